Background: an optimization exercise with open tools, aiming at small area. Do not read the settings as production practice.
At most, simulation tests tie the RTL to the original design; equivalence was not proved.
The runs stand in the order in which they began. Some may have run side by side, so a run need not build on the results above it, and the first need not be the original design.
Some runs may be left out. An edit can pass the tests and still lose a function that they never use.
Only the layout flow was run in run 1; the RTL was not checked for function there.

<file path="design.v">
module mbrtu_slave (
    input  wire        clk,
    input  wire        rst,
    input  wire [7:0]  cfg_unit,
    input  wire [15:0] di,
    input  wire        rx_valid,
    input  wire [7:0]  rx_data,
    input  wire        rx_eof,
    output reg         tx_valid,
    output wire [7:0]  tx_data,
    input  wire        tx_ready,
    output reg         tx_dir,
    output wire        busy
);
    localparam [7:0] FC_RAW = 8'h41;
    localparam [3:0] S_IDLE  = 4'd0,
                     S_CHK   = 4'd1,
                     S_CRC   = 4'd2,
                     S_DEC   = 4'd3,
                     S_BUILD = 4'd4,
                     S_TCRC  = 4'd5,
                     S_DIR   = 4'd6,
                     S_SEND  = 4'd7;
    reg [3:0] state;
    reg [7:0] rxbuf [0:255];
    reg [7:0] txbuf [0:255];
    reg [8:0] rx_len;
    reg       rx_ovf;
    reg [63:0] coils;
    reg [15:0] hr [0:31];
    reg [15:0] cnt_ok;       
    reg [15:0] cnt_crc;      
    reg [15:0] cnt_exc;      
    reg [15:0] cnt_drop;     
    reg [8:0]  ptr;
    reg [15:0] crc;
    reg [7:0]  fc;
    reg [15:0] reg_a;
    reg [15:0] qty;
    reg [7:0]  kmax;
    reg [7:0]  k;
    reg [8:0]  tx_len;
    reg [8:0]  sptr;
    assign busy    = (state != S_IDLE);
    assign tx_data = txbuf[sptr[7:0]];
    function [15:0] crc_byte;
        input [15:0] c_in;
        input [7:0]  b;
        integer i;
        reg [15:0] c;
        begin
            c = c_in ^ {8'h00, b};
            for (i = 0; i < 8; i = i + 1)
                c = c[0] ? ((c >> 1) ^ 16'hA001) : (c >> 1);
            crc_byte = c;
        end
    endfunction
    wire [7:0]  f_fc   = rxbuf[1];
    wire [15:0] f_reg  = {rxbuf[2], rxbuf[3]};
    wire [15:0] f_qty  = {rxbuf[4], rxbuf[5]};
    wire [7:0]  f_bc   = rxbuf[6];
    wire [7:0]  f_q8   = rxbuf[5];
    wire [16:0] f_end  = {1'b0, f_reg} + {1'b0, f_qty};
    wire [16:0] f_end8 = {1'b0, f_reg} + {9'd0, f_q8};
    wire [13:0] f_c8   = (f_qty + 16'd7) >> 3;
    wire [8:0]  f_fit  = 9'd9 + {1'b0, f_bc};
    reg [7:0] d_exc;
    always @* begin
        d_exc = 8'h00;
        case (f_fc)
            8'h01, 8'h02: begin
                if (f_qty < 16'd1 || f_qty > 16'd2000) d_exc = 8'h03;
                else if (f_end > ((f_fc == 8'h01) ? 17'd64 : 17'd16)) d_exc = 8'h02;
            end
            8'h03, 8'h04: begin
                if (f_qty < 16'd1 || f_qty > 16'd125) d_exc = 8'h03;
                else if (f_end > ((f_fc == 8'h03) ? 17'd32 : 17'd4)) d_exc = 8'h02;
            end
            8'h05: begin
                if (f_qty != 16'h0000 && f_qty != 16'hFF00) d_exc = 8'h03;
                else if (f_reg >= 16'd64) d_exc = 8'h02;
            end
            8'h06: begin
                if (f_reg >= 16'd32) d_exc = 8'h02;
            end
            8'h0F: begin
                if (f_qty < 16'd1 || f_qty > 16'd1968) d_exc = 8'h03;
                else if ({6'd0, f_bc} != f_c8) d_exc = 8'h03;
                else if (f_fit > rx_len) d_exc = 8'h03;
                else if (f_end > 17'd64) d_exc = 8'h02;
            end
            8'h10: begin
                if (f_qty < 16'd1 || f_qty > 16'd123) d_exc = 8'h03;
                else if ({8'd0, f_bc} != {f_qty[14:0], 1'b0}) d_exc = 8'h03;
                else if (f_fit > rx_len) d_exc = 8'h03;
                else if (f_end > 17'd32) d_exc = 8'h02;
            end
            FC_RAW: begin
                if (f_q8 < 8'd1 || f_q8 > 8'd123) d_exc = 8'h03;
                else if (f_end8 > 17'd64) d_exc = 8'h02;
            end
            default: d_exc = 8'h01;
        endcase
    end
    wire [15:0] k16     = {8'd0, k};
    wire [6:0]  bit_pos = reg_a[6:0] + {k[3:0], 3'b000};
    wire [7:0]  bit_rem = qty[7:0] - {k[4:0], 3'b000};
    wire [63:0] bit_src = (fc == 8'h01) ? coils : {48'd0, di};
    wire [63:0] bit_shf = bit_src >> bit_pos;
    reg  [7:0]  bit_byte;
    integer bi;
    always @* begin
        for (bi = 0; bi < 8; bi = bi + 1)
            bit_byte[bi] = (bi < bit_rem) ? bit_shf[bi] : 1'b0;
    end
    wire [15:0] rr_idx = reg_a + {9'd0, k[7:1]};
    reg  [15:0] rr_val;
    always @* begin
        if (fc == 8'h04) begin
            case (rr_idx[1:0])
                2'd0: rr_val = cnt_ok;
                2'd1: rr_val = cnt_crc;
                2'd2: rr_val = cnt_exc;
                default: rr_val = cnt_drop;
            endcase
        end else begin
            rr_val = hr[rr_idx[4:0]];
        end
    end
    wire [7:0] rr_byte = k[0] ? rr_val[7:0] : rr_val[15:8];
    wire [15:0] raw_a    = reg_a + k16;
    wire [15:0] raw_val  = hr[raw_a[5:1]];
    wire [7:0]  raw_byte = raw_a[0] ? raw_val[7:0] : raw_val[15:8];
    wire [7:0]  wc_byte = rxbuf[8'd7 + {3'd0, k[7:3]}];
    wire [7:0]  wr_hi   = rxbuf[8'd7 + {k[6:0], 1'b0}];
    wire [7:0]  wr_lo   = rxbuf[8'd8 + {k[6:0], 1'b0}];
    wire [15:0] wa      = reg_a + k16;
    wire [7:0] rx_at_ptr = rxbuf[ptr[7:0]];
    wire [7:0] tx_at_ptr = txbuf[ptr[7:0]];
    wire [8:0] rx_crc_lo = rx_len - 9'd2;
    wire [8:0] rx_crc_hi = rx_len - 9'd1;
    integer j;
    always @(posedge clk) begin
        if (rst) begin
            state    <= S_IDLE;
            rx_len   <= 9'd0;
            rx_ovf   <= 1'b0;
            tx_valid <= 1'b0;
            tx_dir   <= 1'b0;
            coils    <= 64'd0;
            for (j = 0; j < 32; j = j + 1) hr[j] <= 16'd0;
            cnt_ok   <= 16'd0;
            cnt_crc  <= 16'd0;
            cnt_exc  <= 16'd0;
            cnt_drop <= 16'd0;
            ptr      <= 9'd0;
            crc      <= 16'hFFFF;
            fc       <= 8'd0;
            reg_a    <= 16'd0;
            qty      <= 16'd0;
            kmax     <= 8'd0;
            k        <= 8'd0;
            tx_len   <= 9'd0;
            sptr     <= 9'd0;
        end else begin
            case (state)
                S_IDLE: begin
                    if (rx_valid) begin
                        if (rx_len[8]) rx_ovf <= 1'b1;
                        else begin
                            rxbuf[rx_len[7:0]] <= rx_data;
                            rx_len <= rx_len + 9'd1;
                        end
                    end else if (rx_eof) begin
                        state <= S_CHK;
                    end
                end
                S_CHK: begin
                    ptr <= 9'd0;
                    crc <= 16'hFFFF;
                    if (rx_ovf || rx_len < 9'd8 ||
                        (cfg_unit != 8'd0 && rxbuf[0] != cfg_unit)) begin
                        cnt_drop <= cnt_drop + 16'd1;
                        rx_len   <= 9'd0;
                        rx_ovf   <= 1'b0;
                        state    <= S_IDLE;
                    end else begin
                        state <= S_CRC;
                    end
                end
                S_CRC: begin
                    if (ptr == rx_crc_lo) begin
                        if (rxbuf[rx_crc_lo[7:0]] == crc[7:0] &&
                            rxbuf[rx_crc_hi[7:0]] == crc[15:8]) begin
                            cnt_ok <= cnt_ok + 16'd1;
                            state  <= S_DEC;
                        end else begin
                            cnt_crc <= cnt_crc + 16'd1;
                            rx_len  <= 9'd0;
                            state   <= S_IDLE;
                        end
                    end else begin
                        crc <= crc_byte(crc, rx_at_ptr);
                        ptr <= ptr + 9'd1;
                    end
                end
                S_DEC: begin
                    fc       <= f_fc;
                    reg_a    <= f_reg;
                    k        <= 8'd0;
                    ptr      <= 9'd0;
                    crc      <= 16'hFFFF;
                    txbuf[0] <= rxbuf[0];
                    if (d_exc != 8'h00) begin
                        txbuf[1] <= f_fc | 8'h80;
                        txbuf[2] <= d_exc;
                        tx_len   <= 9'd3;
                        cnt_exc  <= cnt_exc + 16'd1;
                        state    <= S_TCRC;
                    end else begin
                        txbuf[1] <= f_fc;
                        case (f_fc)
                            8'h01, 8'h02: begin
                                qty      <= f_qty;
                                kmax     <= f_c8[7:0];
                                txbuf[2] <= f_c8[7:0];
                                tx_len   <= 9'd3 + {1'b0, f_c8[7:0]};
                                state    <= S_BUILD;
                            end
                            8'h03, 8'h04: begin
                                qty      <= f_qty;
                                kmax     <= {f_qty[6:0], 1'b0};
                                txbuf[2] <= {f_qty[6:0], 1'b0};
                                tx_len   <= 9'd3 + {f_qty[7:0], 1'b0};
                                state    <= S_BUILD;
                            end
                            FC_RAW: begin
                                qty      <= {8'd0, f_q8};
                                kmax     <= f_q8;
                                tx_len   <= 9'd2 + {1'b0, f_q8};
                                state    <= S_BUILD;
                            end
                            default: begin
                                qty      <= f_qty;
                                kmax     <= f_qty[7:0];
                                txbuf[2] <= rxbuf[2];
                                txbuf[3] <= rxbuf[3];
                                txbuf[4] <= rxbuf[4];
                                txbuf[5] <= rxbuf[5];
                                tx_len   <= 9'd6;
                                if (f_fc == 8'h05) begin
                                    coils[f_reg[5:0]] <= (f_qty == 16'hFF00);
                                    state <= S_TCRC;
                                end else if (f_fc == 8'h06) begin
                                    hr[f_reg[4:0]] <= f_qty;
                                    state <= S_TCRC;
                                end else begin
                                    state <= S_BUILD;
                                end
                            end
                        endcase
                    end
                end
                S_BUILD: begin
                    case (fc)
                        8'h01, 8'h02: txbuf[8'd3 + k] <= bit_byte;
                        8'h03, 8'h04: txbuf[8'd3 + k] <= rr_byte;
                        FC_RAW:       txbuf[8'd2 + k] <= raw_byte;
                        8'h0F:        coils[wa[5:0]] <= wc_byte[k[2:0]];
                        default:      hr[wa[4:0]] <= {wr_hi, wr_lo};
                    endcase
                    k <= k + 8'd1;
                    if (k + 8'd1 == kmax) begin
                        ptr   <= 9'd0;
                        crc   <= 16'hFFFF;
                        state <= S_TCRC;
                    end
                end
                S_TCRC: begin
                    if (ptr == tx_len) begin
                        txbuf[tx_len[7:0]]        <= crc[7:0];
                        txbuf[tx_len[7:0] + 8'd1] <= crc[15:8];
                        tx_len <= tx_len + 9'd2;
                        sptr   <= 9'd0;
                        tx_dir <= 1'b1;
                        state  <= S_DIR;
                    end else begin
                        crc <= crc_byte(crc, tx_at_ptr);
                        ptr <= ptr + 9'd1;
                    end
                end
                S_DIR: begin
                    tx_valid <= 1'b1;
                    state    <= S_SEND;
                end
                S_SEND: begin
                    if (tx_ready) begin
                        if (sptr + 9'd1 == tx_len) begin
                            tx_valid <= 1'b0;
                            tx_dir   <= 1'b0;
                            rx_len   <= 9'd0;
                            state    <= S_IDLE;
                        end
                        sptr <= sptr + 9'd1;
                    end
                end
                default: state <= S_IDLE;
            endcase
        end
    end
endmodule
</file>
<file path="run.sh">
#!/bin/bash
# synth_recipe.tcl (not shown) runs the flow's synth.tcl, then flattens the netlist and writes it again
# the make line also repeats each setting of config.mk as NAME=value (left out here)
make -C /OpenROAD-flow-scripts/flow DESIGN_CONFIG=/design/flow/config.mk WORK_HOME=/design/flow/orfs CLKGATE_MAP_FILE= SYNTH_SCRIPT=/design/flow/synth_recipe.tcl finish
</file>
<file path="config.mk">
export PLATFORM = sky130hd
export DESIGN_NAME = mbrtu_slave
export DESIGN_NICKNAME = mbrtu_slave
export VERILOG_FILES = /design/flow/design.v
export SDC_FILE = /design/flow/constraint.sdc
export NUM_CORES = 8
export LEC_CHECK = 0
export CAP_MARGIN = 20
export CORE_MARGIN = 2
export CORE_UTILIZATION = 25
export PLACE_DENSITY = 0.35
export SLEW_MARGIN = 20
</file>
<file path="constraint.sdc">
create_clock -name core_clock -period 10.0 [get_ports {clk}]
set_input_delay 2.0000 -clock core_clock [delete_from_list [all_inputs] [get_ports {clk}]]
set_output_delay 2.0000 -clock core_clock [all_outputs]
set_load 0.01 [all_outputs]
</file>
==> results of run 1 <==
## cell type report
type	instances	area, um^2
Timing Repair Buffer	1195	10740
Inverter	94	381.6
Tap cell	15920	19920
Fill cell	119600	848600
Antenna cell	118	295.3
Clock inverter	367	3951
Sequential cell	4849	143300
Multi-Input combinational cell	15060	147500
Clock buffer	785	16890
## registers in the layout, summed over array words and instances (netlist names), 9 cells and up, named ones only
signal    flops
cnt_crc      16
tx_len        9
cnt_ok       16
rxbuf      2048
txbuf      2048
cnt_drop     16
sptr          9
cnt_exc      16
ptr           9
hr          512
rx_len        9
coils        64
crc          16
## routing by layer
metal	up-vias	routed length, um	GRT usage
li1	88770	-	-
met2	15070	721200	0.3960
met1	123300	667500	0.3569
met4	58	84930	0.1168
met3	2611	160400	0.06692
met5	-	413	0.0002769
## logic make-up (layout without fill, tap and decap cells)
group,Yosys count,count (layout),synth area share
other,0,118,0
DFF,4849,4849,0.4796
xor gates and xnor gates,253,253,0.007492
muxes,4594,4594,0.3073
and+or+nand+nor,5622,5622,0.07815
buffers and inverters,2442,2441,0.03444
adders and majority gates,83,83,0.003604
AOI/OAI and AO/OA,4503,4503,0.08939
## through the flow
step             util  setup WS (ns)  hold WS, ns
3_3_place_gp   0.2695          1.299       0.4571
3_5_place_dp   0.2700          1.522       0.4664
6_report       0.2878          1.171       0.4700
4_1_cts        0.2875          1.484       0.4740
5_1_grt        0.2876          1.061       0.5028
2_1_floorplan       -          3.852       0.4439
## worst max-delay path by stage
stage | end | cells past startpoint | slack [ns] | startpoint
finish | cnt_ok[15] | 18 | 1.17 | rx_len[1]
detailed placement | cnt_ok[15] | 18 | 1.52 | rx_len[1]
floorplan | coils[37] | 19 | 3.85 | k[3]
global placement | cnt_ok[15] | 17 | 1.30 | rx_len[2]
CTS | cnt_ok[15] | 18 | 1.48 | rx_len[1]
global route | cnt_ok[15] | 18 | 1.06 | rx_len[1]
## cells in the final DEF, fill, tap and decap left out, types with 63 or more instances in the layout
cell type	count
edfxtp_1	4608
mux4_2	3649
nor2_1	2943
a21oi_1	2418
nand2_1	1433
buf_4	1013
mux2i_1	840
clkbuf_16	653
o21ai_0	420
a22oi_1	258
o22ai_1	224
nand3_1	215
dfxtp_1	211
nor2_2	176
o21ai_1	142
xnor2_1	138
clkinv_1	136
o211ai_1	128
clkbuf_1	127
nor3_1	126
a211oi_1	122
diode_2	118
buf_12	116
nor2b_1	113
mux2_2	103
o221ai_1	101
clkinv_2	99
nand4_1	96
a22o_1	91
and3_1	85
xor2_1	84
inv_1	78
ha_1	73
a31oi_1	72
bufinv_16	65
a221oi_1	64
nor2_4	63
## tightest hold or removal path, cell delays in order (launching register included)
cell and delay, ns:
dfxtp_1 0.32, nand2_1 0.05, a21oi_1 0.05
==> flow_summary_export.csv, run 1 <==
group,metric,value,unit
routing,drc_errors,0,
sta,worst_slew_pin_slew,1.363,ns
cts,h-tree-depth,6,
sta,fin_crit,8.829,ns
floorplan,die-area,1203000,um^2
critical_path,path_cells,"clkinv_2, ha_4, buf_12, mux4_2, o22ai_1, a211oi_1, o21ai_0, buf_4, o2111ai_1, a21oi_1, o21ai_0, a2111o_1, or4_1, nor4_4, buf_12, nand3_1, nor4_1, mux2_2",
routing,wl_per_cell,42.59,um
critical_path,crit_arrival,9.82,ns
outcome,status,"no timing/DRC/antenna violations",
routing,vias,229800,
synthesis,synth.top_cell.area_share,0.4634,
placement,dp_hpwl,1115,mm
sta,fmax,113.3,MHz
sta,final_hold_viol_count,0,
worst_hold_path,hold_depth,2,
critical_path,crit_required,10.99,ns
finish,stdcell_area,343000,um^2
sta,skew,0.1380,ns
synthesis,synthesis.nets,22470,
synthesis,ys_top_cells_by_count,"4,608 x edfxtp_1, 3,649 x mux4_2, 3,179 x nor2_1",
placement,placed_area,321700,um^2
sta,slew_viol_final,0,
critical_path,timing.rr.start,"rx_len[1]",
placement,port_buffers,47,
synthesis,synthTopCellsByArea,"edfxtp_1 46%, mux4_2 28%, a21oi_1 4.1%",
run,drv_cap,0,
critical_path,cpPeakStageDelay,1.01,ns
synthesis,syn_avg_cell_area,13.36,um^2
cts,cts_buffers,642,
cts,cts_root_buffer,"clkbuf_16",
sta,relSlewSlack,0.08565,
synthesis,yosysMostFrequentCell,"edfxtp_1",
sta,finalCritPeriodShare,0.8829,
global_route,antenna_found_initial,213,
routing,drt_iter0_drc,35000,
synthesis,ys_seq_area_frac,0.4796,
global_route,grt_max_degree,158,
synthesis,syn_inst,22350,
placement,dpl.cell_count,37110,
critical_path,endpoint_kind,"flop",
critical_path,start_kind,"flop",
routing,detail_route.vias_per_cell,5.986,
worst_hold_path,min-delay-path-class,"flop to flop",
synthesis,synth_cell_types,102,
global_route,grt_usage,0.2629,
critical_path,cpMaxStageDelayCell,"ha_4",
synthesis,yosysWarnings,1,
critical_path,critPathTopFamily,"compound AO/OA/AOI/OAI gates",
cts,ctsHoldBuffers,0,
sta,setup_viol,0,
cts,cts.sinks,4849,
critical_path,reg2reg_to,"cnt_ok[15]",
synthesis,syn_area,298600,um^2
routing,first_pass_iters,9,
floorplan,die_y,1.097,mm
finish,fin_nets,21960,
synthesis,synth_ff_type,"edfxtp_1",
finish,area_growth,14.86,%
critical_path,worst-r2r-cell-count,18,
worst_hold_path,hold_end,"reg_a[6]",
floorplan,initial_utilization,0.2506,
critical_path,critPathMaxFanout,84,
floorplan,pin_count,48,
critical_path,cp_num_buf_inv,4,
cts,post_cts_buffers,0,
routing,drt-total-wl,1635,mm
sta,tns,0,ns
floorplan,core,1192000,um^2
global_route,grt_pass1_wl,2152,mm
cts,cts_tree,"built",
cts,clock_latency,1.22,ns
finish,drive_gt1_frac,0.2858,
cts,clk_path_buf_depth,5,
global_route,grt_pass1_vias,215800,
critical_path,critPathKind,"flop to flop",
floorplan,die_w,1.097,mm
global_route,overflow,0,
floorplan,row_count,401,
cts,clk_pin_slew,0.06,ns
synthesis,async_flop_share,0,
cts,ctsResizeCount,0,
worst_hold_path,hp-start,"reg_a[6]",
critical_path,reg2reg_slack,1.17,ns
synthesis,synth_top_cell_by_area,"edfxtp_1",
synthesis,synth_edf_count,4608,
synthesis,ys_ff_latch,4849,
finish,instances_no_fill,38380,
sta,grt_setup_unrepaired,"no",
routing,ant_nets,0,
placement,gp_congestion,0.9183,
Power of run 1 is not shown: the default activity estimate is doubtful for this run.
==> run 2: changes to the inputs <==
==> design.v (replaced) <==
module mbrtu_slave (
    input  wire        clk,
    input  wire        rst,
    input  wire [7:0]  cfg_unit,
    input  wire [15:0] di,
    input  wire        rx_valid,
    input  wire [7:0]  rx_data,
    input  wire        rx_eof,
    output reg         tx_valid,
    output reg  [7:0]  tx_data,
    input  wire        tx_ready,
    output reg         tx_dir,
    output wire        busy
);
    localparam [2:0] S_IDLE  = 3'd0,
                     S_CHK   = 3'd1,
                     S_CWAIT = 3'd2,
                     S_CMT   = 3'd3,
                     S_WINC  = 3'd4,
                     S_FIN   = 3'd5,
                     S_DIR   = 3'd6,
                     S_TX    = 3'd7;
    localparam [2:0] T_UNIT = 3'd0,
                     T_FC   = 3'd1,
                     T_B2   = 3'd2,
                     T_B3   = 3'd3,
                     T_B4   = 3'd4,
                     T_B5   = 3'd5,
                     T_DATA = 3'd6,
                     T_CRCH = 3'd7;
    reg [2:0]  state;
    reg [2:0]  nk;           
    reg        last;         
    reg [511:0] hr;
    reg [511:0] pbuf;
    reg [63:0]  coils;
    reg [63:0]  cnts;
    reg [5:0]   ph;
    reg         clr;
    reg [3:0]   inc_req;
    reg         carry;
    reg [8:0]   len;
    reg         ovf;
    reg [15:0]  crc;
    reg [7:0]   unit;
    reg [7:0]   fc;
    reg         reg_hi_nz;
    reg [7:0]   reg_lo;
    reg [7:0]   qhi;
    reg [7:0]   qlo;
    reg [7:0]   hb;          
    reg         wpend;
    reg [5:0]   bp;          
    reg [6:0]   rem;         
    reg [2:0]   bcnt;        
    reg [1:0]   exc;
    assign busy = (state != S_IDLE);
    function [15:0] crc_byte;
        input [15:0] c_in;
        input [7:0]  b;
        integer i;
        reg [15:0] c;
        begin
            c = c_in ^ {8'h00, b};
            for (i = 0; i < 8; i = i + 1)
                c = c[0] ? ((c >> 1) ^ 16'hA001) : (c >> 1);
            crc_byte = c;
        end
    endfunction
    wire fc01 = (fc == 8'h01);
    wire fc02 = (fc == 8'h02);
    wire fc03 = (fc == 8'h03);
    wire fc04 = (fc == 8'h04);
    wire fc05 = (fc == 8'h05);
    wire fc06 = (fc == 8'h06);
    wire fc0F = (fc == 8'h0F);
    wire fc10 = (fc == 8'h10);
    wire fc41 = (fc == 8'h41);
    wire bitmode = fc01 | fc02 | fc04;
    wire [7:0]  bc     = tx_data;
    wire [15:0] q      = {qhi, qlo};
    wire        qz     = (q == 16'd0);
    wire        big    = reg_hi_nz | (qhi != 8'd0);
    wire [8:0]  end8   = {1'b0, reg_lo} + {1'b0, qlo};
    wire [11:0] c8     = {1'b0, qhi[2:0], qlo} + 12'd7;
    wire        nofit  = ({1'b0, bc} + 9'd9) > len;
    reg  [1:0]  d_exc;
    always @* begin
        d_exc = 2'd0;
        case (fc)
            8'h01: if (qz || q > 16'd2000) d_exc = 2'd3;
                   else if (big || end8 > 9'd64) d_exc = 2'd2;
            8'h02: if (qz || q > 16'd2000) d_exc = 2'd3;
                   else if (big || end8 > 9'd16) d_exc = 2'd2;
            8'h03: if (qz || q > 16'd125) d_exc = 2'd3;
                   else if (big || end8 > 9'd32) d_exc = 2'd2;
            8'h04: if (qz || q > 16'd125) d_exc = 2'd3;
                   else if (big || end8 > 9'd4) d_exc = 2'd2;
            8'h05: if (qlo != 8'd0 || (qhi != 8'h00 && qhi != 8'hFF)) d_exc = 2'd3;
                   else if (reg_hi_nz || reg_lo > 8'd63) d_exc = 2'd2;
            8'h06: if (reg_hi_nz || reg_lo > 8'd31) d_exc = 2'd2;
            8'h0F: if (qz || q > 16'd1968 || bc != c8[10:3] || nofit) d_exc = 2'd3;
                   else if (big || end8 > 9'd64) d_exc = 2'd2;
            8'h10: if (qz || q > 16'd123 || bc != {qlo[6:0], 1'b0} || nofit) d_exc = 2'd3;
                   else if (big || end8 > 9'd32) d_exc = 2'd2;
            8'h41: if (qlo == 8'd0 || qlo > 8'd123) d_exc = 2'd3;
                   else if (reg_hi_nz || end8 > 9'd64) d_exc = 2'd2;
            default: d_exc = 2'd1;
        endcase
    end
    wire drop = ovf || (len < 9'd8) || (cfg_unit != 8'd0 && unit != cfg_unit);
    wire [7:0] hr_tap   = hr[7:0];
    wire [7:0] pb_tap   = pbuf[7:0];
    wire       coil_tap = coils[0];
    wire       cnt_tap  = cnts[0];
    wire       wipe     = clr | rst;
    wire cmt_on = (state == S_CMT) || (state == S_CWAIT && ph == bp);
    wire hr_we  = cmt_on && (fc06 || fc10);
    wire co_we  = cmt_on && (fc05 || fc0F);
    wire co_bit = fc05 ? qhi[0] : ((bcnt == 3'd0) ? pb_tap[0] : tx_data[0]);
    wire [7:0] hr_in   = wipe ? 8'd0 : (hr_we ? pb_tap : hr_tap);
    wire       coil_in = ~wipe & (co_we ? co_bit : coil_tap);
    wire       cin     = (ph[3:0] == 4'd0) ? inc_req[ph[5:4]] : carry;
    wire       cnt_in  = ~wipe & (cnt_tap ^ cin);
    wire       inc_done = (inc_req == 4'd0) && !carry;
    wire [5:0] wd   = bp - ph;
    wire       fire = wpend && (wd[1:0] == 2'd0);
    reg [511:0] pb_nx;
    integer m;
    always @* begin
        pb_nx = {pbuf[7:0], pbuf[511:8]};
        for (m = 0; m < 16; m = m + 1)
            if (fire && wd[5:2] == m)
                pb_nx[8*((4*m + 63) % 64) +: 8] = hb;
    end
    wire       acc    = tx_valid && tx_ready;
    wire       free   = !tx_valid || tx_ready;
    wire [15:0] crc_nx = crc_byte(crc, (state == S_IDLE) ? rx_data : tx_data);
    wire       bit_src = fc01 ? coil_tap : fc02 ? di[ph[3:0]] : cnt_tap;
    wire       bit_in  = (rem != 7'd0) & bit_src;
    wire [5:0] bstart  = fc04 ? (bp ^ 6'd8) : bp;
    reg [7:0] b2;
    always @* begin
        if (exc != 2'd0)      b2 = {6'd0, exc};
        else if (fc01 | fc02) b2 = {4'd0, c8[6:3]};
        else if (fc03 | fc04) b2 = {qlo[6:0], 1'b0};
        else                  b2 = 8'd0;
    end
    always @(posedge clk) begin
        ph    <= rst ? 6'd0 : ph + 6'd1;
        hr    <= {hr_in, hr[511:8]};
        pbuf  <= pb_nx;
        coils <= {coil_in, coils[63:1]};
        cnts  <= {cnt_in, cnts[63:1]};
        if (rst) begin
            clr      <= 1'b1;
            state    <= S_IDLE;
            inc_req  <= 4'd0;
            carry    <= 1'b0;
            len      <= 9'd0;
            ovf      <= 1'b0;
            crc      <= 16'hFFFF;
            wpend    <= 1'b0;
            tx_valid <= 1'b0;
            tx_dir   <= 1'b0;
        end else begin
            if (ph == 6'd63) clr <= 1'b0;
            carry <= cnt_tap & cin;
            if (ph[3:0] == 4'd0) inc_req[ph[5:4]] <= 1'b0;
            if (fire) begin
                wpend <= 1'b0;
                bp    <= bp + (fc0F ? 6'd8 : 6'd1);
            end
            case (state)
                S_IDLE: begin
                    if (rx_valid) begin
                        crc <= crc_nx;
                        if (len[8]) ovf <= 1'b1;
                        else        len <= len + 9'd1;
                        hb <= rx_data;
                        case (len)
                            9'd0: unit <= rx_data;
                            9'd1: fc <= rx_data;
                            9'd2: reg_hi_nz <= (rx_data != 8'd0);
                            9'd3: begin
                                reg_lo <= rx_data;
                                bp <= fc0F ? rx_data[5:0] : {rx_data[4:0], 1'b0};
                            end
                            9'd4: qhi <= rx_data;
                            9'd5: qlo <= rx_data;
                            9'd6: tx_data <= rx_data;
                            default: ;
                        endcase
                        if ((fc06 && (len == 9'd4 || len == 9'd5)) ||
                            (fc0F && len >= 9'd7 && len < 9'd15) ||
                            (fc10 && len >= 9'd7 && len < 9'd71))
                            wpend <= 1'b1;
                    end else if (rx_eof) begin
                        state <= S_CHK;
                    end
                end
                S_CHK: begin
                    bcnt <= 3'd0;
                    exc  <= d_exc;
                    if (!clr) begin
                        if (drop) begin
                            inc_req[3] <= 1'b1;
                            state <= S_FIN;
                        end else if (crc != 16'd0) begin
                            inc_req[1] <= 1'b1;
                            state <= S_FIN;
                        end else begin
                            inc_req[0] <= 1'b1;
                            if (d_exc != 2'd0) begin
                                inc_req[2] <= 1'b1;
                                state <= S_WINC;
                            end else begin
                                state <= (fc05 | fc06 | fc0F | fc10) ? S_CWAIT : S_WINC;
                            end
                            case (fc)
                                8'h03, 8'h06, 8'h10: bp <= {reg_lo[4:0], 1'b0};
                                8'h04:               bp <= {reg_lo[1:0], 4'd0};
                                default:             bp <= reg_lo[5:0];
                            endcase
                            case (fc)
                                8'h03, 8'h10: rem <= {qlo[5:0], 1'b0};
                                8'h04:        rem <= {qlo[2:0], 4'd0};
                                8'h05:        rem <= 7'd1;
                                8'h06:        rem <= 7'd2;
                                default:      rem <= qlo[6:0];
                            endcase
                        end
                    end
                end
                S_CWAIT, S_CMT: begin
                    if (cmt_on) begin
                        state <= (rem == 7'd1) ? S_WINC : S_CMT;
                        rem   <= rem - 7'd1;
                        bcnt  <= bcnt + 3'd1;
                        tx_data <= (bcnt == 3'd0) ? {1'b0, pb_tap[7:1]} : {1'b0, tx_data[7:1]};
                    end
                end
                S_WINC: begin
                    if (inc_done) begin
                        tx_dir <= 1'b1;
                        nk     <= T_UNIT;
                        last   <= 1'b0;
                        state  <= S_DIR;
                    end
                end
                S_FIN: begin
                    if (inc_done) begin
                        len   <= 9'd0;
                        ovf   <= 1'b0;
                        crc   <= 16'hFFFF;
                        state <= S_IDLE;
                    end
                end
                S_DIR: begin
                    tx_valid <= 1'b1;
                    tx_data  <= unit;
                    nk       <= T_FC;
                    crc      <= 16'hFFFF;
                    state    <= S_TX;
                end
                S_TX: begin
                    if (acc) crc <= crc_nx;
                    if (free) begin
                        if (last) begin
                            tx_valid <= 1'b0;
                            tx_dir   <= 1'b0;
                            len      <= 9'd0;
                            ovf      <= 1'b0;
                            crc      <= 16'hFFFF;
                            state    <= S_IDLE;
                        end else begin
                            case (nk)
                                T_FC: begin
                                    tx_data <= (exc != 2'd0) ? (fc | 8'h80) : fc;
                                    nk <= (fc41 && exc == 2'd0) ? T_DATA : T_B2;
                                end
                                T_B2: begin
                                    tx_data <= b2;
                                    nk <= ((exc != 2'd0) | fc01 | fc02 | fc03 | fc04) ? T_DATA : T_B3;
                                end
                                T_B3: begin tx_data <= reg_lo; nk <= T_B4; end
                                T_B4: begin tx_data <= qhi;    nk <= T_B5; end
                                T_B5: begin tx_data <= qlo;    nk <= T_DATA; bcnt <= 3'd0; end
                                T_DATA: begin
                                    if ((rem == 7'd0 && bcnt == 3'd0) || exc != 2'd0) begin
                                        tx_valid <= 1'b1;
                                        tx_data  <= crc_nx[7:0];
                                        nk       <= T_CRCH;
                                    end else if (!bitmode) begin
                                        if (ph == bp) begin
                                            tx_valid <= 1'b1;
                                            tx_data  <= hr_tap;
                                            bp       <= bp + 6'd1;
                                            rem      <= rem - 7'd1;
                                        end else begin
                                            tx_valid <= 1'b0;
                                        end
                                    end else begin
                                        if (bcnt != 3'd0 || ph == bstart) begin
                                            tx_data <= {bit_in, tx_data[7:1]};
                                            bcnt    <= bcnt + 3'd1;
                                            if (rem != 7'd0) rem <= rem - 7'd1;
                                            tx_valid <= (bcnt == 3'd7);
                                            if (bcnt == 3'd7) bp <= bp + 6'd8;
                                        end else begin
                                            tx_valid <= 1'b0;
                                        end
                                    end
                                end
                                T_CRCH: begin
                                    tx_data <= crc[15:8];
                                    last    <= 1'b1;
                                end
                                default: ;
                            endcase
                        end
                    end
                end
                default: state <= S_IDLE;
            endcase
        end
    end
endmodule
==> flow_summary_export.csv, run 2 <==
group,metric,value,unit
sta,setup_viol,0,
synthesis,ys_top_cells_by_count,"1,196 x dfxtp_1, 125 x nor2_1, 123 x mux2_2",
synthesis,syn_inst,2425,
cts,cts_tree,"built",
global_route,grt_pass1_wl,121.9,mm
sta,slew_viol_final,0,
routing,route.met2.wl,33.68,mm
critical_path,cp_num_buf_inv,4,
critical_path,critPathMaxFanout,31,
placement,gp_congestion,0.8807,
cts,cts_buffers,134,
routing,met1_length,38.39,mm
sta,final_hold_viol_count,0,
worst_hold_path,min-delay-path-class,"flop to flop",
cts,cts_root_buffer,"clkbuf_16",
synthesis,synthesis.nets,2503,
cts,h-tree-depth,4,
critical_path,path_cells,"buf_4, nor3_4, buf_4, inv_1, clkdlybuf4s50_1",
routing,first_pass_iters,5,
synthesis,synth_top_cell_by_area,"dfxtp_1",
critical_path,endpoint_kind,"output pin",
finish,mostFrequentLayoutCell,"dfxtp_1",
global_route,grt_pass1_vias,18920,
finish,fin_nets,2645,
critical_path,critPathTopFamily,"buffers and inverters",
synthesis,syn_area,34170,um^2
cts,clk_path_buf_depth,3,
synthesis,synth_edf_count,79,
placement,dp_hpwl,51.49,mm
critical_path,crit_top_cell,"buf_4",
routing,ant_nets,0,
floorplan,die_w,373.7,um
synthesis,yosysMostFrequentCell,"dfxtp_1",
synthesis,yosysWarnings,1,
sta,skew,0.04866,ns
synthesis,async_flop_share,0,
cts,cts.sinks,1275,
floorplan,row_count,135,
routing,wl_per_cell,17.99,um
sta,worst_slew_pin_slew,1.166,ns
critical_path,crit_required,8.00,ns
sta,finalCritPeriodShare,0.4708,
routing,highest_layer,"met5",
floorplan,core,135500,um^2
floorplan,pin_count,48,
finish,final_cell_mix,"1,196 x dfxtp_1, 136 x clkbuf_16, 125 x nor2_1",
finish,drive_gt1_frac,0.1458,
cts,post_cts_buffers,0,
routing,drt-total-wl,80.17,mm
synthesis,synthTopCellsByArea,"dfxtp_1 70%, edfxtp_1 6.9%, mux2_2 4.1%",
synthesis,ys_ff_latch,1275,
sta,relSlewSlack,0.2224,
synthesis,ys_seq_area_frac,0.7702,
routing,drt_iter0_drc,1173,
routing,vias,18090,
synthesis,synth_ff_type,"dfxtp_1",
sta,fin_crit,4.708,ns
sta,grt_setup_unrepaired,"no",
critical_path,critPathKind,"flop to output pin",
floorplan,initial_utilization,0.2522,
floorplan,die_y,373.7,um
sta,fmax,212.4,MHz
cts,clock_latency,0.74,ns
cts,clk_pin_slew,0.06,ns
synthesis,synth.top_cell.area_share,0.7008,
finish,stdcell_area,41420,um^2
placement,placed_area,36840,um^2
critical_path,crit_arrival,2.71,ns
placement,port_buffers,47,
synthesis,synth_cell_types,81,
global_route,antenna_found_initial,1,
routing,wl_met3,4.701,mm
critical_path,start_kind,"flop",
sta,tns,0,ns
synthesis,syn_avg_cell_area,14.09,um^2
critical_path,cpPeakStageDelay,0.63,ns
routing,drc_errors,0,
floorplan,die-area,139600,um^2
critical_path,reg2reg_slack,5.87,ns
global_route,overflow,0,
routing,detail_route.vias_per_cell,4.058,
run,drv_cap,0,
cts,ctsResizeCount,0,
finish,area_growth,21.23,%
global_route,grt_usage,0.1160,
critical_path,cpMaxStageDelayCell,"clkdlybuf4s50_1",
outcome,status,"no timing/DRC/antenna violations",
global_route,grt_max_degree,44,
cts,ctsHoldBuffers,0,
==> run 2: changes by cell type after synthesis, moves of 277 or more <==
cell | before | now
nand2_1 | 1485 | 118
o21ai_0 | 560 | 38
mux4_2 | 3649 | 6
edfxtp_1 | 4608 | 79
buf_1 | 280 | 3
dfxtp_1 | 241 | 1196
mux2i_1 | 842 | 40
nor2_1 | 3179 | 125
clkbuf_1 | 1619 | 68
a21oi_1 | 2437 | 77
buf_2 | 288 | 2
==> run 2: path summary, 6_finish.rpt <==
path              from  cells after the start         to
max reg2reg      ph[1]                     10     len[3]
max           state[2]                      5       busy
min          pbuf[142]                      0  pbuf[134]
min reg2reg  pbuf[142]                      0  pbuf[134]
==> run 2: per-stage QoR <==
step,util,cells,worst slack (ns),hold WS [ns]
after CTS,0.3056,4456,5.180,0.2929
after detailed placement,0.2719,4212,4.397,0.3121
after floorplan,-,2425,5.513,0.3096
final,0.3058,4457,5.292,0.2934
after global placement,0.2719,4212,4.428,0.3097
after global routing,0.3057,4456,5.183,0.3008
==> run 2: logic make-up after synthesis <==
| family | synth area share |
|---|---|
| AOI/OAI and AO/OA | 0.05405 |
| xor gates and xnor gates | 0.02498 |
| adders and majority gates | 0.01523 |
| buffers and inverters | 0.01271 |
| DFF | 0.7702 |
| muxes | 0.06057 |
| and+or+nand+nor | 0.06222 |
==> run 2: area by class of cell <==
class                      count  area, um^2
tap                         1781        2228
clock buffer                 201        3958
inverter                      39       146.4
antenna                        1       2.502
multi-input combinational   1037        7440
timing repair buffer          80       718.2
clock inverter                43       611.8
sequential                  1275       26320
fill                       13510       94050
==> run 2: layer usage <==
layer | GRT usage | vias up
met5 | 0 | -
met4 | 0.05737 | 2
met3 | 0.03162 | 180
met2 | 0.1702 | 482
met1 | 0.1564 | 8805
li1 | - | 8618
==> run 2: worst register-to-register path, delay by kind of cell, from the launching register on <==
| kind | cells | cell delay (ns) |
|---|---|---|
| adders and majority gates | 1 | 0.36 |
| DFF | 1 | 0.65 |
| buffers and inverters | 1 | 0.17 |
| AOI/OAI and AO/OA | 1 | 0.78 |
| and+or+nand+nor | 7 | 2.08 |
Power of run 2 is not shown: the default activity estimate is doubtful for this run.
==> run 3: changes to the inputs <==
--- a/design.v
+++ b/design.v
@@ -22,3 +22,3 @@
                      S_TX    = 3'd7;
-    localparam [2:0] T_UNIT = 3'd0,
+    localparam [2:0] T_END  = 3'd0,
                      T_FC   = 3'd1,
@@ -32,3 +32,2 @@
     reg [2:0]  nk;           
-    reg        last;         
     reg [511:0] hr;
@@ -50,8 +49,7 @@
     reg [7:0]   qlo;
-    reg [7:0]   hb;          
+    reg         bc_ok;       
     reg         wpend;
     reg [5:0]   bp;          
-    reg [6:0]   rem;         
+    reg [7:0]   rem;         
     reg [2:0]   bcnt;        
-    reg [1:0]   exc;
     assign busy = (state != S_IDLE);
@@ -79,3 +77,2 @@
     wire bitmode = fc01 | fc02 | fc04;
-    wire [7:0]  bc     = tx_data;
     wire [15:0] q      = {qhi, qlo};
@@ -85,3 +82,5 @@
     wire [11:0] c8     = {1'b0, qhi[2:0], qlo} + 12'd7;
-    wire        nofit  = ({1'b0, bc} + 9'd9) > len;
+    wire [7:0]  bcx    = fc0F ? c8[10:3] : {qlo[6:0], 1'b0};
+    wire        nofit  = (rem != 8'd0) || (len == 9'd8);
+    reg  [1:0]  exc;
     reg  [1:0]  d_exc;
@@ -101,5 +100,5 @@
             8'h06: if (reg_hi_nz || reg_lo > 8'd31) d_exc = 2'd2;
-            8'h0F: if (qz || q > 16'd1968 || bc != c8[10:3] || nofit) d_exc = 2'd3;
+            8'h0F: if (qz || q > 16'd1968 || !bc_ok || nofit) d_exc = 2'd3;
                    else if (big || end8 > 9'd64) d_exc = 2'd2;
-            8'h10: if (qz || q > 16'd123 || bc != {qlo[6:0], 1'b0} || nofit) d_exc = 2'd3;
+            8'h10: if (qz || q > 16'd123 || !bc_ok || nofit) d_exc = 2'd3;
                    else if (big || end8 > 9'd32) d_exc = 2'd2;
@@ -133,3 +132,3 @@
             if (fire && wd[5:2] == m)
-                pb_nx[8*((4*m + 63) % 64) +: 8] = hb;
+                pb_nx[8*((4*m + 63) % 64) +: 8] = tx_data;
     end
@@ -139,3 +138,3 @@
     wire       bit_src = fc01 ? coil_tap : fc02 ? di[ph[3:0]] : cnt_tap;
-    wire       bit_in  = (rem != 7'd0) & bit_src;
+    wire       bit_in  = (rem != 8'd0) & bit_src;
     wire [5:0] bstart  = fc04 ? (bp ^ 6'd8) : bp;
@@ -179,3 +178,3 @@
                         else        len <= len + 9'd1;
-                        hb <= rx_data;
+                        tx_data <= rx_data;
                         case (len)
@@ -190,5 +189,9 @@
                             9'd5: qlo <= rx_data;
-                            9'd6: tx_data <= rx_data;
+                            9'd6: begin
+                                bc_ok <= (rx_data == bcx);
+                                rem   <= rx_data;
+                            end
                             default: ;
                         endcase
+                        if (len >= 9'd9 && rem != 8'd0) rem <= rem - 8'd1;
                         if ((fc06 && (len == 9'd4 || len == 9'd5)) ||
@@ -203,3 +206,3 @@
                     bcnt <= 3'd0;
-                    exc  <= d_exc;
+                    exc <= d_exc;
                     if (!clr) begin
@@ -225,7 +228,7 @@
                             case (fc)
-                                8'h03, 8'h10: rem <= {qlo[5:0], 1'b0};
-                                8'h04:        rem <= {qlo[2:0], 4'd0};
-                                8'h05:        rem <= 7'd1;
-                                8'h06:        rem <= 7'd2;
-                                default:      rem <= qlo[6:0];
+                                8'h03, 8'h10: rem <= {1'b0, qlo[5:0], 1'b0};
+                                8'h04:        rem <= {1'b0, qlo[2:0], 4'd0};
+                                8'h05:        rem <= 8'd1;
+                                8'h06:        rem <= 8'd2;
+                                default:      rem <= {1'b0, qlo[6:0]};
                             endcase
@@ -236,4 +239,4 @@
                     if (cmt_on) begin
-                        state <= (rem == 7'd1) ? S_WINC : S_CMT;
-                        rem   <= rem - 7'd1;
+                        state <= (rem == 8'd1) ? S_WINC : S_CMT;
+                        rem   <= rem - 8'd1;
                         bcnt  <= bcnt + 3'd1;
@@ -245,4 +248,2 @@
                         tx_dir <= 1'b1;
-                        nk     <= T_UNIT;
-                        last   <= 1'b0;
                         state  <= S_DIR;
@@ -268,3 +269,3 @@
                     if (free) begin
-                        if (last) begin
+                        if (nk == T_END) begin
                             tx_valid <= 1'b0;
@@ -289,3 +290,3 @@
                                 T_DATA: begin
-                                    if ((rem == 7'd0 && bcnt == 3'd0) || exc != 2'd0) begin
+                                    if ((rem == 8'd0 && bcnt == 3'd0) || exc != 2'd0) begin
                                         tx_valid <= 1'b1;
@@ -298,3 +299,3 @@
                                             bp       <= bp + 6'd1;
-                                            rem      <= rem - 7'd1;
+                                            rem      <= rem - 8'd1;
                                         end else begin
@@ -306,3 +307,3 @@
                                             bcnt    <= bcnt + 3'd1;
-                                            if (rem != 7'd0) rem <= rem - 7'd1;
+                                            if (rem != 8'd0) rem <= rem - 8'd1;
                                             tx_valid <= (bcnt == 3'd7);
@@ -315,4 +316,4 @@
                                 T_CRCH: begin
-                                    tx_data <= crc[15:8];
-                                    last    <= 1'b1;
+                                    tx_data <= crc_nx[7:0];
+                                    nk      <= T_END;
                                 end
==> flow/run.sh (new file) <==
#!/bin/bash
# Own layout flow: the standard ORFS flow with
#  - synthesis through flow/mysynth.tcl: the standard script, but ripple
#    adders and an area-oriented ABC script (flow/abc_deep.script) for the
#    combinational logic; registers are mapped as in the standard synthesis;
#  - CTS without dummy load cells, clkbuf_8 leaf buffers in small clusters;
#  - plain buf_1 cells as the port buffers.
# ORFS writes each step's full log under orfs/logs; make's output goes to
# flow_make.log here.
set -euo pipefail
F=$PWD/flow
export MY_ABC_SCRIPT=$F/abc_deep.script
export CTS_ARGS="-sink_clustering_enable -repair_clock_nets -dont_use_dummy_load -buf_list sky130_fd_sc_hd__clkbuf_8 -sink_clustering_size 16 -sink_clustering_max_diameter 50"
export BUFFER_PORTS_ARGS="-buffer_cell sky130_fd_sc_hd__buf_1"
bash standard.sh SYNTH_SCRIPT=$F/mysynth.tcl finish > flow_make.log 2>&1
==> flow/abc_deep.script (new file) <==
strash
&get -n
&deepsyn -T 60
&put
dch -f
map -a
strash
dch -f
map -a
topo
dnsize
==> flow/mysynth.tcl (new file) <==
proc synth {args} { yosys synth -nofsm -noshare {*}$args }
# Area-oriented mapping of the combinational logic: ripple adders instead of
# Kogge-Stone lookahead and the platform's full-adder cells, and an ABC script
# that maps for area twice.  Registers are mapped exactly as in the standard
# synthesis.
set ::env(SYNTH_OPERATIONS_ARGS) "-booth"
if {[info exists ::env(ADDER_MAP_FILE)]} { unset ::env(ADDER_MAP_FILE) }
proc abc {args} {
  set i [lsearch -exact $args -script]
  if {$i >= 0 && [info exists ::env(MY_ABC_SCRIPT)]} { lset args [expr {$i + 1}] $::env(MY_ABC_SCRIPT) }
  yosys abc {*}$args
}
source $::env(SCRIPTS_DIR)/synth.tcl
# left out here: clear keep_hierarchy, flatten, clean up, hide names made inside functions, write 1_2_yosys.v
==> standard.sh (new file) <==
#!/bin/bash
# synth_recipe.tcl (not shown) runs the flow's synth.tcl, then flattens the netlist and writes it again
# the make line also repeats each setting of config.mk as NAME=value (left out here)
make -C /OpenROAD-flow-scripts/flow DESIGN_CONFIG=/design/flow/config.mk WORK_HOME=/design/flow/orfs CLKGATE_MAP_FILE= SYNTH_SCRIPT=/design/flow/synth_recipe.tcl "${@:-finish}"
--- a/config.mk
+++ b/config.mk
@@ -9,4 +9,4 @@
 export CORE_MARGIN = 2
-export CORE_UTILIZATION = 25
-export PLACE_DENSITY = 0.35
+export CORE_UTILIZATION = 60
+export PLACE_DENSITY = 0.7
 export SLEW_MARGIN = 20
removed: run.sh
==> flow_summary_export.csv, run 3 <==
group,metric,value,unit
synthesis,ys_ff_latch,1268,
critical_path,timing.rr.start,"fc[1]",
critical_path,critPathMaxFanout,5,
cts,clock_latency,0.71,ns
critical_path,crit_top_cell,"clkinv_1",
sta,relSlewSlack,0.1469,
critical_path,critPathKind,"input pin to flop",
synthesis,ys_top_cells_by_count,"1,196 x dfxtp_1, 272 x nor2_1, 199 x clkinv_1",
synthesis,syn_inst,2435,
finish,final_cell_mix,"1,196 x dfxtp_1, 266 x nor2_1, 199 x clkinv_1",
placement,dpl.cell_count,3182,
cts,ctsHoldBuffers,0,
placement,port_buffers,47,
critical_path,critPathTopFamily,"compound AO/OA/AOI/OAI gates",
synthesis,synthesis.nets,2472,
worst_hold_path,min-delay-path-class,"flop to flop",
critical_path,crit_arrival,5.39,ns
routing,detail_route.vias_per_cell,5.234,
worst_hold_path,hold_end,"pbuf[143]",
cts,cts_buffers,95,
routing,first_pass_iters,5,
critical_path,reg2reg_slack,5.48,ns
global_route,grt_pass1_vias,16720,
finish,mostFrequentLayoutCell,"dfxtp_1",
worst_hold_path,hold_depth,0,
floorplan,die_w,233.8,um
routing,drt-total-wl,65.09,mm
floorplan,die_y,233.8,um
finish,stdcell_area,34130,um^2
routing,ant_nets,0,
synthesis,synthTopCellsByArea,"dfxtp_1 76%, edfxtp_1 6.8%, nor2_1 3.2%",
routing,drc_errors,0,
critical_path,endpoint_kind,"flop",
worst_hold_path,hp-start,"pbuf[151]",
critical_path,reg2reg_to,"bp[5]",
global_route,grt_max_degree,20,
synthesis,synth_edf_count,72,
outcome,status,"no timing/DRC/antenna violations",
placement,placed_area,32810,um^2
floorplan,pin_count,48,
critical_path,cp_num_buf_inv,4,
sta,finalCritPeriodShare,0.4889,
cts,ctsResizeCount,0,
synthesis,ys_seq_area_frac,0.8241,
critical_path,path_cells,"buf_1, xor2_1, a221oi_1, nand4_1, a211oi_1, nand2_1, nor2_1, clkinv_1, nor2_1, clkinv_1, nor3_1, clkinv_1, o21ai_0, a21oi_1, o21ai_0",
cts,post_cts_buffers,0,
sta,fin_crit,4.889,ns
synthesis,synth_ff_type,"dfxtp_1",
critical_path,crit_required,10.51,ns
placement,gp_congestion,0.9514,
global_route,grt_pass1_wl,97.99,mm
floorplan,core,52340,um^2
cts,cts.sinks,1268,
critical_path,cpPeakStageDelay,0.95,ns
finish,instances_no_fill,3278,
cts,cts_tree,"built",
global_route,antenna_found_initial,1,
synthesis,yosysMostFrequentCell,"dfxtp_1",
cts,clk_path_buf_depth,3,
cts,cts_root_buffer,"clkbuf_8",
routing,wl_per_cell,19.86,um
critical_path,start_kind,"input pin",
sta,setup_viol,0,
sta,slew_viol_final,0,
synthesis,synth_top_cell_by_area,"dfxtp_1",
synthesis,synth.top_cell.area_share,0.7558,
placement,dp_hpwl,44.76,mm
sta,worst_slew_pin_slew,1.247,ns
finish,fin_util,0.6521,
routing,drt_iter0_drc,1510,
sta,grt_setup_unrepaired,"no",
synthesis,async_flop_share,0,
synthesis,syn_area,31680,um^2
floorplan,row_count,84,
cts,clk_pin_slew,0.09,ns
global_route,grt_usage,0.2408,
finish,fin_nets,2628,
cts,h-tree-depth,3,
sta,fmax,204.6,MHz
run,drv_cap,0,
synthesis,synth_cell_types,35,
floorplan,initial_utilization,0.6052,
finish,area_growth,7.741,%
sta,skew,0.1287,ns
critical_path,worst-r2r-cell-count,17,
routing,vias,17160,
sta,tns,0,ns
critical_path,cpMaxStageDelayCell,"a211oi_1",
sta,final_hold_viol_count,0,
global_route,overflow,0,
floorplan,die-area,54650,um^2
synthesis,yosysWarnings,1,
finish,drive_gt1_frac,0.04519,
synthesis,syn_avg_cell_area,13.01,um^2
==> run 3: logic make-up after synthesis <==
logic type                Yosys count  share of synthesized area
DFF                              1268                     0.8241
xor gates and xnor gates           29                   0.008018
AOI/OAI and AO/OA                 387                    0.07276
and+or+nand+nor                   552                    0.07157
buffers and inverters             199                    0.02358
==> run 3: stage by stage <==
step	hold WS, ns	worst slack, ns
after detailed placement	0.3121	4.472
after floorplan	0.3096	5.666
final	0.2899	5.111
after global placement	0.3096	4.717
after CTS	0.2763	5.183
after global routing	0.2735	4.907
==> run 3: area by class of cell <==
| cell class | count | area, um^2 |
|---|---|---|
| fillers | 3766 | 18210 |
| flip-flops and latches | 1268 | 26110 |
| multi-input cells | 968 | 4841 |
| clock buffers | 95 | 1308 |
| well taps | 688 | 860.8 |
| diodes | 1 | 2.502 |
| repair buffers | 59 | 266.5 |
| inverters | 199 | 747.0 |
==> run 3: worst max path at each step <==
stage | startpoint | to | slack (ns) | cells past startpoint
after CTS | cfg_unit[0] | bp[2] | 5.18 | 15
after global placement | cfg_unit[0] | bp[2] | 4.72 | 15
after floorplan | cfg_unit[0] | rem[0] | 5.67 | 8
after detailed placement | cfg_unit[0] | bp[2] | 4.47 | 15
after global routing | cfg_unit[0] | bp[4] | 4.91 | 15
final | cfg_unit[0] | bp[2] | 5.11 | 15
==> run 3: layer usage <==
metal,global-route usage,part of all wire,vias to the layer above,wire [um]
met5,0,0,-,0
met4,0.08920,0.035,0,2300
met3,0.04560,0.060,132,3935
met2,0.3773,0.45,559,29300
met1,0.3360,0.45,8148,29550
li1,-,-,8319,-
Power of run 3 is not shown: the default activity estimate is doubtful for this run.
==> run 4: changes to the inputs <==
--- a/design.v
+++ b/design.v
@@ -45,4 +45,4 @@
     reg [7:0]   fc;
-    reg         reg_hi_nz;
-    reg [7:0]   reg_lo;
+    reg         reg_hi_nz;   
+    reg [5:0]   reg_lo;
     reg [7:0]   qhi;
@@ -53,3 +53,3 @@
     reg [7:0]   rem;         
-    reg [2:0]   bcnt;        
+    reg         shf;         
     assign busy = (state != S_IDLE);
@@ -80,3 +80,3 @@
     wire        big    = reg_hi_nz | (qhi != 8'd0);
-    wire [8:0]  end8   = {1'b0, reg_lo} + {1'b0, qlo};
+    wire [8:0]  end8   = {3'b0, reg_lo} + {1'b0, qlo};
     wire [11:0] c8     = {1'b0, qhi[2:0], qlo} + 12'd7;
@@ -98,4 +98,4 @@
             8'h05: if (qlo != 8'd0 || (qhi != 8'h00 && qhi != 8'hFF)) d_exc = 2'd3;
-                   else if (reg_hi_nz || reg_lo > 8'd63) d_exc = 2'd2;
-            8'h06: if (reg_hi_nz || reg_lo > 8'd31) d_exc = 2'd2;
+                   else if (reg_hi_nz) d_exc = 2'd2;
+            8'h06: if (reg_hi_nz || reg_lo[5]) d_exc = 2'd2;
             8'h0F: if (qz || q > 16'd1968 || !bc_ok || nofit) d_exc = 2'd3;
@@ -111,3 +111,3 @@
     wire [7:0] hr_tap   = hr[7:0];
-    wire [7:0] pb_tap   = pbuf[7:0];
+    wire [7:0] pb_tap   = ~pbuf[7:0];      
     wire       coil_tap = coils[0];
@@ -115,2 +115,5 @@
     wire       wipe     = clr | rst;
+    wire       byte0   = (ph[2:0] == bp[2:0]);            
+    wire [2:0] ph1     = ph[2:0] + 3'd1;
+    wire       byte7   = (ph1 == bp[2:0]);                
     wire cmt_on = (state == S_CMT) || (state == S_CWAIT && ph == bp);
@@ -118,3 +121,3 @@
     wire co_we  = cmt_on && (fc05 || fc0F);
-    wire co_bit = fc05 ? qhi[0] : ((bcnt == 3'd0) ? pb_tap[0] : tx_data[0]);
+    wire co_bit = fc05 ? qhi[0] : (byte0 ? pb_tap[0] : tx_data[0]);
     wire [7:0] hr_in   = wipe ? 8'd0 : (hr_we ? pb_tap : hr_tap);
@@ -131,4 +134,5 @@
         for (m = 0; m < 16; m = m + 1)
-            if (fire && wd[5:2] == m)
-                pb_nx[8*((4*m + 63) % 64) +: 8] = tx_data;
+            pb_nx[8*((4*m + 63) % 64) +: 8] =
+                (fire && wd[5:2] == m) ? (tx_data ^ {8{m[0]}})
+                                       : ~pbuf[8*((4*m) % 64) +: 8];
     end
@@ -162,2 +166,3 @@
             wpend    <= 1'b0;
+            shf      <= 1'b0;
             tx_valid <= 1'b0;
@@ -184,3 +189,4 @@
                             9'd3: begin
-                                reg_lo <= rx_data;
+                                reg_lo <= rx_data[5:0];
+                                if (rx_data[7:6] != 2'd0) reg_hi_nz <= 1'b1;
                                 bp <= fc0F ? rx_data[5:0] : {rx_data[4:0], 1'b0};
@@ -205,3 +211,2 @@
                 S_CHK: begin
-                    bcnt <= 3'd0;
                     exc <= d_exc;
@@ -241,4 +246,3 @@
                         rem   <= rem - 8'd1;
-                        bcnt  <= bcnt + 3'd1;
-                        tx_data <= (bcnt == 3'd0) ? {1'b0, pb_tap[7:1]} : {1'b0, tx_data[7:1]};
+                        tx_data <= byte0 ? {1'b0, pb_tap[7:1]} : {1'b0, tx_data[7:1]};
                     end
@@ -286,7 +290,7 @@
                                 end
-                                T_B3: begin tx_data <= reg_lo; nk <= T_B4; end
+                                T_B3: begin tx_data <= {2'b00, reg_lo}; nk <= T_B4; end
                                 T_B4: begin tx_data <= qhi;    nk <= T_B5; end
-                                T_B5: begin tx_data <= qlo;    nk <= T_DATA; bcnt <= 3'd0; end
+                                T_B5: begin tx_data <= qlo;    nk <= T_DATA; end
                                 T_DATA: begin
-                                    if ((rem == 8'd0 && bcnt == 3'd0) || exc != 2'd0) begin
+                                    if ((rem == 8'd0 && !shf) || exc != 2'd0) begin
                                         tx_valid <= 1'b1;
@@ -304,8 +308,8 @@
                                     end else begin
-                                        if (bcnt != 3'd0 || ph == bstart) begin
+                                        if (shf || ph == bstart) begin
                                             tx_data <= {bit_in, tx_data[7:1]};
-                                            bcnt    <= bcnt + 3'd1;
+                                            shf     <= !byte7;
                                             if (rem != 8'd0) rem <= rem - 8'd1;
-                                            tx_valid <= (bcnt == 3'd7);
-                                            if (bcnt == 3'd7) bp <= bp + 6'd8;
+                                            tx_valid <= byte7;
+                                            if (byte7) bp <= bp + 6'd8;
                                         end else begin
--- a/flow/run.sh
+++ b/flow/run.sh
@@ -5,3 +5,3 @@
 #    combinational logic; registers are mapped as in the standard synthesis;
-#  - CTS without dummy load cells, clkbuf_8 leaf buffers in small clusters;
+#  - CTS without dummy load cells, clkbuf_4 buffers in small clusters;
 #  - plain buf_1 cells as the port buffers.
@@ -12,3 +12,3 @@
 export MY_ABC_SCRIPT=$F/abc_deep.script
-export CTS_ARGS="-sink_clustering_enable -repair_clock_nets -dont_use_dummy_load -buf_list sky130_fd_sc_hd__clkbuf_8 -sink_clustering_size 16 -sink_clustering_max_diameter 50"
+export CTS_ARGS="-sink_clustering_enable -repair_clock_nets -dont_use_dummy_load -buf_list sky130_fd_sc_hd__clkbuf_4 -sink_clustering_size 12 -sink_clustering_max_diameter 35"
 export BUFFER_PORTS_ARGS="-buffer_cell sky130_fd_sc_hd__buf_1"
==> flow/abc_deep.script (replaced) <==
strash
&get -n
&deepsyn -T 60
&put
dch -f
map -a
strash
dch -f
amap
topo
dnsize
==> flow_summary_export.csv, run 4 <==
group,metric,value,unit
sta,relSlewSlack,0.2955,
routing,drt_iter0_drc,1295,
sta,finalCritPeriodShare,0.4769,
cts,cts_root_buffer,"clkbuf_4",
synthesis,synth_top_cell_by_area,"dfxtp_1",
sta,fmax,209.7,MHz
cts,ctsResizeCount,0,
synthesis,ys_top_cells_by_count,"1,197 x dfxtp_1, 190 x nor2_1, 189 x o22ai_1",
critical_path,critPathKind,"input pin to flop",
sta,setup_viol,0,
global_route,antenna_found_initial,2,
cts,cts_tree,"built",
cts,clock_latency,0.97,ns
floorplan,die_y,231.7,um
synthesis,yosysMostFrequentCell,"dfxtp_1",
synthesis,synthesis.nets,2290,
sta,slew_viol_final,0,
synthesis,syn_avg_cell_area,13.81,um^2
routing,drt-total-wl,66.45,mm
sta,grt_setup_unrepaired,"no",
cts,post_cts_buffers,0,
global_route,grt_pass1_wl,99.74,mm
sta,skew,0.1059,ns
cts,cts.sinks,1264,
cts,clk_pin_slew,0.12,ns
finish,seqCellArea,25970,um^2
outcome,status,"no timing/DRC/antenna violations",
synthesis,synthTopCellsByArea,"dfxtp_1 77%, edfxtp_1 6.5%, o22ai_1 3.8%",
synthesis,ys_seq_area_frac,0.8347,
sta,worst_hold_slack,0.2597,ns
cts,cts_buffers,143,
floorplan,initial_utilization,0.6066,
sta,fin_ws,5.231,ns
synthesis,syn_inst,2253,
placement,dp_hpwl,45.48,mm
routing,first_pass_iters,8,
cts,ctsHoldBuffers,0,
global_route,grt_use_met1,0.3618,
finish,final_cell_mix,"1,197 x dfxtp_1, 190 x nor2_1, 189 x o22ai_1",
synthesis,yosysWarnings,1,
finish,nFillCells,3698,
floorplan,core,51300,um^2
critical_path,crit_required,10.67,ns
synthesis,ys_ff_latch,1264,
global_route,grt_max_degree,17,
critical_path,crit_arrival,5.44,ns
floorplan,die_w,231.7,um
critical_path,start_kind,"input pin",
floorplan,row_count,83,
placement,port_buffers,47,
synthesis,syn_area,31120,um^2
worst_hold_path,min-delay-path-class,"flop to flop",
critical_path,critPathMaxFanout,9,
global_route,overflow,0,
floorplan,die-area,53700,um^2
global_route,grt-busiest-layer,"met1",
global_route,grt_util_met3,0.08657,
routing,detail_route.vias_per_cell,5.458,
finish,area_growth,7.370,%
synthesis,synth_cell_types,46,
sta,worst_slew_pin_slew,1.030,ns
routing,vias,17190,
synthesis,synth_edf_count,67,
placement,gp_congestion,0.9611,
finish,fin_nets,2504,
finish,drive_gt1_frac,0.06815,
floorplan,pin_count,48,
run,drv_cap,0,
global_route,grt_usage,0.2530,
sta,final_hold_viol_count,0,
finish,multi_input_area,4524,um^2
placement,dp_slack,4.425,ns
finish,mostFrequentLayoutCell,"dfxtp_1",
synthesis,synth.top_cell.area_share,0.7700,
synthesis,async_flop_share,0,
routing,drc_errors,0,
critical_path,endpoint_kind,"flop",
synthesis,synth_ff_type,"dfxtp_1",
global_route,use_met2,0.3575,
sta,tns,0,ns
cts,clk_path_buf_depth,3,
routing,ant_nets,0,
cts,h-tree-depth,4,
global_route,grt_pass1_vias,17020,
sta,fin_crit,4.769,ns
routing,wl_per_cell,21.10,um
-- run 4: cell types whose count changed in the layout (fill, tap and decap cells not counted), sizes merged, moves of 12 or more --
cell,delta
clkbuf,+48
clkinv,-29
nor2,-82
nand3,-12
xor2,-21
o22ai,+155
o22a,+23
o21ai,-70
a22oi,-20
nand2,-79
or3,+12
a21oi,-72
-- run 4: per-layer routing --
layer  share of wire  wire length [um]  up-vias
li1                -                 -     8154
met1            0.46             30750     8220
met2            0.42             27820      682
met3           0.092              6115      131
met4           0.027              1770        0
met5               0                 0        -
-- run 4: through the flow --
stage	cell area (um^2)	cells	utilization
2_1_floorplan	31120	2253	-
3_3_place_gp	32330	3002	0.6302
3_5_place_dp	32330	3002	0.6302
4_1_cts	33400	3145	0.6511
5_1_grt	33410	3149	0.6513
6_report	33410	3149	0.6513
-- run 4: area by class of cell --
| type | count | share of cell area |
|---|---|---|
| clock buffer | 143 | 0.03213 |
| multi-input combinational | 819 | 0.1354 |
| timing repair buffer | 69 | 0.01022 |
| antenna | 4 | 0.0002996 |
| inverter | 170 | 0.01910 |
| tap | 680 | 0.02546 |
| sequential | 1264 | 0.7774 |
-- run 4: worst paths after layout --
| path | startpoint | end | slack, ns | cells after the start |
|---|---|---|---|---|
| setup / recovery | rx_data[0] | tx_data[0] | 5.23 | 18 |
| hold / removal | hr[22] | hr[14] | 0.26 | 0 |
| setup reg to reg | state[1] | tx_data[0] | 5.54 | 19 |
| hold reg to reg | hr[22] | hr[14] | 0.26 | 0 |
-- run 4: worst max-delay path: stages --
cell	delay [ns]
buf_1	0.42
clkinv_1	0.39
o22ai_1	0.29
nand2_1	0.08
o21ai_0	0.12
clkinv_1	0.15
o22ai_1	0.30
nand2_1	0.08
o21ai_0	0.13
nor2_1	0.07
a21oi_1	0.17
clkinv_1	0.12
o22ai_1	0.24
a21oi_1	0.19
nand2_1	0.10
a31oi_1	0.08
a2111oi_0	0.38
o21ai_0	0.15
-- run 4: logic make-up (layout without fill, tap and decap cells) --
logic type / Yosys count / count (layout) / share of synthesized area
flip-flops: 1264 / 1264 / 0.8347
AO/OA/AOI/OAI: 420 / 420 / 0.08890
AND/OR/NAND/NOR: 399 / 399 / 0.05593
other: 0 / 4 / 0
buffers and inverters: 170 / 382 / 0.02050
Power of run 4 is not shown: the default activity estimate is doubtful for this run.
==> run 5: changes to the inputs <==
--- a/design.v
+++ b/design.v
@@ -43,2 +43,3 @@
     reg [15:0]  crc;
+    reg         rxp;         
     reg [7:0]   unit;
@@ -140,3 +141,3 @@
     wire       free   = !tx_valid || tx_ready;
-    wire [15:0] crc_nx = crc_byte(crc, (state == S_IDLE) ? rx_data : tx_data);
+    wire [15:0] crc_nx = crc_byte(crc, tx_data);
     wire       bit_src = fc01 ? coil_tap : fc02 ? di[ph[3:0]] : cnt_tap;
@@ -165,2 +166,3 @@
             crc      <= 16'hFFFF;
+            rxp      <= 1'b0;
             wpend    <= 1'b0;
@@ -179,4 +181,5 @@
                 S_IDLE: begin
+                    rxp <= rx_valid;
+                    if (rxp) crc <= crc_nx;
                     if (rx_valid) begin
-                        crc <= crc_nx;
                         if (len[8]) ovf <= 1'b1;
==> flow/abc_deep.script (replaced) <==
strash
&get -n
&deepsyn -T 60 -S 4
&put
dch -f
map -a
strash
dch -f
amap
topo
dnsize
==> flow_summary_export.csv, run 5 <==
group,metric,value,unit
outcome,status,"no timing/DRC/antenna violations",
sta,setup_viol,0,
finish,mostFrequentLayoutCell,"dfxtp_1",
sta,tns,0,ns
global_route,grt_max_degree,21,
placement,dpl.cell_count,2967,
run,drv_cap,0,
placement,gp_congestion,0.9613,
routing,first_pass_iters,6,
global_route,grt_util_met3,0.05081,
synthesis,yosysMostFrequentCell,"dfxtp_1",
routing,drt_iter0_drc,1203,
finish,instances_no_fill,3108,
routing,ant_nets,0,
synthesis,synth_ff_type,"dfxtp_1",
floorplan,die-area,53500,um^2
global_route,antenna_found_initial,2,
sta,worst_slew_pin_slew,1.047,ns
critical_path,critPathMaxFanout,10,
critical_path,endpoint_kind,"flop",
placement,dp_hpwl,41.15,mm
global_route,grt_usage,0.2391,
routing,detail_route.vias_per_cell,5.410,
placement,dp_slack,4.165,ns
floorplan,die_y,231.3,um
synthesis,ys_seq_area_frac,0.8387,
synthesis,ys_ff_latch,1265,
placement,port_buffers,47,
global_route,grt-busiest-layer,"met2",
global_route,overflow,0,
synthesis,syn_area,31000,um^2
synthesis,synthesis.nets,2262,
sta,finalCritPeriodShare,0.4949,
routing,drc_errors,0,
sta,fin_crit,4.949,ns
finish,final_cell_mix,"1,198 x dfxtp_1, 198 x nor2_1, 187 x o22ai_1",
global_route,grt_pass1_wl,95.79,mm
cts,cts_root_buffer,"clkbuf_4",
synthesis,yosysWarnings,1,
cts,post_cts_buffers,0,
floorplan,core,51200,um^2
critical_path,path_cells,"buf_1, nor2_1, a21oi_1, a221oi_1, o221ai_1, nor4_1, a32oi_1, nor3_1, nand2_1, nor3_1, or3_1, nor2_1, nor2_1, nand2_1, a221o_1, o2111ai_1",
cts,clk_pin_slew,0.11,ns
finish,fin_util,0.6485,
cts,h-tree-depth,4,
synthesis,syn_avg_cell_area,13.93,um^2
routing,drt-total-wl,62.24,mm
routing,wl_per_cell,20.03,um
finish,nFillCells,3659,
synthesis,synth_cell_types,42,
critical_path,cpPeakStageDelay,0.81,ns
synthesis,synthTopCellsByArea,"dfxtp_1 77%, edfxtp_1 6.5%, o22ai_1 3.8%",
finish,drive_gt1_frac,0.06472,
synthesis,ys_top_cells_by_count,"1,198 x dfxtp_1, 198 x nor2_1, 187 x o22ai_1",
floorplan,initial_utilization,0.6054,
cts,ctsResizeCount,0,
cts,cts_tree,"built",
critical_path,crit_arrival,5.69,ns
cts,ctsHoldBuffers,0,
critical_path,start_kind,"input pin",
cts,clock_latency,0.95,ns
global_route,grt_pass1_vias,16860,
critical_path,critPathKind,"input pin to flop",
synthesis,synth_edf_count,67,
cts,clk_path_buf_depth,3,
critical_path,crit_required,10.74,ns
synthesis,synth_top_cell_by_area,"dfxtp_1",
routing,vias,16820,
floorplan,die_w,231.3,um
synthesis,syn_inst,2225,
cts,cts_buffers,139,
floorplan,pin_count,48,
critical_path,cpMaxStageDelayCell,"nor3_1",
cts,cts.sinks,1265,
sta,final_hold_viol_count,0,
global_route,use_met2,0.3543,
critical_path,timing.rr.start,"fc[1]",
synthesis,synth.top_cell.area_share,0.7737,
floorplan,row_count,83,
sta,slew_viol_final,0,
sta,relSlewSlack,0.2945,
finish,fin_nets,2465,
global_route,grt_use_met1,0.3391,
synthesis,async_flop_share,0,
sta,grt_setup_unrepaired,"no",
sta,skew,0.1000,ns
sta,fmax,202.1,MHz
worst_hold_path,hp-start,"pbuf[87]",
finish,area_growth,7.113,%
worst_hold_path,min-delay-path-class,"flop to flop",
sta,fin_ws,5.051,ns
critical_path,crit_top_cell,"nor2_1",
critical_path,crit_start,"cfg_unit[5]",
[run 5: cell families after synthesis]
family                 after synthesis  share of synthesized area
AND/OR/NAND/NOR                    394                    0.05667
flip-flops                        1265                     0.8387
AO/OA/AOI/OAI                      399                    0.08445
buffers and inverters              167                    0.02022
[run 5: cell type report]
| cell class | count | area (um^2) | area share |
|---|---|---|---|
| Sequential cell | 1265 | 25990 | 0.7830 |
| Multi-Input combinational cell | 793 | 4390 | 0.1322 |
| Clock buffer | 139 | 1044 | 0.03143 |
| Tap cell | 680 | 850.8 | 0.02563 |
| Inverter | 167 | 626.9 | 0.01888 |
| Timing Repair Buffer | 62 | 289.0 | 0.008705 |
| Antenna cell | 2 | 5.005 | 0.0001507 |
[run 5: worst max-delay path, delay by kind of cell]
| family | cells | cell delay [ns] |
|---|---|---|
| AND/OR/NAND/NOR | 9 | 2.42 |
| buffers and inverters | 1 | 0.10 |
| AO/OA/AOI/OAI | 6 | 1.16 |
[run 5: path summary, 6_finish.rpt]
| check | slack, ns | endpoint | depth (start not counted) |
|---|---|---|---|
| hold / removal | 0.29 | pbuf[79] | 0 |
| hold reg to reg | 0.29 | pbuf[79] | 0 |
| setup / recovery | 5.05 | bp[5] | 16 |
| setup reg to reg | 5.44 | bp[5] | 18 |
[run 5: metrics by stage]
stage | cell area (um^2) | hold WS, ns
6_report | 33200 | 0.2856
2_1_floorplan | 31000 | 0.3096
3_3_place_gp | 32140 | 0.3097
5_1_grt | 33200 | 0.2637
3_5_place_dp | 32150 | 0.3121
4_1_cts | 33190 | 0.2732
[run 5: per-layer routing]
layer | vias to the layer above | routed length, um
met5 | - | 0
met4 | 0 | 2285
met3 | 172 | 3824
met1 | 8005 | 29260
met2 | 595 | 26870
li1 | 8043 | -
Power of run 5 is not shown: the default activity estimate is doubtful for this run.
==> run 6: changes to the inputs <==
--- a/flow/run.sh
+++ b/flow/run.sh
@@ -12,3 +12,3 @@
 export MY_ABC_SCRIPT=$F/abc_deep.script
-export CTS_ARGS="-sink_clustering_enable -repair_clock_nets -dont_use_dummy_load -buf_list sky130_fd_sc_hd__clkbuf_4 -sink_clustering_size 12 -sink_clustering_max_diameter 35"
+export CTS_ARGS="-sink_clustering_enable -repair_clock_nets -dont_use_dummy_load -buf_list sky130_fd_sc_hd__clkbuf_4 -sink_clustering_size 11 -sink_clustering_max_diameter 35"
 export BUFFER_PORTS_ARGS="-buffer_cell sky130_fd_sc_hd__buf_1"
==> flow_summary_export.csv, run 6 <==
group,metric,value,unit
placement,port_buffers,47,
sta,skew,0.09230,ns
sta,finalCritPeriodShare,0.5077,
routing,drt_iter0_drc,1338,
cts,post_cts_buffers,0,
global_route,grt_pass1_vias,16950,
routing,ant_nets,0,
finish,final_cell_mix,"1,198 x dfxtp_1, 195 x o22ai_1, 175 x nor2_1",
finish,area_growth,7.608,%
cts,ctsResizeCount,0,
cts,ctsHoldBuffers,0,
critical_path,endpoint_kind,"flop",
synthesis,synth.top_cell.area_share,0.7740,
global_route,grt_max_degree,22,
outcome,status,"no timing/DRC/antenna violations",
floorplan,pin_count,48,
finish,drive_gt1_frac,0.07166,
placement,dpl.cell_count,2968,
routing,first_pass_iters,5,
critical_path,crit_start,"cfg_unit[7]",
floorplan,initial_utilization,0.6052,
critical_path,critPathMaxFanout,5,
cts,h-tree-depth,4,
floorplan,die_w,231.2,um
critical_path,crit_required,10.63,ns
sta,slew_viol_final,0,
cts,clk_path_buf_depth,3,
routing,vias,16960,
synthesis,syn_avg_cell_area,13.96,um^2
global_route,antenna_found_initial,2,
floorplan,die-area,53470,um^2
critical_path,reg2reg_slack,5.28,ns
global_route,grt_pass1_wl,100.5,mm
finish,instances_no_fill,3128,
critical_path,worst-r2r-cell-count,18,
synthesis,async_flop_share,0,
sta,final_hold_viol_count,0,
synthesis,ys_ff_latch,1265,
cts,clock_latency,0.96,ns
run,drv_cap,0,
floorplan,core,51200,um^2
placement,gp_congestion,0.9328,
synthesis,yosysMostFrequentCell,"dfxtp_1",
synthesis,synth_edf_count,67,
floorplan,row_count,83,
placement,dp_hpwl,44.26,mm
global_route,overflow,0,
critical_path,reg2reg_to,"bp[5]",
sta,setup_viol,0,
synthesis,synth_ff_type,"dfxtp_1",
finish,fin_nets,2481,
sta,grt_setup_unrepaired,"no",
routing,drt-total-wl,66.35,mm
floorplan,die_y,231.2,um
synthesis,synthTopCellsByArea,"dfxtp_1 77%, edfxtp_1 6.5%, o22ai_1 3.9%",
cts,clk_pin_slew,0.10,ns
sta,fmax,197.0,MHz
synthesis,yosysWarnings,1,
critical_path,start_kind,"input pin",
critical_path,critPathKind,"input pin to flop",
critical_path,crit_arrival,5.70,ns
sta,worst_slew_pin_slew,1.007,ns
global_route,grt_usage,0.2546,
cts,cts_buffers,154,
cts,cts.sinks,1265,
synthesis,synthesis.nets,2257,
finish,mostFrequentLayoutCell,"dfxtp_1",
worst_hold_path,min-delay-path-class,"flop to flop",
routing,wl_per_cell,21.21,um
sta,relSlewSlack,0.3217,
synthesis,ys_top_cells_by_count,"1,198 x dfxtp_1, 195 x o22ai_1, 175 x nor2_1",
synthesis,synth_cell_types,44,
sta,tns,0,ns
synthesis,syn_area,30980,um^2
cts,cts_root_buffer,"clkbuf_4",
synthesis,ys_seq_area_frac,0.8390,
critical_path,critPathCapture,"bp[5]",
synthesis,syn_inst,2220,
sta,fin_crit,5.077,ns
critical_path,timing.rr.start,"fc[1]",
routing,detail_route.vias_per_cell,5.420,
cts,cts_tree,"built",
routing,drc_errors,0,
synthesis,synth_top_cell_by_area,"dfxtp_1",
worst_hold_path,hp-start,"coils[28]",
## run 6: changes by cell type after synthesis, sizes merged, moves of 5 or more
cell | previous run | this run
nor2 | 198 | 175
nand2 | 54 | 73
clkinv | 167 | 158
nor3 | 50 | 58
o22ai | 187 | 195
a211oi | 19 | 12
o21ai | 41 | 48
o22a | 8 | 15
a221oi | 12 | 6
a31oi | 14 | 8
a222oi | 2 | 7
o221ai | 18 | 13
o32a | 4 | 9
## run 6: worst min-delay path by stage
stage | end | slack (ns) | cells past startpoint
6_report | coils[27] | 0.28 | 0
5_1_grt | coils[27] | 0.27 | 0
4_1_cts | coils[27] | 0.27 | 0
3_5_place_dp | hr[348] | 0.31 | 0
3_3_place_gp | pbuf[207] | 0.31 | 0
2_1_floorplan | cnts[0] | 0.31 | 0
## run 6: kinds of logic (layout without fill, tap and decap cells)
| group | Yosys count | in the layout | synth area share |
|---|---|---|---|
| buffers and inverters | 158 | 380 | 0.01914 |
| flip-flops | 1265 | 1265 | 0.8390 |
| other | 0 | 6 | 0 |
| AND/OR/NAND/NOR | 394 | 394 | 0.05657 |
| AO/OA/AOI/OAI | 403 | 403 | 0.08533 |
## run 6: through the flow
stage | setup slack, ns | instance area [um^2] | hold WS [ns] | util
after floorplan | 4.933 | 30980 | 0.3096 | -
after detailed placement | 4.220 | 32170 | 0.3121 | 0.6284
after global placement | 4.310 | 32170 | 0.3095 | 0.6284
final | 4.923 | 33340 | 0.2845 | 0.6512
after CTS | 5.213 | 33330 | 0.2678 | 0.6509
after global routing | 4.725 | 33340 | 0.2676 | 0.6512
## run 6: cell type report
type                       instances  area [um^2]
timing repair buffer              68        334.1
sequential                      1265        25990
clock buffer                     154         1156
multi-input combinational        797         4398
fill                            3646        17860
antenna                            6        15.01
tap                              680        850.8
inverter                         158        593.1
## run 6: routing by layer
layer  GRT usage  wire (um)  vias to the layer above
met4     0.09032       1628                        0
met2      0.3961      30490                      605
met3     0.06865       4302                      114
li1            -          -                     8092
met5           0          0                        -
met1      0.3455      29920                     8144
## run 6: critical path: stages
cell,delay (ns)
buf_1,0.10
nor2_1,0.10
a21oi_1,0.05
a211o_1,0.24
a2111oi_0,0.35
a32oi_1,0.32
nor3_1,0.53
nand2_1,0.15
nor3_1,0.52
clkinv_1,0.20
nand2_1,0.16
or2_0,0.27
o22ai_1,0.14
nor2_1,0.23
nand2_1,0.11
o22ai_1,0.14
o21ai_0,0.09
Power of run 6 is not shown: the default activity estimate is doubtful for this run.
==> run 7: changes to the inputs <==
--- a/design.v
+++ b/design.v
@@ -14,20 +14,18 @@
 );
-    localparam [2:0] S_IDLE  = 3'd0,
-                     S_CHK   = 3'd1,
-                     S_CWAIT = 3'd2,
-                     S_CMT   = 3'd3,
-                     S_WINC  = 3'd4,
-                     S_FIN   = 3'd5,
-                     S_DIR   = 3'd6,
-                     S_TX    = 3'd7;
-    localparam [2:0] T_END  = 3'd0,
-                     T_FC   = 3'd1,
-                     T_B2   = 3'd2,
-                     T_B3   = 3'd3,
-                     T_B4   = 3'd4,
-                     T_B5   = 3'd5,
-                     T_DATA = 3'd6,
-                     T_CRCH = 3'd7;
-    reg [2:0]  state;
-    reg [2:0]  nk;           
+    localparam [3:0] S_IDLE  = 4'd0,
+                     S_CHK   = 4'd1,
+                     S_CWAIT = 4'd2,
+                     S_CMT   = 4'd3,
+                     S_WINC  = 4'd4,
+                     S_FIN   = 4'd5,
+                     S_DIR   = 4'd6,
+                     T_FC    = 4'd8,
+                     T_B2    = 4'd9,
+                     T_B3    = 4'd10,
+                     T_B4    = 4'd11,
+                     T_B5    = 4'd12,
+                     T_DATA  = 4'd13,
+                     T_CRCH  = 4'd14,
+                     T_END   = 4'd15;
+    reg [3:0]  state;
     reg [511:0] hr;
@@ -41,3 +39,2 @@
     reg [8:0]   len;
-    reg         ovf;
     reg [15:0]  crc;
@@ -110,3 +107,3 @@
     end
-    wire drop = ovf || (len < 9'd8) || (cfg_unit != 8'd0 && unit != cfg_unit);
+    wire drop = (len[8] && len[0]) || (len < 9'd8) || (cfg_unit != 8'd0 && unit != cfg_unit);
     wire [7:0] hr_tap   = hr[7:0];
@@ -164,3 +161,2 @@
             len      <= 9'd0;
-            ovf      <= 1'b0;
             crc      <= 16'hFFFF;
@@ -184,4 +180,3 @@
                     if (rx_valid) begin
-                        if (len[8]) ovf <= 1'b1;
-                        else        len <= len + 9'd1;
+                        if (!(len[8] && len[0])) len <= len + 9'd1;    
                         tx_data <= rx_data;
@@ -261,3 +256,2 @@
                         len   <= 9'd0;
-                        ovf   <= 1'b0;
                         crc   <= 16'hFFFF;
@@ -269,10 +263,9 @@
                     tx_data  <= unit;
-                    nk       <= T_FC;
                     crc      <= 16'hFFFF;
-                    state    <= S_TX;
+                    state    <= T_FC;
                 end
-                S_TX: begin
+                default: begin
                     if (acc) crc <= crc_nx;
                     if (free) begin
-                        if (nk == T_END) begin
+                        if (state == T_END) begin
                             tx_valid <= 1'b0;
@@ -280,10 +273,9 @@
                             len      <= 9'd0;
-                            ovf      <= 1'b0;
-                            crc      <= 16'hFFFF;
+                                            crc      <= 16'hFFFF;
                             state    <= S_IDLE;
                         end else begin
-                            case (nk)
+                            case (state)
                                 T_FC: begin
                                     tx_data <= (exc != 2'd0) ? (fc | 8'h80) : fc;
-                                    nk <= (fc41 && exc == 2'd0) ? T_DATA : T_B2;
+                                    state <= (fc41 && exc == 2'd0) ? T_DATA : T_B2;
                                 end
@@ -291,7 +283,7 @@
                                     tx_data <= b2;
-                                    nk <= ((exc != 2'd0) | fc01 | fc02 | fc03 | fc04) ? T_DATA : T_B3;
+                                    state <= ((exc != 2'd0) | fc01 | fc02 | fc03 | fc04) ? T_DATA : T_B3;
                                 end
-                                T_B3: begin tx_data <= {2'b00, reg_lo}; nk <= T_B4; end
-                                T_B4: begin tx_data <= qhi;    nk <= T_B5; end
-                                T_B5: begin tx_data <= qlo;    nk <= T_DATA; end
+                                T_B3: begin tx_data <= {2'b00, reg_lo}; state <= T_B4; end
+                                T_B4: begin tx_data <= qhi;    state <= T_B5; end
+                                T_B5: begin tx_data <= qlo;    state <= T_DATA; end
                                 T_DATA: begin
@@ -300,3 +292,3 @@
                                         tx_data  <= crc_nx[7:0];
-                                        nk       <= T_CRCH;
+                                        state    <= T_CRCH;
                                     end else if (!bitmode) begin
@@ -324,3 +316,3 @@
                                     tx_data <= crc_nx[7:0];
-                                    nk      <= T_END;
+                                    state   <= T_END;
                                 end
@@ -331,3 +323,2 @@
                 end
-                default: state <= S_IDLE;
             endcase
==> flow/abc_deep.script (replaced) <==
strash
&get -n
&deepsyn -T 60 -S 3
&put
dch -f
map -a
strash
dch -f
amap
topo
dnsize
==> flow_summary_export.csv, run 7 <==
group,metric,value,unit
outcome,status,"no timing/DRC/antenna violations",
synthesis,synth_top_cell_by_area,"dfxtp_1",
routing,ant_nets,0,
synthesis,synthTopCellsByArea,"dfxtp_1 78%, edfxtp_1 6.2%, o22ai_1 3.5%",
cts,ctsHoldBuffers,0,
synthesis,yosysWarnings,1,
finish,final_cell_mix,"1,198 x dfxtp_1, 187 x nor2_1, 171 x o22ai_1",
sta,fin_crit,5.503,ns
synthesis,synth_edf_count,64,
finish,drive_gt1_frac,0.07005,
sta,tns,0,ns
routing,detail_route.vias_per_cell,5.339,
cts,clk_pin_slew,0.11,ns
critical_path,crit_required,10.61,ns
finish,mostFrequentLayoutCell,"dfxtp_1",
finish,fin_nets,2466,
floorplan,pin_count,48,
cts,cts_buffers,150,
critical_path,critPathMaxFanout,5,
global_route,grt_pass1_vias,16750,
global_route,grt_pass1_wl,96.59,mm
routing,first_pass_iters,6,
floorplan,row_count,83,
critical_path,reg2reg_slack,4.50,ns
run,drv_cap,0,
cts,clk_path_buf_depth,3,
synthesis,syn_inst,2211,
sta,relSlewSlack,0.2770,
sta,setup_viol,0,
routing,drt-total-wl,62.34,mm
synthesis,ys_top_cells_by_count,"1,198 x dfxtp_1, 187 x nor2_1, 171 x o22ai_1",
placement,port_buffers,47,
cts,h-tree-depth,4,
cts,cts_root_buffer,"clkbuf_4",
sta,grt_setup_unrepaired,"no",
cts,post_cts_buffers,0,
critical_path,timing.rr.start,"fc[7]",
global_route,grt_max_degree,19,
global_route,grt_usage,0.2413,
worst_hold_path,min-delay-path-class,"flop to flop",
floorplan,die-area,53330,um^2
synthesis,syn_area,30900,um^2
placement,gp_congestion,0.9397,
synthesis,synth_ff_type,"dfxtp_1",
cts,ctsResizeCount,0,
sta,final_hold_viol_count,0,
sta,skew,0.1222,ns
critical_path,critPathKind,"flop to flop",
global_route,overflow,0,
global_route,antenna_found_initial,3,
synthesis,async_flop_share,0,
placement,dp_hpwl,41.01,mm
cts,cts_tree,"built",
sta,fmax,181.7,MHz
routing,vias,16600,
finish,area_growth,7.471,%
synthesis,ys_seq_area_frac,0.8384,
floorplan,die_w,230.9,um
critical_path,crit_start,"fc[7]",
floorplan,core,51090,um^2
routing,wl_per_cell,20.05,um
synthesis,synth_cell_types,47,
synthesis,syn_avg_cell_area,13.98,um^2
placement,dpl.cell_count,2957,
cts,cts.sinks,1262,
synthesis,synthesis.nets,2248,
critical_path,start_kind,"flop",
sta,worst_slew_pin_slew,1.076,ns
worst_hold_path,hp-start,"pbuf[505]",
critical_path,crit_arrival,6.11,ns
floorplan,initial_utilization,0.6048,
synthesis,ys_ff_latch,1262,
routing,drt_iter0_drc,1239,
synthesis,yosysMostFrequentCell,"dfxtp_1",
floorplan,die_y,230.9,um
critical_path,endpoint_kind,"flop",
cts,clock_latency,0.99,ns
routing,drc_errors,0,
sta,slew_viol_final,0,
synthesis,synth.top_cell.area_share,0.7762,
finish,instances_no_fill,3110,
sta,finalCritPeriodShare,0.5503,
-- run 7: changes by cell type in the layout (fill, tap and decap cells not counted), sizes merged, moves of 5 or more --
cell / before / now
o32ai: 1 / 11
a311oi: 1 / 6
nor2b: 8 / 2
o32a: 9 / 1
nor3: 58 / 49
o22ai: 195 / 171
nor2: 175 / 187
-- run 7: path summary, 6_finish.rpt --
| kind | end | depth (start not counted) |
|---|---|---|
| max | bp[5] | 21 |
| min | pbuf[497] | 0 |
| max reg2reg | bp[5] | 21 |
| min reg2reg | pbuf[497] | 0 |
-- run 7: worst max-delay path, stage by stage (launching register included) --
cell and delay (ns):
edfxtp_1 0.39, or2_0 0.23, or4b_1 0.57, or2_0 0.28, nor3_1 0.45, clkinv_1 0.19, o21ai_0 0.15, clkinv_1 0.26
nor2_1 0.27, clkinv_1 0.14, o32ai_1 0.30, o21ai_0 0.21, nor2_1 0.30, nor2_1 0.11, nor2_1 0.19, nand2_1 0.11
o21ai_0 0.28, a31oi_1 0.11, nor2_1 0.22, nand2_1 0.11, o22ai_1 0.17, o221ai_1 0.15
-- run 7: per-stage QoR --
stage	hold WS, ns	worst slack [ns]	instance area (um^2)	utilization
2_1_floorplan	0.3096	5.226	30900	-
3_3_place_gp	0.3097	4.650	32070	0.6277
3_5_place_dp	0.3121	4.610	32070	0.6278
4_1_cts	0.2659	4.544	33200	0.6498
5_1_grt	0.2787	3.848	33200	0.6498
6_report	0.2632	4.497	33210	0.6499
-- run 7: kinds of logic after synthesis --
group,after synthesis,share of synthesized area
DFF,1262,0.8384
AOI/OAI and AO/OA,399,0.08653
and+or+nand+nor,392,0.05592
buffers and inverters,158,0.01919
-- run 7: layout make-up --
| cell class | count | area [um^2] |
|---|---|---|
| fill | 3853 | 17890 |
| clock buffer | 150 | 1126 |
| timing repair buffer | 66 | 319.1 |
| inverter | 158 | 593.1 |
| multi-input combinational | 791 | 4407 |
| antenna | 3 | 7.507 |
| sequential | 1262 | 25900 |
| tap | 680 | 850.8 |
-- run 7: routing by layer --
metal  vias up  GRT usage  part of all wire
li1       8037          -                 -
met1      7954     0.3252              0.46
met2       482     0.3796              0.46
met3       128    0.06164             0.056
met4         2    0.08710             0.028
met5         -          0           0.00024
Power of run 7 is not shown: the default activity estimate is doubtful for this run.
==> run 8: changes to the inputs <==
--- a/config.mk
+++ b/config.mk
@@ -10,2 +10,4 @@
 export CORE_UTILIZATION = 60
+export GPL_ROUTABILITY_DRIVEN = 0
+export GPL_TIMING_DRIVEN = 0
 export PLACE_DENSITY = 0.7
==> flow_summary_export.csv, run 8 <==
group,metric,value,unit
sta,skew,0.09281,ns
cts,clk_path_buf_depth,3,
global_route,antenna_found_initial,2,
cts,ctsResizeCount,0,
sta,fin_ws,3.645,ns
synthesis,synth.top_cell.area_share,0.7759,
sta,tns,0,ns
finish,drive_gt1_frac,0.06331,
synthesis,synth_comb_area_leader,"compound AO/OA/AOI/OAI gates",
global_route,grt_pass1_wl,90.11,mm
synthesis,ys_top_cells_by_count,"1,198 x dfxtp_1, 183 x nor2_1, 160 x o22ai_1",
sta,relSlewSlack,0.1770,
synthesis,yosysWarnings,1,
synthesis,yosysMostFrequentCell,"dfxtp_1",
finish,fin_util,0.6473,
finish,final_cell_mix,"1,198 x dfxtp_1, 183 x nor2_1, 160 x o22ai_1",
synthesis,synthTopCellsByArea,"dfxtp_1 78%, edfxtp_1 6.2%, o22ai_1 3.2%",
routing,ant_nets,0,
finish,multi_input_area,4474,um^2
synthesis,async_flop_share,0,
critical_path,endpoint_kind,"flop",
synthesis,synth-adder-area-share,0,
critical_path,critPathMaxFanout,7,
sta,finalCritPeriodShare,0.6355,
floorplan,row_count,83,
global_route,grt_usage,0.2214,
critical_path,timing.rr.start,"fc[2]",
critical_path,crit_start,"fc[2]",
sta,fin_crit,6.355,ns
routing,wl_per_cell,18.62,um
critical_path,critPathTopFamily,"compound AO/OA/AOI/OAI gates",
routing,drt_iter0_drc,1813,
synthesis,syn_inst,2208,
critical_path,crit_arrival,6.99,ns
worst_hold_path,min-delay-path-class,"flop to flop",
cts,cts_buffers,145,
cts,cts_root_buffer,"clkbuf_4",
placement,dp_slack,3.971,ns
synthesis,synth_cell_types,47,
cts,clock_latency,0.98,ns
synthesis,synth-simple-area-share,0.05623,
cts,h-tree-depth,4,
synthesis,synth_compound_area_frac,0.08744,
finish,nFillCells,3789,
placement,port_buffers,47,
cts,cts.sinks,1262,
routing,detail_route.vias_per_cell,5.511,
synthesis,synth_mux_area_frac,0,
floorplan,die-area,53340,um^2
finish,seqCellArea,25900,um^2
synthesis,synthesis.nets,2245,
synthesis,syn_avg_cell_area,14.00,um^2
floorplan,pin_count,48,
finish,mostFrequentLayoutCell,"dfxtp_1",
critical_path,cp_num_buf_inv,4,
sta,final_hold_viol_count,0,
synthesis,synth_top_cell_by_area,"dfxtp_1",
routing,drc_errors,0,
synthesis,ys_seq_area_frac,0.8381,
cts,cts_tree,"built",
placement,dp_hpwl,36.62,mm
routing,first_pass_iters,6,
critical_path,critPathKind,"flop to flop",
cts,clk_pin_slew,0.11,ns
critical_path,reg2reg_slack,3.65,ns
global_route,overflow,0,
synthesis,synth_xor_area_frac,0,
critical_path,cpMaxStageDelayCell,"a2111oi_1",
sta,setup_viol,0,
outcome,status,"no timing/DRC/antenna violations",
critical_path,crit_top_cell,"clkinv_1",
global_route,grt_max_degree,17,
floorplan,die_w,231.0,um
finish,fin_nets,2440,
cts,post_cts_buffers,0,
sta,grt_setup_unrepaired,"no",
sta,worst_slew_pin_slew,1.223,ns
cts,ctsHoldBuffers,0,
critical_path,crit_required,10.64,ns
sta,slew_viol_final,0,
floorplan,initial_utilization,0.6049,
synthesis,synth_ff_type,"dfxtp_1",
routing,vias,17000,
routing,drt-total-wl,57.43,mm
critical_path,path_cells,"clkinv_1, or3_1, or2_0, nor2_1, clkinv_1, o21ai_0, clkinv_1, nor2_1, clkinv_1, o32ai_1, nand2b_1, a2111oi_1, o21bai_1, a21oi_1, a2111oi_0, o221ai_1",
synthesis,syn_area,30910,um^2
global_route,grt_pass1_vias,16710,
sta,fmax,157.4,MHz
critical_path,cpPeakStageDelay,0.76,ns
synthesis,synth_edf_count,64,
finish,area_growth,7.003,%
critical_path,start_kind,"flop",
worst_hold_path,hp-start,"hr[209]",
floorplan,die_y,231.0,um
synthesis,ys_ff_latch,1262,
run,drv_cap,0,
floorplan,core,51090,um^2
## run 8: changes by cell type in the layout (fill, tap and decap cells not counted), moves of 5 or more
cell / previous run / this run
buf_4: 19 / 0
a31oi_1: 6 / 16
or3_1: 7 / 16
clkinv_1: 158 / 150
nor3_1: 48 / 41
o21ai_0: 45 / 56
clkbuf_4: 150 / 145
a21oi_1: 50 / 43
o221ai_1: 15 / 22
o22ai_1: 171 / 160
## run 8: path summary, 6_finish.rpt
check | to | cells past startpoint
setup / recovery | bp[2] | 16
hold / removal | hr[201] | 0
setup reg to reg | bp[2] | 16
hold reg to reg | hr[201] | 0
## run 8: final cells by class
| class | count | share of cell area |
|---|---|---|
| tap | 680 | 0.02573 |
| clock buffer | 145 | 0.03291 |
| multi-input combinational | 796 | 0.1353 |
| antenna | 4 | 0.0003027 |
| inverter | 150 | 0.01702 |
| timing repair buffer | 48 | 0.005486 |
| sequential | 1262 | 0.7833 |
## run 8: metrics by stage
step / cells / instance area (um^2) / hold WS, ns
5_1_grt: 3085 / 33070 / 0.2746
4_1_cts: 3081 / 33050 / 0.2684
3_5_place_dp: 2936 / 31960 / 0.3121
2_1_floorplan: 2208 / 30910 / 0.3096
3_3_place_gp: 2935 / 31940 / 0.3099
6_report: 3085 / 33070 / 0.2698
## run 8: per-layer routing
layer | wire (um) | part of all wire | global-route usage | up-vias
li1 | - | - | - | 7991
met1 | 25100 | 0.44 | 0.2990 | 7879
met2 | 24400 | 0.42 | 0.3220 | 861
met3 | 4871 | 0.085 | 0.05632 | 271
met4 | 3054 | 0.053 | 0.1355 | 0
met5 | 0 | 0 | 0 | -
## run 8: cell families after synthesis
logic type / Yosys count
compound gates: 404
buf+inv: 150
flops: 1262
simple gates: 392
Power of run 8 is not shown: the default activity estimate is doubtful for this run.

## static timing again, ports no longer ideal
The flow's constraints put no driver on any port. The routed layouts listed below were extracted and timed again, unchanged, in two steps.
Step 1 assumes that a clkbuf_16 drives the clock port and a buf_2 every other input.
Step 2 adds t to the input delays and takes it off the output delays; t is the mean of the earliest and latest rising clock arrival at the registers after step 1. Input paths then give back, and output paths get back, about the clock's delay inside the block.
a / b / c = no drivers / after step 1 / after step 2; a / b = the first two.
run	t, ns	setup WS [ns]	worst setup path at the end	latest minus earliest clock arrival (ns)	worst register clock-pin slew, ns
run 1	1.306	1.171 / 1.171 / 1.171	register to register	0.143 / 0.142	0.07 / 0.07
run 2	0.784	5.292 / 5.227 / 4.756	input to register	0.050 / 0.049	0.06 / 0.06
run 3	0.708	5.111 / 5.146 / 4.438	input to register	0.132 / 0.132	0.10 / 0.10
run 4	0.978	5.231 / 5.265 / 4.287	input to register	0.112 / 0.113	0.12 / 0.12
run 5	0.975	5.051 / 5.090 / 4.116	input to register	0.124 / 0.123	0.12 / 0.12
run 6	0.980	4.923 / 4.961 / 3.982	input to register	0.098 / 0.099	0.11 / 0.11
run 7	0.983	4.497 / 4.497 / 4.438	input to register	0.128 / 0.127	0.11 / 0.11
run 8	0.985	3.645 / 3.645 / 3.645	register to register	0.108 / 0.108	0.11 / 0.11
After both steps setup and hold are still met in every run listed. The setup slack of run 4, which loses most, moves by +0.034 ns with the drivers and by -0.944 ns with both steps.
